Background: an optimization exercise with open tools, aiming at small area, a short achievable clock period and few clock cycles. Do not read the settings as production practice.
RTL that was checked went through simulation tests only; none was proved equivalent to the original.
Runs are listed by start time; runs that overlapped did not see each other's results, and the first one shown may already differ from the original design.
Some runs may be left out. An edit can pass the tests and still lose a function that they never use.
For run 1, only the layout was checked, not whether the RTL still works.
Power is estimated from default activity; no workload was simulated.

[flow/flow/run.sh]
#!/bin/bash
# The standard layout (standard.sh, all ORFS steps unchanged), except that the
# port buffers ORFS inserts on every input and output are plain sky130_fd_sc_hd__buf_2
# cells instead of the delay buffers buffer_ports picks by default.
set -euo pipefail
bash standard.sh finish "BUFFER_PORTS_ARGS=-buffer_cell sky130_fd_sc_hd__buf_2" > flow_make.log 2>&1
[flow/standard.sh]
#!/bin/bash
# synth_recipe.tcl (not shown) runs the flow's synth.tcl, then flattens the netlist and writes it again
# the make line also repeats each setting of config.mk as NAME=value (left out here)
make -C /OpenROAD-flow-scripts/flow DESIGN_CONFIG=/design/flow/config.mk WORK_HOME=/design/flow/orfs CLKGATE_MAP_FILE= SYNTH_SCRIPT=/design/flow/synth_recipe.tcl "${@:-finish}"
[flow/config.mk]
export PLATFORM = sky130hd
export DESIGN_NAME = vm20_core
export DESIGN_NICKNAME = vm20_core
export VERILOG_FILES = /design/flow/design.v
export SDC_FILE = /design/flow/constraint.sdc
export NUM_CORES = 4
export LEC_CHECK = 0
export ABC_AREA = 1
export CAP_MARGIN = 20
export CORE_MARGIN = 2
export CORE_UTILIZATION = 35
export SETUP_SLACK_MARGIN = 2.6
export SLEW_MARGIN = 20
[flow/constraint.sdc]
create_clock -name core_clock -period 8.0 [get_ports {clk}]
set_input_delay 1.6000 -clock core_clock [delete_from_list [all_inputs] [get_ports {clk}]]
set_output_delay 1.6000 -clock core_clock [all_outputs]
set_load 0.01 [all_outputs]
[flow/design.v]
module vm20_core (
    input  wire        clk,
    input  wire        rst,           
    input  wire [7:0]  exec_start,    
    output reg         mem_req,
    output reg         mem_we,
    output reg  [7:0]  mem_addr,
    output reg  [19:0] mem_wdata,
    input  wire        mem_ready,
    input  wire [19:0] mem_rdata,
    input  wire        in_valid,
    input  wire [7:0]  in_data,
    input  wire        in_eof,
    input  wire        in_err,
    output reg         in_take,
    output reg         out_valid,
    output reg         out_kind,      
    output reg  [19:0] out_data,
    input  wire        out_ready,
    input  wire        out_err,
    output wire [2:0]  status,
    output wire [7:0]  pc,
    output wire [19:0] r0,
    output wire [19:0] r1,
    output wire [19:0] r2,
    output wire [19:0] r3
);
    localparam [2:0] ST_RUNNING = 3'd0, ST_HALTED = 3'd1, ST_EOI = 3'd2,
                     ST_ILLIO   = 3'd3, ST_LIMIT  = 3'd4;
    localparam [3:0] OP_LD = 4'd0,  OP_LDI = 4'd1, OP_ST  = 4'd2,  OP_ADD = 4'd3,
                     OP_SUB = 4'd4, OP_MUL = 4'd5, OP_DIV = 4'd6,  OP_OR  = 4'd7,
                     OP_AND = 4'd8, OP_SHL = 4'd9, OP_SHR = 4'd10, OP_IO  = 4'd11,
                     OP_BR  = 4'd12, OP_BRZ = 4'd13, OP_BRN = 4'd14, OP_BRS = 4'd15;
    localparam [7:0] INSTR_LIMIT = 8'd200;
    localparam [3:0] S_F   = 4'd0, S_E   = 4'd1, S_O   = 4'd2, S_RD  = 4'd3,
                     S_WR  = 4'd4, S_MD  = 4'd5, S_OUT = 4'd6, S_TOK = 4'd7,
                     S_CHR = 4'd8, S_X   = 4'd9, S_TW  = 4'd10, S_DONE = 4'd11;
    reg [19:0] rg0, rg1, rg2, rg3;
    reg [7:0]  pc_q;       
    reg [7:0]  count;
    reg [2:0]  status_q;
    reg [3:0]  state;
    reg [3:0]  i_op;
    reg [1:0]  i_r;
    reg [1:0]  i_x;
    reg [7:0]  i_a;        
    reg        i_aok;      
    reg        i_jok;      
    reg        i_c8;       
    reg [19:0] md_p;       
    reg [19:0] md_d;       
    reg [19:0] md_q;       
    reg [4:0]  md_k;       
    reg [1:0]  md_ph;      
    reg        md_neg;     
    reg        md_b;       
    reg        c_v;
    reg [7:0]  c_a;
    reg [19:0] c_d;
    reg        tok_started;
    reg        tok_neg;
    reg        tok_digit;
    reg        tok_bad;
    reg        tok_ovf;
    assign status = status_q;
    assign pc     = pc_q;
    assign r0     = rg0;
    assign r1     = rg1;
    assign r2     = rg2;
    assign r3     = rg3;
    wire [3:0] rz  = {rg3 == 20'd0, rg2 == 20'd0, rg1 == 20'd0, rg0 == 20'd0};
    wire [3:0] rn  = {rg3[19], rg2[19], rg1[19], rg0[19]};
    function [19:0] rsel;
        input [1:0] i;
        begin
            case (i)
                2'd0: rsel = rg0;
                2'd1: rsel = rg1;
                2'd2: rsel = rg2;
                default: rsel = rg3;
            endcase
        end
    endfunction
    function [19:0] rev20;
        input [19:0] v;
        integer k;
        begin
            for (k = 0; k < 20; k = k + 1) rev20[k] = v[19 - k];
        end
    endfunction
    wire st_e = (state == S_E);
    wire [3:0]  w_op  = mem_rdata[19:16];
    wire [1:0]  w_r   = mem_rdata[15:14];
    wire [1:0]  w_x   = mem_rdata[13:12];
    wire        w_nop = (mem_rdata[11:8] != 4'd0);
    wire [7:0]  w_s   = mem_rdata[7:0];
    wire        w_x0  = (w_x == 2'd0);
    wire        w_memop = (w_op == OP_LD) || (w_op == OP_ADD) || (w_op == OP_SUB) ||
                          (w_op == OP_MUL) || (w_op == OP_DIV) || (w_op == OP_OR) ||
                          (w_op == OP_AND) || (w_op == OP_IO && w_r == 2'd2);
    reg         w_cond;
    always @(*) begin
        case (w_op)
            OP_BR:   w_cond = w_r[0];                  
            OP_BRZ:  w_cond = rz[w_r];
            OP_BRN:  w_cond = rn[w_r];
            OP_BRS:  w_cond = 1'b1;
            default: w_cond = 1'b0;
        endcase
    end
    wire        w_hit   = !w_nop && w_x0 && (w_op == OP_LD) && c_v && (c_a == w_s);
    wire        w_use_s = !w_nop && w_x0 && (w_memop || w_op == OP_ST || w_cond) && !w_hit;
    wire [1:0]  pa_i  = st_e ? w_x : i_r;
    wire [1:0]  pb_i  = st_e ? w_r : i_r;
    wire [19:0] pa    = rsel(pa_i);
    wire [19:0] pb    = rsel(pb_i);
    wire        alu_sub = (i_op == OP_SUB);
    wire [19:0] alu_a   = (i_op == OP_LD) ? 20'd0 : pa;
    wire [19:0] alu_sum = alu_a + (alu_sub ? ~mem_rdata : mem_rdata) + {19'd0, alu_sub};
    wire        sh_r    = st_e ? w_op[1] : i_op[1];    
    wire [4:0]  sh_n    = st_e ? w_s[4:0] : i_a[4:0];
    wire        sh_fill = sh_r & pb[19];
    wire [19:0] sh_0    = sh_r ? pb : rev20(pb);
    wire [19:0] sh_1    = sh_n[0] ? {sh_fill, sh_0[19:1]} : sh_0;
    wire [19:0] sh_2    = sh_n[1] ? {{2{sh_fill}}, sh_1[19:2]} : sh_1;
    wire [19:0] sh_3    = sh_n[2] ? {{4{sh_fill}}, sh_2[19:4]} : sh_2;
    wire [19:0] sh_4    = sh_n[3] ? {{8{sh_fill}}, sh_3[19:8]} : sh_3;
    wire [19:0] sh_5    = sh_n[4] ? {{16{sh_fill}}, sh_4[19:16]} : sh_4;
    wire [19:0] sh_out  = sh_r ? sh_5 : rev20(sh_5);
    wire        w_shok  = (w_s[7:5] == 3'd0) && (w_s[4:0] <= 5'd19);
    wire        i_shok  = i_aok && (i_a[7:5] == 3'd0) && (i_a[4:0] <= 5'd19);
    function [4:0] lflags;       
        input [19:0] v;
        begin
            lflags[0] = (v[19:8] == 12'h000);
            lflags[1] = (v[19:8] == 12'hfff);
            lflags[2] = v[19] || (v[18:8] == 11'h000);
            lflags[3] = v[19] || (v[18:8] == 11'h7ff);
            lflags[4] = (v[19] || (v[18:9] == 10'h3ff)) && (v[19:8] != 12'hfff);
        end
    endfunction
    wire [4:0]  lf0 = lflags(rg0), lf1 = lflags(rg1), lf2 = lflags(rg2), lf3 = lflags(rg3);
    wire [4:0]  w_lf = (w_x == 2'd1) ? lf1 : (w_x == 2'd2) ? lf2 : (w_x == 2'd3) ? lf3 : lf0;
    wire [8:0]  sx_lo   = {1'b0, w_s} + {1'b0, w_x0 ? 8'd0 : pa[7:0]};
    wire        c8      = sx_lo[8];
    wire [11:0] sx_hi0  = w_x0 ? 12'd0 : pa[19:8];
    wire [19:0] sx_full = {c8 ? sx_hi0 + 12'd1 : sx_hi0, sx_lo[7:0]};
    wire        sx_aok  = w_x0 || (c8 ? w_lf[1] : w_lf[0]);
    wire        sx_jok  = w_x0 || (c8 ? w_lf[3] : w_lf[2]);
    wire        i_rel   = (i_op == OP_BR) && (i_r == 2'd2);
    wire [8:0]  rel_lo  = {1'b0, pc_q} + {1'b0, i_a};
    wire [4:0]  i_lf    = (i_x == 2'd1) ? lf1 : (i_x == 2'd2) ? lf2 : (i_x == 2'd3) ? lf3 : lf0;
    wire        rel_ok  = (i_x == 2'd0) ? !rel_lo[8] :
                          (i_c8 && rel_lo[8]) ? i_lf[4] :
                          (i_c8 || rel_lo[8]) ? i_lf[3] : i_lf[2];
    reg         i_cond;
    always @(*) begin
        case (i_op)
            OP_BR:   i_cond = i_r[0];                  
            OP_BRZ:  i_cond = rz[i_r];
            OP_BRN:  i_cond = rn[i_r];
            OP_BRS:  i_cond = 1'b1;
            default: i_cond = 1'b0;
        endcase
    end
    wire        i_hit   = (i_op == OP_LD) && c_v && (c_a == i_a);
    wire        i_memop = (i_op == OP_LD) || (i_op == OP_ADD) || (i_op == OP_SUB) ||
                          (i_op == OP_MUL) || (i_op == OP_DIV) || (i_op == OP_OR) ||
                          (i_op == OP_AND) || (i_op == OP_IO);
    wire        md_mul  = (i_op == OP_MUL);
    wire        md_sub  = md_mul ? (md_q[0] && !md_b) : 1'b1;
    wire [19:0] md_lhs  = (!md_mul && md_ph == 2'd1) ? {1'b0, md_p[19:1]} : md_p;
    wire [20:0] md_sum  = {1'b0, md_lhs} + {1'b0, md_sub ? ~md_d : md_d} + {20'd0, md_sub};
    wire        md_ge   = md_sum[20];            
    wire [19:0] mul_res = (md_q[0] ^ md_b) ? md_sum[19:0] : md_p;
    wire [19:0] div_q   = {md_q[18:0], md_ge};
    wire        md_qend = (md_ph == 2'd2 && md_k == 5'd0);    
    wire        md_last = md_mul ? (md_q[19:1] == {19{md_q[0]}})
                                 : ((md_qend && !md_neg) || md_ph == 2'd3);
    wire        m_zero  = (mem_rdata == 20'd0);
    reg  [19:0] ng_in;
    reg         ng_do;
    always @(*) begin
        if (state == S_O) begin
            ng_in = mem_rdata;
            ng_do = mem_rdata[19];
        end else if (state == S_TOK) begin
            ng_in = md_p;
            ng_do = tok_neg;
        end else if (md_ph == 2'd0) begin
            ng_in = md_p;
            ng_do = md_p[19];
        end else begin
            ng_in = md_q;
            ng_do = 1'b1;
        end
    end
    wire [19:0] ng_out  = ng_do ? (20'd0 - ng_in) : ng_in;
    wire [19:0] md_res  = md_mul ? mul_res : (md_ph == 2'd3) ? ng_out : div_q;
    wire        in_sep   = (in_data <= 8'd32) || (in_data >= 8'd127 && in_data <= 8'd160);
    wire        in_digit = (in_data >= 8'h30) && (in_data <= 8'h39);
    wire [23:0] tok_next = {1'b0, md_p, 3'd0} + {3'd0, md_p, 1'b0} + {20'd0, in_data[3:0]};
    wire        tok_ok   = !tok_bad && tok_digit && !tok_ovf &&
                           (tok_neg || md_p != 20'd524288);
    wire        tok_end  = tok_started && (in_eof || (in_valid && in_sep));
    wire        tok_st   = tok_end && tok_ok && i_aok;
    wire        limit    = (count == INSTR_LIMIT);
    reg  [7:0]  x_npc;      
    always @(*) begin
        x_npc = (i_cond && i_jok) ? i_a : pc_q;
    end
    always @(*) begin
        mem_req   = 1'b0;
        mem_we    = 1'b0;
        mem_addr  = pc_q;
        mem_wdata = pb;
        in_take   = 1'b0;
        out_valid = 1'b0;
        out_kind  = (i_r == 2'd3);
        out_data  = md_p;
        case (state)
            S_F, S_O, S_MD, S_CHR: begin
                mem_req  = 1'b1;
            end
            S_E: begin
                mem_req  = 1'b1;
                mem_we   = !w_nop && w_x0 && (w_op == OP_ST);
                if (w_use_s) mem_addr = w_s;
            end
            S_X: begin
                mem_req  = 1'b1;
                if ((i_memop && !i_hit) || i_op == OP_ST) begin
                    mem_we = i_aok && (i_op == OP_ST);
                    if (i_aok) mem_addr = i_a;
                end else begin
                    mem_addr = x_npc;
                end
            end
            S_RD: begin
                mem_req  = 1'b1;
                mem_addr = i_a;
            end
            S_WR: begin
                mem_req  = 1'b1;
                mem_we   = 1'b1;
                mem_addr = i_a;
            end
            S_OUT: begin
                mem_req   = 1'b1;
                out_valid = 1'b1;
            end
            S_TOK: begin
                mem_req   = 1'b1;
                in_take   = in_valid && !(tok_started && in_sep);
            end
            S_TW: begin
                mem_req   = 1'b1;
                mem_we    = 1'b1;
                mem_addr  = i_a;
                mem_wdata = md_p;
            end
            default: ;
        endcase
        if (state == S_CHR) in_take = in_valid;
    end
    reg        wb_en;
    reg [1:0]  wb_idx;
    reg [19:0] wb_val;
    reg        chr_en;
    always @(*) begin
        wb_en  = 1'b0;
        wb_idx = i_r;
        wb_val = md_res;
        chr_en = 1'b0;
        case (state)
            S_E: begin
                wb_idx = w_r;
                if (!w_nop) begin
                    case (w_op)
                        OP_LDI: begin
                            wb_en  = 1'b1;
                            wb_val = sx_full;
                        end
                        OP_LD: begin
                            wb_en  = w_hit;
                            wb_val = c_d;
                        end
                        OP_SHL, OP_SHR: begin
                            wb_en  = w_x0 && w_shok;
                            wb_val = sh_out;
                        end
                        OP_BRS: begin
                            wb_en  = 1'b1;
                            wb_val = {12'd0, pc_q};
                        end
                        default: ;
                    endcase
                end
            end
            S_X: begin
                if (i_op == OP_LD) begin
                    wb_en  = i_hit && i_aok;
                    wb_val = c_d;
                end else begin
                    wb_en  = (i_op == OP_SHL || i_op == OP_SHR) && i_shok;
                    wb_val = sh_out;
                end
            end
            S_O: begin
                case (i_op)
                    OP_LD,
                    OP_ADD,
                    OP_SUB: begin wb_en = 1'b1; wb_val = alu_sum;          end
                    OP_OR:  begin wb_en = 1'b1; wb_val = pa | mem_rdata;   end
                    OP_AND: begin wb_en = 1'b1; wb_val = pa & mem_rdata;   end
                    OP_MUL: begin wb_en = m_zero; wb_val = 20'd0; end
                    default: ;
                endcase
            end
            S_MD: begin
                wb_en = md_last;
            end
            S_CHR: begin
                wb_idx = i_x;
                chr_en = in_valid;
            end
            default: ;
        endcase
    end
    task complete;
        input [7:0] npc;
        begin
            if (limit) begin
                pc_q     <= npc;
                status_q <= ST_LIMIT;
                state    <= S_DONE;
            end else if (mem_ready) begin
                pc_q  <= npc + 8'd1;
                count <= count + 8'd1;
                state <= S_E;
            end else begin
                pc_q  <= npc;
                state <= S_F;
            end
        end
    endtask
    task issued;
        input is_store;
        begin
            if (is_store) state <= mem_ready ? S_F : S_WR;
            else          state <= mem_ready ? S_O : S_RD;
        end
    endtask
    always @(posedge clk) begin
        if (rst) begin
            rg0      <= 20'd0;
            rg1      <= 20'd0;
            rg2      <= 20'd0;
            rg3      <= 20'd0;
            pc_q     <= exec_start;
            count    <= 8'd0;
            c_v      <= 1'b0;
            status_q <= ST_RUNNING;
            state    <= S_F;
        end else begin
            if (wb_en) begin
                case (wb_idx)
                    2'd0: rg0 <= wb_val;
                    2'd1: rg1 <= wb_val;
                    2'd2: rg2 <= wb_val;
                    default: rg3 <= wb_val;
                endcase
            end
            if (chr_en) begin
                case (wb_idx)
                    2'd0: rg0[7:0] <= in_data;
                    2'd1: rg1[7:0] <= in_data;
                    2'd2: rg2[7:0] <= in_data;
                    default: rg3[7:0] <= in_data;
                endcase
            end
            if (mem_req && mem_we && mem_ready) begin
                c_v <= 1'b1;
                c_a <= mem_addr;
                c_d <= mem_wdata;
            end else if (state == S_O) begin
                c_v <= 1'b1;
                c_a <= i_a;
                c_d <= mem_rdata;
            end
            case (state)
                S_F: begin
                    if (limit) begin
                        status_q <= ST_LIMIT;
                        state    <= S_DONE;
                    end else if (mem_ready) begin
                        pc_q  <= pc_q + 8'd1;
                        count <= count + 8'd1;
                        state <= S_E;
                    end
                end
                S_E: begin
                    i_op   <= w_op;
                    i_r    <= w_r;
                    i_x    <= w_x;
                    i_a    <= sx_lo[7:0];
                    i_c8   <= c8;
                    i_aok  <= sx_aok;
                    i_jok  <= sx_jok;
                    if (w_nop) begin
                        complete(pc_q);
                    end else begin
                        case (w_op)
                            OP_LDI: complete(pc_q);
                            OP_LD: begin
                                if (w_hit)     complete(pc_q);
                                else if (w_x0) issued(1'b0);
                                else           state <= S_X;
                            end
                            OP_ST: begin
                                if (w_x0) issued(1'b1);
                                else      state <= S_X;
                            end
                            OP_SHL, OP_SHR: begin
                                if (w_x0) complete(pc_q);
                                else      state <= S_X;
                            end
                            OP_BRZ, OP_BRN, OP_BRS: begin
                                if (w_x0 || !w_cond) complete(w_use_s ? w_s : pc_q);
                                else                 state <= S_X;
                            end
                            OP_IO: begin
                                case (w_r)
                                    2'd0: begin
                                        tok_started <= 1'b0;
                                        tok_neg     <= 1'b0;
                                        tok_digit   <= 1'b0;
                                        tok_bad     <= 1'b0;
                                        tok_ovf     <= 1'b0;
                                        md_p        <= 20'd0;
                                        state       <= S_TOK;
                                    end
                                    2'd1: state <= S_CHR;
                                    2'd2: begin
                                        if (w_x0) issued(1'b0);
                                        else      state <= S_X;
                                    end
                                    default: begin
                                        md_p  <= {12'd0, pa[19:12]};
                                        state <= S_OUT;
                                    end
                                endcase
                            end
                            OP_BR: begin
                                case (w_r)
                                    2'd0: begin
                                        status_q <= ST_HALTED;
                                        state    <= S_DONE;
                                    end
                                    2'd2: state <= S_X;
                                    default: begin
                                        if (w_x0) complete(w_s);
                                        else      state <= S_X;
                                    end
                                endcase
                            end
                            default: begin
                                if (w_x0) issued(1'b0);
                                else      state <= S_X;
                            end
                        endcase
                    end
                end
                S_X: begin
                    if (i_memop || i_op == OP_ST) begin
                        if (i_aok && !i_hit) issued(i_op == OP_ST);
                        else       complete(pc_q);
                    end else if (i_rel) begin
                        if (rel_ok) pc_q <= rel_lo[7:0];
                        state <= S_F;
                    end else begin
                        complete(x_npc);
                    end
                end
                S_RD: begin
                    if (mem_ready) state <= S_O;
                end
                S_WR, S_TW: begin
                    if (mem_ready) state <= S_F;
                end
                S_O: begin
                    md_p <= mem_rdata;        
                    case (i_op)
                        OP_MUL: begin
                            md_p   <= 20'd0;
                            md_q   <= pa;
                            md_b   <= 1'b0;
                            md_d   <= mem_rdata;
                            if (rz[i_r] || m_zero) complete(pc_q);
                            else                   state <= S_MD;
                        end
                        OP_DIV: begin
                            md_p   <= pa;
                            md_q   <= 20'd0;
                            md_d   <= ng_out;
                            md_k   <= 5'd0;
                            md_ph  <= pa[19] ? 2'd0 : 2'd1;
                            md_neg <= pa[19] ^ mem_rdata[19];
                            if (rz[i_r] || m_zero) complete(pc_q);
                            else                   state <= S_MD;
                        end
                        OP_IO: state <= S_OUT;
                        default: complete(pc_q);
                    endcase
                end
                S_MD: begin
                    if (md_mul) begin
                        md_p <= mul_res;
                        md_d <= {md_d[18:0], 1'b0};
                        md_q <= {md_q[19], md_q[19:1]};
                        md_b <= md_q[0];
                    end else if (md_ph == 2'd0) begin
                        md_p  <= ng_out;
                        md_ph <= 2'd1;
                    end else if (md_ph == 2'd1) begin
                        if (md_ge) begin
                            md_d <= {md_d[18:0], 1'b0};
                            md_k <= md_k + 5'd1;
                        end else begin
                            md_ph <= 2'd2;
                        end
                    end else if (md_ph == 2'd2) begin
                        if (md_ge) md_p <= md_sum[19:0];
                        md_q <= div_q;
                        md_d <= {1'b0, md_d[19:1]};
                        md_k <= md_k - 5'd1;
                        if (md_qend) md_ph <= 2'd3;
                    end
                    if (md_last) complete(pc_q);
                end
                S_OUT: begin
                    if (out_ready) begin
                        if (out_err) begin
                            status_q <= ST_ILLIO;
                            state    <= S_DONE;
                        end else begin
                            complete(pc_q);
                        end
                    end
                end
                S_TOK: begin
                    if (in_err) begin
                        status_q <= ST_ILLIO;
                        state    <= S_DONE;
                    end else if (!tok_started && in_eof) begin
                        status_q <= ST_EOI;
                        state    <= S_DONE;
                    end else if (tok_end) begin
                        if (!tok_st) begin
                            complete(pc_q);
                        end else begin
                            md_p  <= ng_out;     
                            state <= S_TW;
                        end
                    end else if (in_valid && !(in_sep && !tok_started)) begin
                        tok_started <= 1'b1;
                        if (!tok_started && (in_data == 8'h2B || in_data == 8'h2D)) begin
                            tok_neg <= (in_data == 8'h2D);
                        end else if (in_digit) begin
                            tok_digit <= 1'b1;
                            if (!tok_ovf) begin
                                if (tok_next > 24'd524288) tok_ovf <= 1'b1;
                                else                       md_p    <= tok_next[19:0];
                            end
                        end else begin
                            tok_bad <= 1'b1;
                        end
                    end
                end
                S_CHR: begin
                    if (in_err) begin
                        status_q <= ST_ILLIO;
                        state    <= S_DONE;
                    end else if (in_eof) begin
                        status_q <= ST_EOI;
                        state    <= S_DONE;
                    end else if (in_valid) begin
                        complete(pc_q);
                    end
                end
                default: state <= S_DONE;   
            endcase
        end
    end
endmodule
==> flow_metrics.py, run 1 <==
metrics = {
    "outcome": {
        "outcome": "complete, no violations",
    },
    "clocking": {
        "cts_buffers": 34,
        "htreeDepth": 2,
        "cts_hold_buf": 0,
        "cts_tree": "done",
        "clock_path_buffers": 3,
        "cts.root.buffer_cell": "clkbuf_16",
        "clk_pin_slew_ns": 0.06,
        "cts.sinks": 225,
        "insertion_delay_ns": 0.59,
    },
    "worst_setup_path": {
        "end_kind": "flop",
        "cp_max_fo": 19,
        "cp.required_ns": 8.48,
        "startpoint_type": "input pin",
        "critPathKind": "in2reg",
        "worstPathArrival_ns": 6.00,
    },
    "cells_and_area": {
        "syn_to_final_growth_pct": 15.8,
        "final_cells": 5418,
        "final_cell_mix": "843 x nand2_1, 442 x inv_1, 400 x a21oi_1",
        "drive_gt1_share_pct": 14.2,
        "fin_util_pct": 41.1,
        "layout_commonest_cell": "nand2_1",
        "n_fill_cell": 8169,
        "fin_nets": 4587,
    },
    "placement": {
        "gp_congestion": 1.10,
        "place_inst": 5289,
        "dp_hpwl_um": 126000,
        "portBuffers": 187,
        "place_ws_ns": 1.42,
    },
    "sta": {
        "tightest_slew_ns": 1.30,
        "finalCritPeriodShare_pct": 69.1,
        "max_slew_margin_pct": 11.7,
        "setup_viol": 0,
        "finalHoldViolations": 0,
        "worst_slack_ns": 2.47,
        "clock.fmax_mhz": 181,
        "rsz0062_at_grt": "true",
        "drv_slew": 0,
        "tns_ns": 0,
        "skew_ns": 0.0453,
        "period_needed_ns": 5.53,
        "hold-worst-slack_ns": 0.455,
    },
    "global_route": {
        "track_usage_pct": 40.2,
        "antenna_found_initial": 4,
        "grt_first_pass_wirelength_um": 227000,
        "grt_max_degree": 75,
        "grtUsageMet2_pct": 56.7,
        "grt_use_met3_pct": 11.3,
        "grt-ovfl-total": 0,
        "globalRoute.busiestLayer": "met2",
        "grtUsageMet1_pct": 53.3,
        "grt_pass1_vias": 30900,
    },
    "run": {
        "drv_cap": 0,
    },
    "yosys": {
        "syn_inst": 4255,
        "ys_types": 72,
        "synth_seq_cells": 225,
        "yosys_warnings": 1,
        "synth-main-ff-cell": "edfxtp_1",
        "synth_edf_count": 129,
        "async_reset_ff_share_pct": 0,
        "avgSynthCellArea_um2": 6.24,
        "syn_nets": 4420,
        "yosysSeqAreaShare_pct": 21.8,
        "syn_area_mm2": 0.0265,
    },
    "route": {
        "via_per_inst": 6.37,
        "drc_errors": 0,
        "post_drt_wl_per_cell_um": 30.4,
        "firstDrtPassIters": 7,
        "vias": 34500,
        "drt_iter0_markers": 5762,
        "wirelength_um": 164000,
        "antenna_left": 0,
    },
    "floorplan": {
        "initial_core_util_pct": 35.5,
        "die_h_um": 279,
        "die_w_um": 279,
        "rows": 100,
        "boundaryPins": 188,
        "core_mm2": 0.0748,
        "die_area_mm2": 0.0781,
    },
    "min_path": {
        "hold_class": "reg2reg",
    },
    "pwr": {
        "powerDensity_mw_per_mm2": 407,
        "p_leak_nw": 13.4,
        "irDropWorstVdd_uv": 162,
    },
}
[layer usage]
layer / routed length, um / part of all wire (%)
met1: 63400 / 39
met2: 64800 / 39
met3: 22900 / 14
met4: 13300 / 8.1
met5: 33 / 0.020
[logic make-up (layout without fill, tap and decap cells)]
kind of cell / after synthesis / in the layout / synth area share (%)
other: 0 / 2 / 0
adder cells (fa/ha/maj): 121 / 121 / 5.90
buffers and inverters: 697 / 885 / 10.5
AO/OA/AOI/OAI: 1230 / 1231 / 26.6
XOR/XNOR: 113 / 113 / 3.78
AND/OR/NAND/NOR: 1869 / 1872 / 31.4
flip-flops: 225 / 225 / 21.8
[registers in the layout, summed over array words and instances, names as in the netlist, 20 cells and up]
register / count
md_q: 20
c_d: 20
rg0: 20
rg2: 20
md_p: 20
md_d: 20
rg1: 20
rg3: 20
[worst paths after layout]
path,cells past startpoint,slack (ns),startpoint,endpoint
worst min-delay path,2,0.45,count[7],count[7]
worst max-delay path,17,2.47,mem_rdata[12],rg1[2]
worst min register to register,2,0.45,count[7],count[7]
worst max register to register,19,2.69,state[0],rg1[2]
[synthesized netlist by cell type, types with 30 or more instances]
cell type  instances  area (um2)
nand2_1          861        3230
ha_1             114        1430
buf_2             35         175
o21ai_0          436        2180
nor4_1            37         231
clkbuf_1         113         424
nand4_1          100         626
o211ai_1          77         578
dfxtp_1           96        1920
edfxtp_1         129        3870
nand3_1          395        1980
a21oi_1          402        2010
o21ai_1           84         420
nor2_1           330        1240
xor2_1            87         762
inv_2             30         113
nor3_1            55         275
inv_1            464        1740
[timing repair]
action | 4_1_cts | 5_1_grt
gates resized for setup | 108 | 113
setup buffers | 25 | 34
gates cloned | 5 | 2
setup endpoints to repair | 120 | 149
pin swaps | 11 | 21
[cell type report]
type	instances	area [um2]	share of cell area [%]
Clock buffer	46	947	3.08
Tap cell	969	1210	3.94
Timing Repair Buffer	316	2040	6.62
Antenna cell	2	5.00	0.0163
Inverter	506	1980	6.43
Sequential cell	225	5800	18.9
Multi-Input combinational cell	3337	18600	60.3
Timing Repair inverter	2	15.0	0.0488
Clock inverter	15	203	0.659
[stage by stage]
step                cell area, um2  power (mW)
floorplan                    26600        6.85
global placement             28400        10.1
detailed placement           28400        10.0
CTS                          30100        11.8
global route                 30700        13.0
finish                       30700        12.5
[worst max-delay path, cell delays in order]
cell and delay [ns]:
buf_4 0.24, inv_4 0.15, o21ai_4 0.32, buf_4 0.20, nand2_8 0.14, inv_2 0.13
nand2_1 0.18, nand3_2 0.16, a21boi_0 0.14, fa_1 0.56, or2_2 0.33, a311oi_1 0.74
o22ai_1 0.32, a21oi_1 0.22, nand2_1 0.32, nand2_1 0.16, a21oi_1 0.07
[power by group]
part           internal, mW  total, mW  switching, mW
clock                 0.939       1.61          0.670
combinational          2.41       8.94           6.54
sequential             1.52       1.96          0.440
==> run 2, diff against run 1 <==
--- a/flow/design.v
+++ b/flow/design.v
@@ -46,7 +46,6 @@
     reg [7:0]  i_a;        
     reg        i_aok;      
     reg        i_jok;      
-    reg        i_c8;       
     reg [19:0] md_p;       
     reg [19:0] md_d;       
     reg [19:0] md_q;       
@@ -114,9 +113,10 @@
     wire [1:0]  pb_i  = st_e ? w_r : i_r;
     wire [19:0] pa    = rsel(pa_i);
     wire [19:0] pb    = rsel(pb_i);
-    wire        alu_sub = (i_op == OP_SUB);
-    wire [19:0] alu_a   = (i_op == OP_LD) ? 20'd0 : pa;
-    wire [19:0] alu_sum = alu_a + (alu_sub ? ~mem_rdata : mem_rdata) + {19'd0, alu_sub};
+    wire        alu_sub = !st_e && (i_op == OP_SUB);
+    wire [19:0] alu_a   = ((st_e && w_x0) || (!st_e && i_op == OP_LD)) ? 20'd0 : pa;
+    wire [19:0] alu_b   = {st_e ? 12'd0 : mem_rdata[19:8], mem_rdata[7:0]};
+    wire [19:0] alu_sum = alu_a + (alu_sub ? ~alu_b : alu_b) + {19'd0, alu_sub};
     wire        sh_r    = st_e ? w_op[1] : i_op[1];    
     wire [4:0]  sh_n    = st_e ? w_s[4:0] : i_a[4:0];
     wire        sh_fill = sh_r & pb[19];
@@ -143,20 +143,17 @@
     wire [4:0]  w_lf = (w_x == 2'd1) ? lf1 : (w_x == 2'd2) ? lf2 : (w_x == 2'd3) ? lf3 : lf0;
     wire [8:0]  sx_lo   = {1'b0, w_s} + {1'b0, w_x0 ? 8'd0 : pa[7:0]};
     wire        c8      = sx_lo[8];
-    wire [11:0] sx_hi0  = w_x0 ? 12'd0 : pa[19:8];
-    wire [19:0] sx_full = {c8 ? sx_hi0 + 12'd1 : sx_hi0, sx_lo[7:0]};
     wire        sx_aok  = w_x0 || (c8 ? w_lf[1] : w_lf[0]);
     wire        sx_jok  = w_x0 || (c8 ? w_lf[3] : w_lf[2]);
-    wire        i_rel   = (i_op == OP_BR) && (i_r == 2'd2);
-    wire [8:0]  rel_lo  = {1'b0, pc_q} + {1'b0, i_a};
-    wire [4:0]  i_lf    = (i_x == 2'd1) ? lf1 : (i_x == 2'd2) ? lf2 : (i_x == 2'd3) ? lf3 : lf0;
-    wire        rel_ok  = (i_x == 2'd0) ? !rel_lo[8] :
-                          (i_c8 && rel_lo[8]) ? i_lf[4] :
-                          (i_c8 || rel_lo[8]) ? i_lf[3] : i_lf[2];
+    wire        w_rel   = (w_op == OP_BR) && (w_r == 2'd2);
+    wire [8:0]  rel_lo  = {1'b0, pc_q} + {1'b0, sx_lo[7:0]};
+    wire        rel_ok  = w_x0 ? !rel_lo[8] :
+                          (c8 && rel_lo[8]) ? w_lf[4] :
+                          (c8 || rel_lo[8]) ? w_lf[3] : w_lf[2];
     reg         i_cond;
     always @(*) begin
         case (i_op)
-            OP_BR:   i_cond = i_r[0];                  
+            OP_BR:   i_cond = 1'b1;                    
             OP_BRZ:  i_cond = rz[i_r];
             OP_BRN:  i_cond = rn[i_r];
             OP_BRS:  i_cond = 1'b1;
@@ -279,7 +276,7 @@
                     case (w_op)
                         OP_LDI: begin
                             wb_en  = 1'b1;
-                            wb_val = sx_full;
+                            wb_val = alu_sum;
                         end
                         OP_LD: begin
                             wb_en  = w_hit;
@@ -403,10 +400,9 @@
                     i_op   <= w_op;
                     i_r    <= w_r;
                     i_x    <= w_x;
-                    i_a    <= sx_lo[7:0];
-                    i_c8   <= c8;
+                    i_a    <= w_rel ? rel_lo[7:0] : sx_lo[7:0];
                     i_aok  <= sx_aok;
-                    i_jok  <= sx_jok;
+                    i_jok  <= w_rel ? rel_ok : sx_jok;
                     if (w_nop) begin
                         complete(pc_q);
                     end else begin
@@ -475,9 +471,6 @@
                     if (i_memop || i_op == OP_ST) begin
                         if (i_aok && !i_hit) issued(i_op == OP_ST);
                         else       complete(pc_q);
-                    end else if (i_rel) begin
-                        if (rel_ok) pc_q <= rel_lo[7:0];
-                        state <= S_F;
                     end else begin
                         complete(x_npc);
                     end
==> flow/run.sh (new file) <==
#!/bin/bash
# synth_recipe.tcl (not shown) runs the flow's synth.tcl, then flattens the netlist and writes it again
# the make line also repeats each setting of config.mk as NAME=value (left out here)
make -C /OpenROAD-flow-scripts/flow DESIGN_CONFIG=/design/flow/config.mk WORK_HOME=/design/flow/orfs CLKGATE_MAP_FILE= SYNTH_SCRIPT=/design/flow/synth_recipe.tcl finish
removed: flow/flow/run.sh
removed: flow/standard.sh
==> run 2 against run 1 <==
Clock power is 7% lower. Still clean. Largest cell class unchanged. Core utilization is 1.5 points higher. Total power is 7.9% lower. Via count is 3.0% lower. Die area is 1.1% lower. Combinational power is 8.2% lower. Global-route usage is 3.1 points lower. Sequential share of layout area is 0.66 points lower. Register-to-register slack better by 0.13 ns. First-iteration DRC count is 8.8% lower.
==> flow_metrics.py, run 2 <==
metrics = {
    "route": {
        "firstDrtPassIters": 9,
        "drc_errors": 0,
        "drt_iter0_markers": 5254,
        "vias": 33500,
        "via_per_inst": 6.23,
        "post_drt_wl_per_cell_um": 27.8,
        "antenna_left": 0,
        "wirelength_um": 150000,
    },
    "clocking": {
        "cts_buffers": 30,
        "cts.root.buffer_cell": "clkbuf_16",
        "clock_path_buffers": 3,
        "htreeDepth": 1,
        "clk_pin_slew_ns": 0.05,
        "insertion_delay_ns": 0.63,
        "cts_tree": "done",
        "cts.sinks": 224,
    },
    "placement": {
        "portBuffers": 187,
        "dpl_cell_area_mm2": 0.0292,
        "gp_congestion": 1.06,
        "dp_hpwl_um": 114000,
    },
    "yosys": {
        "synth_edf_count": 128,
        "yosysSeqAreaShare_pct": 22.0,
        "ys_types": 75,
        "synthTopCellsByArea": "edfxtp_1 15%, nand2_1 12%, nand3_1 8.2%",
        "async_reset_ff_share_pct": 0,
        "synth.most_common_cell": "nand2_1",
        "syn_nets": 4345,
        "synth_common_cells": "859 x nand2_1, 432 x inv_1, 428 x nand3_1",
        "syn_inst": 4180,
        "synth_seq_cells": 224,
        "yosys_warnings": 1,
        "synth.top_cell.area_share_pct": 14.6,
        "synth-main-ff-cell": "edfxtp_1",
        "avgSynthCellArea_um2": 6.28,
        "syn_area_mm2": 0.0262,
        "yosys.area.top_type": "edfxtp_1",
    },
    "floorplan": {
        "die_w_um": 278,
        "core_mm2": 0.0743,
        "boundaryPins": 188,
        "die_h_um": 278,
        "rows": 100,
        "die_area_mm2": 0.0772,
        "initial_core_util_pct": 35.3,
    },
    "sta": {
        "tns_ns": 0,
        "skew_ns": 0.0330,
        "setup_viol": 0,
        "period_needed_ns": 5.38,
        "tightest_slew_ns": 1.15,
        "finalHoldViolations": 0,
        "rsz0062_at_grt": "false",
        "clock.fmax_mhz": 186,
        "hold-worst-slack_ns": 0.472,
        "max_slew_margin_pct": 22.3,
        "drv_slew": 0,
        "finalCritPeriodShare_pct": 67.3,
    },
    "cells_and_area": {
        "multiInputGateArea_mm2": 0.0185,
        "n_fill_cell": 8003,
        "postLayoutCellArea_mm2": 0.0317,
        "layout_commonest_cell": "nand2_1",
        "drive_gt1_share_pct": 11.8,
        "fin_nets": 4548,
        "final_cell_mix": "845 x nand2_1, 421 x inv_1, 417 x nand3_1",
        "register_area_mm2": 0.00577,
        "syn_to_final_growth_pct": 20.7,
    },
    "global_route": {
        "grt_first_pass_wirelength_um": 212000,
        "grt-ovfl-total": 0,
        "globalRoute.busiestLayer": "met2",
        "track_usage_pct": 37.1,
        "grt_pass1_vias": 30200,
        "grt_use_met3_pct": 9.06,
        "grtUsageMet2_pct": 53.6,
        "grtUsageMet1_pct": 48.9,
        "grt_max_degree": 69,
        "antenna_found_initial": 2,
    },
    "worst_setup_path": {
        "cp_slowest_stage_delay_ns": 0.32,
        "path_depth": 12,
        "cp.required_ns": 6.40,
        "critPathKind": "in2out",
        "path_cells": "clkdlybuf4s15_2 > buf_4 > nand3_1 > nand2_4 > buf_8 > inv_1 > nor2_1 > nand2_1 > nand3_2 > nand3_1 > o21ai_2 > dlygate4sd2_1",
        "rrSetupSlack_ns": 2.82,
        "startpoint": "mem_rdata[14]",
        "path_delay_family": "buffers and inverters",
        "critical_path.slowest_cell": "dlygate4sd2_1",
        "critPathCapture": "mem_wdata[6]",
        "startpoint_type": "input pin",
        "end_kind": "output port",
        "cp_max_fo": 27,
        "crit_top_cell": "nand3_1",
        "rr_startpoint": "i_op[1]",
        "cp_num_buf_inv": 5,
        "r2r_cells": 27,
        "worstPathArrival_ns": 3.78,
        "r2r_end": "md_p[5]",
    },
    "run": {
        "drv_cap": 0,
    },
    "pwr": {
        "powerDensity_mw_per_mm2": 364,
        "p_seq_share_pct": 15.8,
        "p_sw_mw": 6.66,
        "irDropWorstVdd_uv": 231,
        "p_int_mw": 4.86,
        "pwr-share-comb_pct": 71.3,
        "p_leak_nw": 13.4,
        "pwr-share-clk_pct": 12.9,
        "swShare_pct": 57.8,
    },
    "outcome": {
        "outcome": "complete, no violations",
    },
    "min_path": {
        "hold_class": "reg2reg",
    },
}
## run 2: changes by cell type in the layout (fill, tap and decap cells not counted), sizes merged, moves of 12 or more
cell	change
buf	-109
clkdlybuf4s50	+136
nand3b	+12
o21ai	-57
a21oi	-36
nand3	+52
inv	-30
nand4	-13
a31oi	-12
dlymetal6s2s	+14
## run 2: how the worst min path moves through the flow
stage	startpoint	slack, ns	cells past startpoint	to
after floorplan	count[7]	0.43	1	count[7]
after CTS	count[7]	0.47	1	count[7]
after global placement	count[7]	0.45	1	count[7]
final	count[7]	0.47	1	count[7]
after detailed placement	count[7]	0.46	1	count[7]
after global routing	count[7]	0.50	1	count[7]
## run 2: logic make-up after synthesis
logic type	Yosys count	share of synthesized area (%)
AND/OR/NAND/NOR	1907	32.6
AO/OA/AOI/OAI	1149	25.5
buffers and inverters	671	10.3
flip-flops	224	22.0
adder cells (fa/ha/maj)	121	5.97
XOR/XNOR	107	3.66
multiplexers	1	0.0381
## run 2: through the flow
step | power (mW) | cells | util [%] | setup slack [ns]
after floorplan | 6.37 | 4180 | - | 2.65
after global placement | 9.17 | 5234 | 39.3 | 0.708
after detailed placement | 9.14 | 5234 | 39.3 | 0.656
after CTS | 11.0 | 5348 | 42.0 | 2.53
after global routing | 12.0 | 5376 | 42.6 | 2.57
final | 11.5 | 5378 | 42.6 | 2.62
## run 2: routing by layer
metal / routed length, um / vias to the layer above
li1: - / 14900
met1: 58600 / 15600
met2: 60500 / 2472
met3: 18300 / 512
met4: 12300 / 0
met5: 0 / -
## run 2: area by class of cell
class / count / area share, %
Multi-Input combinational cell: 3288 / 58.4
Sequential cell: 224 / 18.2
Timing Repair Buffer: 372 / 10.5
Inverter: 467 / 5.71
Tap cell: 969 / 3.83
Clock buffer: 45 / 2.96
Clock inverter: 11 / 0.367
Antenna cell: 2 / 0.0158
## run 2: power by group through the flow
stage	Clock [mW]	Combinational [mW]	Sequential, mW
CTS	1.49	7.68	1.79
global placement	0	7.35	1.81
floorplan	0	4.73	1.64
detailed placement	0	7.34	1.81
finish	1.49	8.21	1.82
global route	1.53	8.70	1.82
## run 2: what timing repair did
item / in CTS / in global routing
hold buffers: 0 / 0
resized for setup: 240 / 109
endpoints found under the setup margin: 158 / 119
setup buffers: 55 / 28
gates cloned: 3 / 0
pin swaps: 22 / 29
Testbench counts for the RTL of run 2, summed over its fixed seeds: cycles 81,305.
==> run 3, diff against run 2 <==
--- a/flow/design.v
+++ b/flow/design.v
@@ -46,6 +46,7 @@
     reg [7:0]  i_a;        
     reg        i_aok;      
     reg        i_jok;      
+    reg        i_c8;       
     reg [19:0] md_p;       
     reg [19:0] md_d;       
     reg [19:0] md_q;       
@@ -61,6 +62,8 @@
     reg        tok_digit;
     reg        tok_bad;
     reg        tok_ovf;
+    reg        tok_ph;     
+    reg [3:0]  tok_d;
     assign status = status_q;
     assign pc     = pc_q;
     assign r0     = rg0;
@@ -108,15 +111,17 @@
         endcase
     end
     wire        w_hit   = !w_nop && w_x0 && (w_op == OP_LD) && c_v && (c_a == w_s);
-    wire        w_use_s = !w_nop && w_x0 && (w_memop || w_op == OP_ST || w_cond) && !w_hit;
-    wire [1:0]  pa_i  = st_e ? w_x : i_r;
-    wire [1:0]  pb_i  = st_e ? w_r : i_r;
-    wire [19:0] pa    = rsel(pa_i);
-    wire [19:0] pb    = rsel(pb_i);
-    wire        alu_sub = !st_e && (i_op == OP_SUB);
-    wire [19:0] alu_a   = ((st_e && w_x0) || (!st_e && i_op == OP_LD)) ? 20'd0 : pa;
-    wire [19:0] alu_b   = {st_e ? 12'd0 : mem_rdata[19:8], mem_rdata[7:0]};
-    wire [19:0] alu_sum = alu_a + (alu_sub ? ~alu_b : alu_b) + {19'd0, alu_sub};
+    wire        w_isbr  = (w_op == OP_BR && w_r[0]) || (w_op == OP_BRZ) ||
+                          (w_op == OP_BRN) || (w_op == OP_BRS);
+    wire        w_use_s = !w_nop && w_x0 && (w_memop || w_isbr) && !w_hit;
+    wire [7:0]  w_s_inc = w_s + 8'd1;
+    wire [19:0] w_xr  = rsel(w_x);
+    wire [19:0] w_rv  = rsel(w_r);
+    wire [19:0] pa    = rsel(i_r);
+    wire [19:0] pb    = st_e ? w_rv : pa;
+    wire        alu_sub = (i_op == OP_SUB);
+    wire [19:0] alu_a   = (i_op == OP_LD) ? 20'd0 : pa;
+    wire [19:0] alu_sum = alu_a + (alu_sub ? ~mem_rdata : mem_rdata) + {19'd0, alu_sub};
     wire        sh_r    = st_e ? w_op[1] : i_op[1];    
     wire [4:0]  sh_n    = st_e ? w_s[4:0] : i_a[4:0];
     wire        sh_fill = sh_r & pb[19];
@@ -141,19 +146,24 @@
     endfunction
     wire [4:0]  lf0 = lflags(rg0), lf1 = lflags(rg1), lf2 = lflags(rg2), lf3 = lflags(rg3);
     wire [4:0]  w_lf = (w_x == 2'd1) ? lf1 : (w_x == 2'd2) ? lf2 : (w_x == 2'd3) ? lf3 : lf0;
-    wire [8:0]  sx_lo   = {1'b0, w_s} + {1'b0, w_x0 ? 8'd0 : pa[7:0]};
+    wire [8:0]  sx_lo   = {1'b0, w_s} + {1'b0, w_x0 ? 8'd0 : w_xr[7:0]};
     wire        c8      = sx_lo[8];
+    wire [11:0] hi1 = rg1[19:8] + 12'd1, hi2 = rg2[19:8] + 12'd1, hi3 = rg3[19:8] + 12'd1;
+    wire [11:0] sx_hi0  = w_x0 ? 12'd0 : w_xr[19:8];
+    wire [11:0] sx_hi1  = (w_x == 2'd1) ? hi1 : (w_x == 2'd2) ? hi2 : hi3;
+    wire [19:0] sx_full = {c8 ? sx_hi1 : sx_hi0, sx_lo[7:0]};
     wire        sx_aok  = w_x0 || (c8 ? w_lf[1] : w_lf[0]);
     wire        sx_jok  = w_x0 || (c8 ? w_lf[3] : w_lf[2]);
-    wire        w_rel   = (w_op == OP_BR) && (w_r == 2'd2);
-    wire [8:0]  rel_lo  = {1'b0, pc_q} + {1'b0, sx_lo[7:0]};
-    wire        rel_ok  = w_x0 ? !rel_lo[8] :
-                          (c8 && rel_lo[8]) ? w_lf[4] :
-                          (c8 || rel_lo[8]) ? w_lf[3] : w_lf[2];
+    wire        i_rel   = (i_op == OP_BR) && (i_r == 2'd2);
+    wire [8:0]  rel_lo  = {1'b0, pc_q} + {1'b0, i_a};
+    wire [4:0]  i_lf    = (i_x == 2'd1) ? lf1 : (i_x == 2'd2) ? lf2 : (i_x == 2'd3) ? lf3 : lf0;
+    wire        rel_ok  = (i_x == 2'd0) ? !rel_lo[8] :
+                          (i_c8 && rel_lo[8]) ? i_lf[4] :
+                          (i_c8 || rel_lo[8]) ? i_lf[3] : i_lf[2];
     reg         i_cond;
     always @(*) begin
         case (i_op)
-            OP_BR:   i_cond = 1'b1;                    
+            OP_BR:   i_cond = i_r[0];                  
             OP_BRZ:  i_cond = rz[i_r];
             OP_BRN:  i_cond = rn[i_r];
             OP_BRS:  i_cond = 1'b1;
@@ -165,9 +175,12 @@
                           (i_op == OP_MUL) || (i_op == OP_DIV) || (i_op == OP_OR) ||
                           (i_op == OP_AND) || (i_op == OP_IO);
     wire        md_mul  = (i_op == OP_MUL);
-    wire        md_sub  = md_mul ? (md_q[0] && !md_b) : 1'b1;
-    wire [19:0] md_lhs  = (!md_mul && md_ph == 2'd1) ? {1'b0, md_p[19:1]} : md_p;
-    wire [20:0] md_sum  = {1'b0, md_lhs} + {1'b0, md_sub ? ~md_d : md_d} + {20'd0, md_sub};
+    wire        tok_s   = (state == S_TOK);
+    wire        md_sub  = tok_s ? 1'b0 : md_mul ? (md_q[0] && !md_b) : 1'b1;
+    wire [19:0] md_lhs  = tok_s ? (tok_ph ? {md_p[18:0], 1'b0} : md_p) :
+                          (!md_mul && md_ph == 2'd1) ? {1'b0, md_p[19:1]} : md_p;
+    wire [19:0] md_rhs  = tok_s ? (tok_ph ? {16'd0, tok_d} : {md_p[17:0], 2'b00}) : md_d;
+    wire [20:0] md_sum  = {1'b0, md_lhs} + {1'b0, md_sub ? ~md_rhs : md_rhs} + {20'd0, md_sub};
     wire        md_ge   = md_sum[20];            
     wire [19:0] mul_res = (md_q[0] ^ md_b) ? md_sum[19:0] : md_p;
     wire [19:0] div_q   = {md_q[18:0], md_ge};
@@ -196,7 +209,7 @@
     wire [19:0] md_res  = md_mul ? mul_res : (md_ph == 2'd3) ? ng_out : div_q;
     wire        in_sep   = (in_data <= 8'd32) || (in_data >= 8'd127 && in_data <= 8'd160);
     wire        in_digit = (in_data >= 8'h30) && (in_data <= 8'h39);
-    wire [23:0] tok_next = {1'b0, md_p, 3'd0} + {3'd0, md_p, 1'b0} + {20'd0, in_data[3:0]};
+    wire        tok_big  = (md_p > 20'd52428) || (md_p == 20'd52428 && in_data[3:0] == 4'd9);
     wire        tok_ok   = !tok_bad && tok_digit && !tok_ovf &&
                            (tok_neg || md_p != 20'd524288);
     wire        tok_end  = tok_started && (in_eof || (in_valid && in_sep));
@@ -206,11 +219,12 @@
     always @(*) begin
         x_npc = (i_cond && i_jok) ? i_a : pc_q;
     end
+    reg  [7:0]  addr_r;
     always @(*) begin
         mem_req   = 1'b0;
         mem_we    = 1'b0;
-        mem_addr  = pc_q;
-        mem_wdata = pb;
+        addr_r    = pc_q;
+        mem_wdata = pa;
         in_take   = 1'b0;
         out_valid = 1'b0;
         out_kind  = (i_r == 2'd3);
@@ -221,26 +235,24 @@
             end
             S_E: begin
                 mem_req  = 1'b1;
-                mem_we   = !w_nop && w_x0 && (w_op == OP_ST);
-                if (w_use_s) mem_addr = w_s;
             end
             S_X: begin
                 mem_req  = 1'b1;
                 if ((i_memop && !i_hit) || i_op == OP_ST) begin
                     mem_we = i_aok && (i_op == OP_ST);
-                    if (i_aok) mem_addr = i_a;
+                    if (i_aok) addr_r = i_a;
                 end else begin
-                    mem_addr = x_npc;
+                    addr_r = x_npc;
                 end
             end
             S_RD: begin
                 mem_req  = 1'b1;
-                mem_addr = i_a;
+                addr_r   = i_a;
             end
             S_WR: begin
                 mem_req  = 1'b1;
                 mem_we   = 1'b1;
-                mem_addr = i_a;
+                addr_r   = i_a;
             end
             S_OUT: begin
                 mem_req   = 1'b1;
@@ -248,17 +260,18 @@
             end
             S_TOK: begin
                 mem_req   = 1'b1;
-                in_take   = in_valid && !(tok_started && in_sep);
+                in_take   = in_valid && (in_sep ? !tok_started : (tok_ph || !in_digit || tok_ovf));
             end
             S_TW: begin
                 mem_req   = 1'b1;
                 mem_we    = 1'b1;
-                mem_addr  = i_a;
+                addr_r    = i_a;
                 mem_wdata = md_p;
             end
             default: ;
         endcase
         if (state == S_CHR) in_take = in_valid;
+        mem_addr = (st_e && w_use_s) ? w_s : addr_r;
     end
     reg        wb_en;
     reg [1:0]  wb_idx;
@@ -276,7 +289,7 @@
                     case (w_op)
                         OP_LDI: begin
                             wb_en  = 1'b1;
-                            wb_val = alu_sum;
+                            wb_val = sx_full;
                         end
                         OP_LD: begin
                             wb_en  = w_hit;
@@ -341,6 +354,25 @@
             end
         end
     endtask
+    task complete_e;
+        input next_s;
+        begin
+            if (limit) begin
+                if (next_s) pc_q <= w_s;
+                status_q <= ST_LIMIT;
+                state    <= S_DONE;
+            end else if (w_use_s && !next_s) begin
+                state <= S_F;
+            end else if (mem_ready) begin
+                pc_q  <= w_use_s ? w_s_inc : pc_q + 8'd1;
+                count <= count + 8'd1;
+                state <= S_E;
+            end else begin
+                if (w_use_s) pc_q <= w_s;
+                state <= S_F;
+            end
+        end
+    endtask
     task issued;
         input is_store;
         begin
@@ -400,9 +432,10 @@
                     i_op   <= w_op;
                     i_r    <= w_r;
                     i_x    <= w_x;
-                    i_a    <= w_rel ? rel_lo[7:0] : sx_lo[7:0];
+                    i_a    <= sx_lo[7:0];
+                    i_c8   <= c8;
                     i_aok  <= sx_aok;
-                    i_jok  <= w_rel ? rel_ok : sx_jok;
+                    i_jok  <= sx_jok;
                     if (w_nop) begin
                         complete(pc_q);
                     end else begin
@@ -414,15 +447,14 @@
                                 else           state <= S_X;
                             end
                             OP_ST: begin
-                                if (w_x0) issued(1'b1);
-                                else      state <= S_X;
+                                state <= w_x0 ? S_WR : S_X;
                             end
                             OP_SHL, OP_SHR: begin
                                 if (w_x0) complete(pc_q);
                                 else      state <= S_X;
                             end
                             OP_BRZ, OP_BRN, OP_BRS: begin
-                                if (w_x0 || !w_cond) complete(w_use_s ? w_s : pc_q);
+                                if (w_x0 || !w_cond) complete_e(w_cond);
                                 else                 state <= S_X;
                             end
                             OP_IO: begin
@@ -433,6 +465,7 @@
                                         tok_digit   <= 1'b0;
                                         tok_bad     <= 1'b0;
                                         tok_ovf     <= 1'b0;
+                                        tok_ph      <= 1'b0;
                                         md_p        <= 20'd0;
                                         state       <= S_TOK;
                                     end
@@ -442,7 +475,7 @@
                                         else      state <= S_X;
                                     end
                                     default: begin
-                                        md_p  <= {12'd0, pa[19:12]};
+                                        md_p  <= {12'd0, w_xr[19:12]};
                                         state <= S_OUT;
                                     end
                                 endcase
@@ -455,7 +488,7 @@
                                     end
                                     2'd2: state <= S_X;
                                     default: begin
-                                        if (w_x0) complete(w_s);
+                                        if (w_x0) complete_e(1'b1);
                                         else      state <= S_X;
                                     end
                                 endcase
@@ -471,6 +504,9 @@
                     if (i_memop || i_op == OP_ST) begin
                         if (i_aok && !i_hit) issued(i_op == OP_ST);
                         else       complete(pc_q);
+                    end else if (i_rel) begin
+                        if (rel_ok) pc_q <= rel_lo[7:0];
+                        state <= S_F;
                     end else begin
                         complete(x_npc);
                     end
@@ -557,14 +593,19 @@
                         end
                     end else if (in_valid && !(in_sep && !tok_started)) begin
                         tok_started <= 1'b1;
-                        if (!tok_started && (in_data == 8'h2B || in_data == 8'h2D)) begin
+                        if (tok_ph) begin
+                            if (!tok_ovf) md_p <= md_sum[19:0];
+                            tok_ph <= 1'b0;
+                        end else if (in_digit && !tok_ovf) begin
+                            tok_digit <= 1'b1;
+                            if (tok_big) tok_ovf <= 1'b1;
+                            else         md_p    <= md_sum[19:0];
+                            tok_d  <= in_data[3:0];
+                            tok_ph <= 1'b1;
+                        end else if (!tok_started && (in_data == 8'h2B || in_data == 8'h2D)) begin
                             tok_neg <= (in_data == 8'h2D);
                         end else if (in_digit) begin
                             tok_digit <= 1'b1;
-                            if (!tok_ovf) begin
-                                if (tok_next > 24'd524288) tok_ovf <= 1'b1;
-                                else                       md_p    <= tok_next[19:0];
-                            end
                         end else begin
                             tok_bad <= 1'b1;
                         end
==> flow/flow/run.sh (new file) <==
#!/bin/bash
# The standard layout (standard.sh, all ORFS steps unchanged), except that the
# port buffers ORFS inserts on every input and output are plain sky130_fd_sc_hd__buf_2
# cells instead of the delay buffers buffer_ports picks by default.
set -euo pipefail
bash standard.sh finish "BUFFER_PORTS_ARGS=-buffer_cell sky130_fd_sc_hd__buf_2" > flow_make.log 2>&1
==> flow/standard.sh (new file) <==
#!/bin/bash
# synth_recipe.tcl (not shown) runs the flow's synth.tcl, then flattens the netlist and writes it again
# the make line also repeats each setting of config.mk as NAME=value (left out here)
make -C /OpenROAD-flow-scripts/flow DESIGN_CONFIG=/design/flow/config.mk WORK_HOME=/design/flow/orfs CLKGATE_MAP_FILE= SYNTH_SCRIPT=/design/flow/synth_recipe.tcl "${@:-finish}"
--- a/flow/config.mk
+++ b/flow/config.mk
@@ -9,5 +9,5 @@
 export CAP_MARGIN = 20
 export CORE_MARGIN = 2
 export CORE_UTILIZATION = 35
-export SETUP_SLACK_MARGIN = 2.6
+export SETUP_SLACK_MARGIN = 3.0
 export SLEW_MARGIN = 20
removed: flow/run.sh
==> run 3 against run 2 <==
Still clean on timing, DRC and antenna. Fmax rose by 5.5%. Via count rose by 8.2%. Critical path depth fell by 3. Worst hold slack improved by 0.0086 ns. Critical path type is now reg2out.
==> flow_metrics.py, run 3 <==
metrics = {
    "cells_and_area": {
        "n_fill_cell": 8327,
        "drive_gt1_share_pct": 14.8,
        "fin_nets": 4732,
        "final_cell_mix": "1063 x nand2_1, 434 x a21oi_1, 428 x inv_1",
        "syn_to_final_growth_pct": 17.4,
        "layout_commonest_cell": "nand2_1",
    },
    "pwr": {
        "total_power_mw": 9.89,
        "irDropWorstVdd_uv": 204,
        "powerDensity_mw_per_mm2": 313,
        "p_leak_nw": 13.7,
    },
    "clocking": {
        "cts.sinks": 230,
        "cts_tree": "done",
        "cts_buffers": 31,
        "htreeDepth": 1,
        "clock_path_buffers": 3,
        "cts.root.buffer_cell": "clkbuf_16",
        "clk_pin_slew_ns": 0.06,
        "cts_hold_buf": 0,
        "insertion_delay_ns": 0.66,
    },
    "route": {
        "via_per_inst": 6.40,
        "vias": 36300,
        "wirelength_um": 170000,
        "drc_errors": 0,
        "firstDrtPassIters": 9,
        "drt_iter0_markers": 6161,
        "antenna_left": 0,
        "post_drt_wl_per_cell_um": 29.9,
    },
    "yosys": {
        "synth_common_cells": "1085 x nand2_1, 470 x inv_1, 452 x a21oi_1",
        "syn_nets": 4597,
        "synth_edf_count": 134,
        "avgSynthCellArea_um2": 6.02,
        "syn_inst": 4473,
        "synth.top_cell.area_share_pct": 15.1,
        "yosysSeqAreaShare_pct": 22.1,
        "syn_area_mm2": 0.0269,
        "ys_types": 71,
        "synthTopCellsByArea": "nand2_1 15%, edfxtp_1 15%, a21oi_1 8.4%",
        "yosys_warnings": 1,
        "async_reset_ff_share_pct": 0,
        "yosys.area.top_type": "nand2_1",
        "synth-main-ff-cell": "edfxtp_1",
        "synth.most_common_cell": "nand2_1",
        "synth_seq_cells": 230,
    },
    "min_path": {
        "hold_class": "reg2reg",
    },
    "floorplan": {
        "rows": 101,
        "die_w_um": 281,
        "die_h_um": 281,
        "core_mm2": 0.0761,
        "boundaryPins": 188,
        "die_area_mm2": 0.0791,
        "initial_core_util_pct": 35.4,
    },
    "sta": {
        "setup_viol": 0,
        "period_needed_ns": 5.10,
        "tightest_slew_ns": 1.01,
        "clock.fmax_mhz": 196,
        "max_slew_margin_pct": 31.9,
        "drv_slew": 0,
        "rsz0062_at_grt": "true",
        "finalHoldViolations": 0,
        "finalCritPeriodShare_pct": 63.8,
        "skew_ns": 0.0376,
        "tns_ns": 0,
    },
    "global_route": {
        "grt_first_pass_wirelength_um": 236000,
        "antenna_found_initial": 7,
        "grt-ovfl-total": 0,
        "grt_pass1_vias": 32200,
        "track_usage_pct": 41.2,
        "grt_max_degree": 52,
    },
    "worst_setup_path": {
        "crit_top_cell": "nand3_1",
        "path_delay_family": "buffers and inverters",
        "worstPathArrival_ns": 3.50,
        "cp.required_ns": 6.40,
        "critical_path.slowest_cell": "o21ai_0",
        "critPathKind": "reg2out",
        "cp_num_buf_inv": 5,
        "rrSetupSlack_ns": 3.07,
        "startpoint_type": "flop",
        "cp_max_fo": 8,
        "path_cells": "buf_6 > inv_1 > buf_12 > buf_4 > nand3_1 > nand3_1 > nand2_1 > o21ai_0 > buf_2",
        "end_kind": "output port",
        "cp_slowest_stage_delay_ns": 0.85,
    },
    "outcome": {
        "outcome": "complete, no violations",
    },
    "run": {
        "drv_cap": 0,
    },
    "placement": {
        "gp_congestion": 1.11,
        "portBuffers": 187,
        "dp_hpwl_um": 127000,
    },
}
[run 3: changes by cell type in the layout (fill, tap and decap cells not counted), moves of 18 or more]
cell	previous run	this run
a21oi_1	355	434
a31oi_1	9	27
o22ai_1	33	59
buf_4	168	136
ha_1	111	71
nand2_1	845	1063
nand3_2	39	14
clkdlybuf4s50_1	136	0
nor2_1	327	301
buf_2	11	170
o221ai_1	30	52
inv_2	22	47
[run 3: power by group]
| part | total (mW) | internal [mW] | leakage (nW) | switching, mW |
|---|---|---|---|---|
| clock | 1.58 | 0.902 | 0.543 | 0.674 |
| combinational | 6.51 | 1.75 | 11.1 | 4.76 |
| sequential | 1.80 | 1.48 | 2.01 | 0.324 |
| total | 9.89 | 4.13 | 13.7 | 5.76 |
[run 3: path summary, 6_finish.rpt]
kind | to | startpoint | cells after the start
worst max-delay path | mem_wdata[1] | i_r[1] | 9
worst min-delay path | count[7] | count[7] | 2
worst max register to register | rg3[14] | i_r[0] | 24
worst min register to register | count[7] | count[7] | 2
[run 3: per-layer routing]
layer | vias to the layer above | GRT usage [%] | routed length [um]
met2 | 2993 | 56.7 | 65700
met5 | - | 0.438 | 48
li1 | 15700 | - | -
met1 | 16900 | 55.8 | 66000
met4 | 2 | 24.4 | 12800
met3 | 643 | 12.8 | 25200
[run 3: worst register-to-register path, cell delays in order, from the launching register on]
cell      delay [ns]
edfxtp_1        0.41
buf_6           0.15
buf_6           0.15
nor2_4          0.20
buf_2           0.39
nand2_1         0.09
nand3_1         0.21
nand2_1         0.36
nor2_1          0.23
ha_1            0.32
a21oi_1         0.14
o21ai_0         0.14
a21oi_4         0.21
o21ai_1         0.15
a21oi_2         0.24
xor2_2          0.31
o21ai_0         0.22
nand3_1         0.21
nand2_1         0.08
nand2_1         0.18
nand2_1         0.14
inv_2           0.10
nand3_1         0.08
nand2_1         0.08
inv_1           0.04
[run 3: layout make-up]
| cell class | instances | area, um2 | share of cell area (%) |
|---|---|---|---|
| Multi-Input combinational cell | 3497 | 18800 | 59.6 |
| Sequential cell | 230 | 5960 | 18.9 |
| Timing Repair Buffer | 340 | 2400 | 7.61 |
| Inverter | 506 | 2000 | 6.34 |
| Tap cell | 1030 | 1290 | 4.08 |
| Clock buffer | 36 | 825 | 2.61 |
| Clock inverter | 22 | 272 | 0.859 |
| Timing Repair inverter | 2 | 12.5 | 0.0396 |
| Antenna cell | 4 | 10.0 | 0.0317 |
[run 3: through the flow]
stage	setup WS, ns	cell area, um2	std cells	hold slack, ns	util, %
3_3_place_gp	1.96	28800	5533	0.471	37.8
6_report	2.90	31600	5667	0.481	41.5
5_1_grt	2.94	31600	5663	0.513	41.5
2_1_floorplan	2.99	27000	4473	0.451	-
3_5_place_dp	1.83	28800	5533	0.478	37.8
4_1_cts	2.92	30500	5619	0.488	40.2
[run 3: kinds of logic after synthesis]
group                      count (synthesis)  share of synthesized area (%)
adders and majority gates                 80                           3.86
AOI/OAI and AO/OA                       1238                           26.6
DFF                                      230                           22.1
buffers and inverters                    749                           11.1
xor gates and xnor gates                  81                           2.69
and+or+nand+nor                         2095                           33.7
[run 3: timing repair]
item	in CTS	in global routing
gates cloned	2	5
pin swaps	10	31
endpoints found under the setup margin	144	123
setup buffers	26	39
gates resized for setup	130	202
Testbench counts for the RTL of run 3, summed over its fixed seeds: cycles 84,204.
==> run 4, diff against run 3 <==
--- a/flow/design.v
+++ b/flow/design.v
@@ -115,10 +115,11 @@
                           (w_op == OP_BRN) || (w_op == OP_BRS);
     wire        w_use_s = !w_nop && w_x0 && (w_memop || w_isbr) && !w_hit;
     wire [7:0]  w_s_inc = w_s + 8'd1;
-    wire [19:0] w_xr  = rsel(w_x);
-    wire [19:0] w_rv  = rsel(w_r);
-    wire [19:0] pa    = rsel(i_r);
-    wire [19:0] pb    = st_e ? w_rv : pa;
+    wire [1:0]  pa_i  = st_e ? w_x : i_r;
+    wire [1:0]  pb_i  = st_e ? w_r : i_r;
+    wire [19:0] pa    = rsel(pa_i);
+    wire [19:0] pb    = rsel(pb_i);
+    wire [19:0] w_xr  = pa;
     wire        alu_sub = (i_op == OP_SUB);
     wire [19:0] alu_a   = (i_op == OP_LD) ? 20'd0 : pa;
     wire [19:0] alu_sum = alu_a + (alu_sub ? ~mem_rdata : mem_rdata) + {19'd0, alu_sub};
@@ -224,7 +225,7 @@
         mem_req   = 1'b0;
         mem_we    = 1'b0;
         addr_r    = pc_q;
-        mem_wdata = pa;
+        mem_wdata = pb;
         in_take   = 1'b0;
         out_valid = 1'b0;
         out_kind  = (i_r == 2'd3);
--- a/flow/config.mk
+++ b/flow/config.mk
@@ -9,5 +9,6 @@
 export CAP_MARGIN = 20
 export CORE_MARGIN = 2
 export CORE_UTILIZATION = 35
+export CTS_BUF_LIST = sky130_fd_sc_hd__clkbuf_8
 export SETUP_SLACK_MARGIN = 3.0
 export SLEW_MARGIN = 20
==> run 4 against run 3 <==
Still clean. Combinational power increased by 36%. Register-to-register slack worse by 0.20 ns. Worst hold slack got worse by 0.0023 ns. Synthesized cell count decreased by 5.1%. Sequential share of layout area shrank 0.34 points. Sequential power grew 3%. Via count is 1.3% lower. Final area grew 2.2%. Wire length is essentially flat. Clock-buffer cell count is 15 higher. Critical path depth increased by 4. Critical endpoint is now mem_addr[0].
==> flow_metrics.py, run 4 <==
metrics = {
    "cells_and_area": {
        "n_fill_cell": 7958,
        "syn_to_final_growth_pct": 22.8,
        "multiInputGateArea_mm2": 0.0188,
        "postLayoutCellArea_mm2": 0.0323,
        "final_cell_mix": "884 x nand2_1, 424 x o21ai_0, 395 x inv_1",
        "register_area_mm2": 0.00598,
        "fin_nets": 4646,
        "drive_gt1_share_pct": 19.8,
        "layout_commonest_cell": "nand2_1",
    },
    "route": {
        "drc_errors": 0,
        "via_per_inst": 6.46,
        "drt_iter0_markers": 5906,
        "firstDrtPassIters": 7,
        "post_drt_wl_per_cell_um": 30.6,
        "vias": 35800,
        "wirelength_um": 169000,
        "antenna_left": 0,
    },
    "worst_setup_path": {
        "startpoint_type": "input pin",
        "end_kind": "output port",
        "cp_max_fo": 11,
        "r2r_cells": 13,
        "startpoint": "mem_rdata[5]",
        "cp.required_ns": 6.40,
        "rr_startpoint": "md_q[0]",
        "worstPathArrival_ns": 3.56,
        "critPathKind": "in2out",
    },
    "global_route": {
        "grt_first_pass_wirelength_um": 235000,
        "grt_pass1_vias": 31800,
        "track_usage_pct": 41.8,
        "grt_max_degree": 55,
        "antenna_found_initial": 12,
        "grt-ovfl-total": 0,
    },
    "clocking": {
        "cts_buffers": 49,
        "cts_hold_buf": 0,
        "clk_pin_slew_ns": 0.05,
        "clock_path_buffers": 3,
        "cts.sinks": 230,
        "insertion_delay_ns": 0.72,
        "cts.root.buffer_cell": "clkbuf_8",
        "cts_tree": "done",
        "htreeDepth": 2,
    },
    "yosys": {
        "synth.most_common_cell": "nand2_1",
        "synth_seq_cells": 230,
        "syn_inst": 4244,
        "yosysSeqAreaShare_pct": 22.6,
        "ys_types": 80,
        "synth-main-ff-cell": "edfxtp_1",
        "async_reset_ff_share_pct": 0,
        "synth_common_cells": "919 x nand2_1, 457 x o21ai_0, 417 x inv_1",
        "yosys.area.top_type": "edfxtp_1",
        "syn_nets": 4367,
        "synth_edf_count": 134,
        "synthTopCellsByArea": "edfxtp_1 15%, nand2_1 13%, o21ai_0 8.7%",
        "syn_area_mm2": 0.0263,
        "synth.top_cell.area_share_pct": 15.3,
        "avgSynthCellArea_um2": 6.20,
        "yosys_warnings": 1,
    },
    "sta": {
        "setup_viol": 0,
        "finalHoldViolations": 0,
        "skew_ns": 0.0781,
        "drv_slew": 0,
        "finalCritPeriodShare_pct": 64.5,
        "clock.fmax_mhz": 194,
        "period_needed_ns": 5.16,
        "tns_ns": 0,
        "rsz0062_at_grt": "true",
        "max_slew_margin_pct": 13.7,
        "tightest_slew_ns": 1.28,
    },
    "floorplan": {
        "die_h_um": 278,
        "die_w_um": 278,
        "rows": 100,
        "die_area_mm2": 0.0773,
        "boundaryPins": 188,
        "core_mm2": 0.0744,
        "initial_core_util_pct": 35.3,
    },
    "pwr": {
        "irDropWorstVdd_uv": 213,
        "p_seq_share_pct": 15.0,
        "p_int_mw": 4.98,
        "p_sw_mw": 7.34,
        "p_leak_nw": 13.8,
        "swShare_pct": 59.6,
        "pwr-share-clk_pct": 13.0,
        "pwr-share-comb_pct": 72.0,
        "powerDensity_mw_per_mm2": 381,
    },
    "min_path": {
        "min_from": "status_q[2]",
        "whs_path_depth": 2,
        "hold_class": "reg2reg",
    },
    "run": {
        "drv_cap": 0,
    },
    "placement": {
        "gp_congestion": 1.11,
        "portBuffers": 187,
        "dpl_cell_area_mm2": 0.0284,
        "dp_hpwl_um": 126000,
    },
    "outcome": {
        "outcome": "complete, no violations",
    },
}
## run 4: cell families (layout without fill, tap and decap cells)
family / Yosys count / after routing / share of synthesized area (%)
flops: 230 / 230 / 22.6
buf+inv: 689 / 1000 / 10.6
compound gates: 1257 / 1258 / 27.9
xor+xnor: 89 / 89 / 3.05
fa+ha+maj: 79 / 79 / 3.90
other cells: 0 / 8 / 0
simple gates: 1900 / 1908 / 31.9
## run 4: power by group through the flow
| stage | Clock (mW) | Combinational, mW | Sequential [mW] |
|---|---|---|---|
| detailed placement | 0 | 7.45 | 1.85 |
| global placement | 0 | 7.49 | 1.85 |
| finish | 1.60 | 8.87 | 1.85 |
| floorplan | 0 | 4.64 | 1.71 |
| global route | 1.65 | 9.22 | 1.85 |
| CTS | 1.60 | 7.88 | 1.82 |
## run 4: stage by stage
| step | setup slack, ns | power, mW | hold WS [ns] | std cells | util, % |
|---|---|---|---|---|---|
| 2_1_floorplan | 2.99 | 6.35 | 0.444 | 4244 | - |
| 3_3_place_gp | 1.23 | 9.34 | 0.470 | 5288 | 38.1 |
| 3_5_place_dp | 1.23 | 9.29 | 0.475 | 5288 | 38.1 |
| 4_1_cts | 2.82 | 11.3 | 0.485 | 5432 | 41.3 |
| 5_1_grt | 2.80 | 12.7 | 0.506 | 5533 | 43.4 |
| 6_report | 2.84 | 12.3 | 0.478 | 5541 | 43.4 |
## run 4: worst paths after layout
path	endpoint	slack, ns
min	status_q[2]	0.48
min reg2reg	status_q[2]	0.48
max	mem_addr[0]	2.84
max reg2reg	rg1[14]	2.87
## run 4: critical path: stages
cell and delay, ns:
buf_2 0.36, clkinvlp_4 0.24, o21ai_0 0.19, nor2_1 0.07, nand2_1 0.08, a211oi_2 0.04, nand2_2 0.15, nand2_4 0.08
clkinvlp_4 0.16, buf_12 0.13, nand2_8 0.07, o21ai_2 0.21, buf_2 0.15
## run 4: layer usage
layer / vias to the layer above / track usage [%] / part of all wire (%)
li1: 15300 / - / -
met1: 16800 / 55.1 / 38
met2: 3026 / 59.9 / 40
met3: 648 / 13.0 / 14
met4: 8 / 24.3 / 7.0
met5: - / 0 / 0.023
## run 4: final cells by class
cell class / count / area share [%]
multi-input cells: 3334 / 58.3
flip-flops and latches: 230 / 18.5
repair buffers: 446 / 10.0
inverters: 461 / 5.80
well taps: 969 / 3.75
clock buffers: 51 / 2.17
clock inverters: 41 / 1.36
diodes: 8 / 0.0620
repair inverters: 1 / 0.0232
## run 4: repair_timing
item | 4_1_cts | 5_1_grt
gates resized for setup | 204 | 204
setup buffers | 43 | 99
cloned | 9 | 2
setup endpoints to repair | 126 | 102
pin swaps | 38 | 73
Testbench counts for the RTL of run 4, summed over its fixed seeds: cycles 84,204.
==> run 5, diff against run 4 <==
--- a/flow/design.v
+++ b/flow/design.v
@@ -115,11 +115,10 @@
                           (w_op == OP_BRN) || (w_op == OP_BRS);
     wire        w_use_s = !w_nop && w_x0 && (w_memop || w_isbr) && !w_hit;
     wire [7:0]  w_s_inc = w_s + 8'd1;
-    wire [1:0]  pa_i  = st_e ? w_x : i_r;
-    wire [1:0]  pb_i  = st_e ? w_r : i_r;
-    wire [19:0] pa    = rsel(pa_i);
-    wire [19:0] pb    = rsel(pb_i);
-    wire [19:0] w_xr  = pa;
+    wire [19:0] w_xr  = rsel(w_x);
+    wire [19:0] w_rv  = rsel(w_r);
+    wire [19:0] pa    = rsel(i_r);
+    wire [19:0] pb    = st_e ? w_rv : pa;
     wire        alu_sub = (i_op == OP_SUB);
     wire [19:0] alu_a   = (i_op == OP_LD) ? 20'd0 : pa;
     wire [19:0] alu_sum = alu_a + (alu_sub ? ~mem_rdata : mem_rdata) + {19'd0, alu_sub};
@@ -225,7 +224,7 @@
         mem_req   = 1'b0;
         mem_we    = 1'b0;
         addr_r    = pc_q;
-        mem_wdata = pb;
+        mem_wdata = pa;
         in_take   = 1'b0;
         out_valid = 1'b0;
         out_kind  = (i_r == 2'd3);
==> run 5 against run 4 <==
Via count grew 1.7%. Sequential cell count is the same. Sequential power shrank 3%. Largest power group unchanged. Sequential share of layout area grew 0.50 points. Non-clock buffer count shrank 112. Wire length grew 0.40%. Die area grew 2.3%.
==> flow_metrics.py, run 5 <==
metrics = {
    "sta": {
        "tightest_slew_ns": 0.996,
        "finalHoldViolations": 0,
        "clock.fmax_mhz": 191,
        "setup_viol": 0,
        "drv_slew": 0,
        "max_slew_margin_pct": 33.5,
        "rsz0062_at_grt": "true",
        "skew_ns": 0.0639,
        "tns_ns": 0,
        "period_needed_ns": 5.22,
        "finalCritPeriodShare_pct": 65.3,
    },
    "min_path": {
        "hold_class": "reg2reg",
    },
    "global_route": {
        "grt-ovfl-total": 0,
        "grt_first_pass_wirelength_um": 237000,
        "track_usage_pct": 41.4,
        "antenna_found_initial": 9,
        "grt_max_degree": 52,
        "grt_pass1_vias": 32300,
    },
    "worst_setup_path": {
        "end_kind": "output port",
        "cp_max_fo": 7,
        "cp.required_ns": 6.40,
        "startpoint_type": "flop",
        "critPathKind": "reg2out",
        "critical_path.slowest_cell": "dfxtp_1",
        "path_cells": "nor4_4 > nand3_4 > o21ai_4 > o21ai_2 > nand2_4 > nand2_4 > o21ai_4 > o21ai_0 > o22ai_1 > a21oi_1 > a21oi_2 > buf_2",
        "cp_slowest_stage_delay_ns": 0.48,
        "worstPathArrival_ns": 3.62,
    },
    "clocking": {
        "cts_buffers": 49,
        "cts.root.buffer_cell": "clkbuf_8",
        "cts_tree": "done",
        "cts.sinks": 230,
        "cts_hold_buf": 0,
        "insertion_delay_ns": 0.75,
        "htreeDepth": 2,
        "clk_pin_slew_ns": 0.08,
        "clock_path_buffers": 3,
    },
    "route": {
        "drc_errors": 0,
        "drt_iter0_markers": 6366,
        "post_drt_wl_per_cell_um": 29.9,
        "antenna_left": 0,
        "via_per_inst": 6.38,
        "firstDrtPassIters": 8,
        "vias": 36400,
        "wirelength_um": 170000,
    },
    "pwr": {
        "pwr-share-clk_pct": 14.3,
        "irDropWorstVdd_uv": 151,
        "total_power_mw": 9.65,
        "swShare_pct": 59.5,
        "pwr-share-comb_pct": 67.0,
        "p_int_mw": 3.91,
        "powerDensity_mw_per_mm2": 308,
        "p_seq_share_pct": 18.7,
        "p_sw_mw": 5.74,
        "p_leak_nw": 13.6,
    },
    "yosys": {
        "synth.most_common_cell": "nand2_1",
        "yosysSeqAreaShare_pct": 22.1,
        "syn_nets": 4597,
        "synth_seq_cells": 230,
        "syn_inst": 4473,
        "async_reset_ff_share_pct": 0,
        "ys_types": 71,
        "synth_edf_count": 134,
        "synth_common_cells": "1085 x nand2_1, 470 x inv_1, 452 x a21oi_1",
        "synthTopCellsByArea": "nand2_1 15%, edfxtp_1 15%, a21oi_1 8.4%",
        "yosys.area.top_type": "nand2_1",
        "yosys_warnings": 1,
        "synth-main-ff-cell": "edfxtp_1",
        "avgSynthCellArea_um2": 6.02,
        "syn_area_mm2": 0.0269,
        "synth.top_cell.area_share_pct": 15.1,
    },
    "floorplan": {
        "die_h_um": 281,
        "boundaryPins": 188,
        "initial_core_util_pct": 35.4,
        "rows": 101,
        "die_area_mm2": 0.0791,
        "die_w_um": 281,
        "core_mm2": 0.0761,
    },
    "placement": {
        "dp_hpwl_um": 127000,
        "dpl_cell_area_mm2": 0.0288,
        "portBuffers": 187,
        "gp_congestion": 1.11,
    },
    "outcome": {
        "outcome": "complete, no violations",
    },
    "cells_and_area": {
        "syn_to_final_growth_pct": 16.3,
        "postLayoutCellArea_mm2": 0.0313,
        "fin_nets": 4745,
        "fin_util_pct": 41.1,
        "layout_commonest_cell": "nand2_1",
        "final_cell_mix": "1062 x nand2_1, 451 x inv_1, 436 x a21oi_1",
        "n_fill_cell": 8383,
        "drive_gt1_share_pct": 14.5,
    },
    "run": {
        "drv_cap": 0,
    },
}
-- run 5: per-stage QoR --
step,hold slack (ns),setup WS [ns],std cells
finish,0.480,2.78,5697
global route,0.513,2.87,5689
CTS,0.487,2.84,5649
detailed placement,0.478,1.83,5533
global placement,0.471,1.96,5533
floorplan,0.451,2.99,4473
-- run 5: logic make-up (layout without fill, tap and decap cells) --
family / Yosys count / in the layout / share of synthesized area, %
fa+ha+maj: 80 / 80 / 3.86
xor+xnor: 81 / 81 / 2.69
compound gates: 1238 / 1238 / 26.6
other cells: 0 / 10 / 0
flops: 230 / 230 / 22.1
buf+inv: 749 / 929 / 11.1
simple gates: 2095 / 2099 / 33.7
-- run 5: layout make-up --
class                      count  area, um2  area share (%)
antenna                       10       25.0          0.0800
clock buffer                  56        771            2.46
clock inverter                31        206           0.660
inverter                     506       1990            6.36
multi-input combinational   3498      18800            59.9
sequential                   230       5950            19.0
tap                         1030       1290            4.12
timing repair buffer         334       2300            7.34
timing repair inverter         2       12.5          0.0400
-- run 5: power by group through the flow --
stage / combinational (mW) / sequential, mW / clock [mW]
floorplan: 3.72 / 1.67 / 0
global placement: 5.86 / 1.81 / 0
global route: 6.79 / 1.80 / 1.42
CTS: 5.98 / 1.77 / 1.37
finish: 6.47 / 1.80 / 1.38
detailed placement: 5.85 / 1.80 / 0
-- run 5: final timing paths --
check	start	end	slack, ns	depth (start not counted)
worst max-delay path	rg1[17]	mem_addr[2]	2.78	12
worst min-delay path	count[7]	count[7]	0.48	2
worst max register to register	i_r[0]	rg3[14]	3.11	24
worst min register to register	count[7]	count[7]	0.48	2
-- run 5: critical path, delay by kind of cell (launching register included) --
family	cells	cell delay (ns)
AND/OR/NAND/NOR	4	0.88
AO/OA/AOI/OAI	7	1.38
flip-flops	1	0.48
buffers and inverters	1	0.13
-- run 5: routing by layer --
layer	up-vias	global-route usage, %	wire [um]
li1	15700	-	-
met1	17000	56.4	66500
met2	3008	56.8	65600
met3	628	12.6	25300
met4	4	24.5	12800
met5	-	0.750	35
-- run 5: timing repair --
item,4_1_cts,5_1_grt
pin swaps,6,32
endpoints found under the setup margin,144,111
gates resized for setup,133,170
setup buffers,26,34
cloned,3,4
Testbench counts for the RTL of run 5, summed over its fixed seeds: cycles 84,204.
==> run 6, diff against run 5 <==
--- a/flow/design.v
+++ b/flow/design.v
@@ -111,9 +111,7 @@
         endcase
     end
     wire        w_hit   = !w_nop && w_x0 && (w_op == OP_LD) && c_v && (c_a == w_s);
-    wire        w_isbr  = (w_op == OP_BR && w_r[0]) || (w_op == OP_BRZ) ||
-                          (w_op == OP_BRN) || (w_op == OP_BRS);
-    wire        w_use_s = !w_nop && w_x0 && (w_memop || w_isbr) && !w_hit;
+    wire        w_use_s = !w_nop && w_x0 && (w_memop || w_op == OP_ST || w_cond) && !w_hit;
     wire [7:0]  w_s_inc = w_s + 8'd1;
     wire [19:0] w_xr  = rsel(w_x);
     wire [19:0] w_rv  = rsel(w_r);
@@ -234,7 +232,9 @@
                 mem_req  = 1'b1;
             end
             S_E: begin
-                mem_req  = 1'b1;
+                mem_req   = 1'b1;
+                mem_we    = !w_nop && w_x0 && (w_op == OP_ST);
+                mem_wdata = w_rv;
             end
             S_X: begin
                 mem_req  = 1'b1;
@@ -361,8 +361,6 @@
                 if (next_s) pc_q <= w_s;
                 status_q <= ST_LIMIT;
                 state    <= S_DONE;
-            end else if (w_use_s && !next_s) begin
-                state <= S_F;
             end else if (mem_ready) begin
                 pc_q  <= w_use_s ? w_s_inc : pc_q + 8'd1;
                 count <= count + 8'd1;
@@ -447,7 +445,8 @@
                                 else           state <= S_X;
                             end
                             OP_ST: begin
-                                state <= w_x0 ? S_WR : S_X;
+                                if (w_x0) issued(1'b1);
+                                else      state <= S_X;
                             end
                             OP_SHL, OP_SHR: begin
                                 if (w_x0) complete(pc_q);
==> run 6 against run 5 <==
Non-clock buffer count rose by 30. Register-to-register slack got worse by 0.14 ns. Clock skew decreased by 0.012 ns. Sequential cell count unchanged. Core utilization grew 0.49 points. Die area grew 1.2%. Total power increased by 2.0%. Worst setup slack better by 0.089 ns. Critical path type unchanged. Largest cell class unchanged.
==> flow_metrics.py, run 6 <==
metrics = {
    "route": {
        "drc_errors": 0,
        "via_per_inst": 6.27,
        "wirelength_um": 165000,
        "vias": 36000,
        "post_drt_wl_per_cell_um": 28.8,
        "antenna_left": 0,
        "drt_iter0_markers": 5633,
        "firstDrtPassIters": 8,
    },
    "floorplan": {
        "core_mm2": 0.0772,
        "die_h_um": 283,
        "rows": 102,
        "boundaryPins": 188,
        "die_w_um": 283,
        "initial_core_util_pct": 35.3,
        "die_area_mm2": 0.0801,
    },
    "yosys": {
        "avgSynthCellArea_um2": 6.11,
        "syn_nets": 4587,
        "synthTopCellsByArea": "edfxtp_1 15%, nand2_1 14%, nand3_1 8.3%",
        "synth.most_common_cell": "nand2_1",
        "yosysSeqAreaShare_pct": 21.8,
        "synth_seq_cells": 230,
        "syn_area_mm2": 0.0272,
        "syn_inst": 4463,
        "yosys.area.top_type": "edfxtp_1",
        "synth.top_cell.area_share_pct": 14.8,
        "ys_types": 79,
        "synth_common_cells": "999 x nand2_1, 489 x inv_1, 453 x nand3_1",
        "synth-main-ff-cell": "edfxtp_1",
        "async_reset_ff_share_pct": 0,
        "synth_edf_count": 134,
        "yosys_warnings": 1,
    },
    "cells_and_area": {
        "postLayoutCellArea_mm2": 0.0321,
        "fin_util_pct": 41.6,
        "final_cell_mix": "974 x nand2_1, 486 x inv_1, 448 x nand3_1",
        "drive_gt1_share_pct": 15.3,
        "fin_nets": 4776,
        "syn_to_final_growth_pct": 18.0,
        "layout_commonest_cell": "nand2_1",
    },
    "global_route": {
        "antenna_found_initial": 6,
        "grt-ovfl-total": 0,
        "grt_first_pass_wirelength_um": 232000,
        "grt_max_degree": 50,
        "grt_pass1_vias": 32700,
        "track_usage_pct": 39.0,
    },
    "worst_setup_path": {
        "end_kind": "output port",
        "cp.required_ns": 6.40,
        "worstPathArrival_ns": 3.53,
        "cp_slowest_stage_delay_ns": 0.43,
        "r2r_end": "pc_q[1]",
        "critPathKind": "reg2out",
        "cp_num_buf_inv": 3,
        "path_cells": "inv_1 > nand4_1 > nor2_1 > nand4_1 > nand2_1 > nor2_4 > o21ai_4 > buf_4 > nand3_1 > and2_4 > o211ai_1 > a31oi_4 > buf_2",
        "path_delay_family": "simple AND/OR/NAND/NOR gates",
        "startpoint_type": "flop",
        "cp_max_fo": 5,
        "critPathCapture": "mem_addr[0]",
        "path_depth": 13,
        "r2r_cells": 35,
        "critical_path.slowest_cell": "nor2_1",
        "rrSetupSlack_ns": 2.97,
        "crit_top_cell": "nand4_1",
        "rr_startpoint": "i_op[1]",
        "startpoint": "rg1[4]",
    },
    "sta": {
        "max_slew_margin_pct": 25.3,
        "tns_ns": 0,
        "tightest_slew_ns": 1.09,
        "period_needed_ns": 5.13,
        "skew_ns": 0.0514,
        "setup_viol": 0,
        "finalHoldViolations": 0,
        "drv_slew": 0,
        "rsz0062_at_grt": "true",
        "clock.fmax_mhz": 195,
        "finalCritPeriodShare_pct": 64.2,
        "worst_slack_ns": 2.87,
    },
    "clocking": {
        "clk_pin_slew_ns": 0.06,
        "clock_path_buffers": 3,
        "cts.root.buffer_cell": "clkbuf_8",
        "cts_buffers": 50,
        "htreeDepth": 2,
        "cts.sinks": 230,
        "insertion_delay_ns": 0.71,
        "cts_tree": "done",
    },
    "pwr": {
        "pwr-share-comb_pct": 68.5,
        "swShare_pct": 58.7,
        "irDropWorstVdd_uv": 138,
        "powerDensity_mw_per_mm2": 306,
        "pwr-share-clk_pct": 13.7,
        "p_sw_mw": 5.78,
        "p_int_mw": 4.07,
        "p_seq_share_pct": 17.8,
        "p_leak_nw": 14.1,
    },
    "placement": {
        "place_ws_ns": 1.50,
        "gp_congestion": 1.07,
        "dp_hpwl_um": 125000,
        "dpl_cell_area_mm2": 0.0291,
        "portBuffers": 187,
    },
    "min_path": {
        "hold_class": "reg2reg",
    },
    "run": {
        "drv_cap": 0,
    },
    "outcome": {
        "outcome": "complete, no violations",
    },
}
run 6: area by class of cell:
type	instances	area, um2
Timing Repair inverter	1	7.51
Fill cell	8394	45100
Multi-Input combinational cell	3478	19100
Timing Repair Buffer	364	2670
Inverter	527	2120
Tap cell	1040	1300
Antenna cell	6	15.0
Clock buffer	56	771
Sequential cell	230	5950
Clock inverter	34	201
run 6: routing by layer:
layer | vias to the layer above | wire length, um | track usage [%] | part of all wire (%)
met4 | 4 | 12100 | 23.2 | 7.4
met3 | 607 | 22700 | 12.1 | 14
li1 | 15900 | - | - | -
met5 | - | 80 | 0 | 0.048
met2 | 2670 | 67000 | 57.0 | 41
met1 | 16800 | 63000 | 50.2 | 38
run 6: worst min-delay path: cells and delay by family (launching register included):
family	cells	cell delay, ns
flops	1	0.32
buf+inv	1	0.07
compound gates	1	0.06
run 6: how the worst min path moves through the flow:
| stage | start | to | cells past startpoint |
|---|---|---|---|
| final | count[1] | count[1] | 2 |
| after global routing | count[7] | count[7] | 2 |
| after CTS | count[1] | count[1] | 2 |
| after detailed placement | count[1] | count[1] | 2 |
| after global placement | count[1] | count[1] | 2 |
| after floorplan | count[1] | count[1] | 2 |
run 6: through the flow:
step                std cells  power (mW)  hold slack [ns]
floorplan                4463        5.42            0.465
global placement         5525        7.69            0.495
detailed placement       5525        7.65            0.498
CTS                      5678        9.25            0.506
global route             5731        10.2            0.540
finish                   5736        9.85            0.500
run 6: logic make-up (layout without fill, tap and decap cells):
kind of cell / count (synthesis) / in the layout / synth area share, %
AOI/OAI and AO/OA: 1236 / 1236 / 27.0
other: 0 / 6 / 0
DFF: 230 / 230 / 21.8
xor gates and xnor gates: 82 / 82 / 2.69
buffers and inverters: 759 / 982 / 11.0
adders and majority gates: 80 / 80 / 3.81
and+or+nand+nor: 2076 / 2080 / 33.7
run 6: what timing repair did:
| action | in CTS | in global routing |
|---|---|---|
| hold buffers | 0 | 0 |
| cloned | 5 | 4 |
| gates resized for setup | 170 | 123 |
| pin swaps | 20 | 36 |
| hold endpoints to repair | 0 | 0 |
| setup buffers | 58 | 47 |
| endpoints found under the setup margin | 137 | 127 |
run 6: power groups by stage:
| stage | sequential, mW | combinational (mW) | clock, mW |
|---|---|---|---|
| 2_1_floorplan | 1.66 | 3.76 | 0 |
| 3_3_place_gp | 1.76 | 5.93 | 0 |
| 3_5_place_dp | 1.76 | 5.89 | 0 |
| 4_1_cts | 1.73 | 6.17 | 1.35 |
| 5_1_grt | 1.76 | 7.09 | 1.40 |
| 6_report | 1.75 | 6.75 | 1.35 |
Testbench counts for the RTL of run 6, summed over its fixed seeds: cycles 82,288.
==> run 7, diff against run 6 <==
--- a/flow/design.v
+++ b/flow/design.v
@@ -111,7 +111,9 @@
         endcase
     end
     wire        w_hit   = !w_nop && w_x0 && (w_op == OP_LD) && c_v && (c_a == w_s);
-    wire        w_use_s = !w_nop && w_x0 && (w_memop || w_op == OP_ST || w_cond) && !w_hit;
+    wire        w_isbr  = (w_op == OP_BR && w_r[0]) || (w_op == OP_BRZ) ||
+                          (w_op == OP_BRN) || (w_op == OP_BRS);
+    wire        w_use_s = !w_nop && w_x0 && (w_memop || w_isbr) && !w_hit;
     wire [7:0]  w_s_inc = w_s + 8'd1;
     wire [19:0] w_xr  = rsel(w_x);
     wire [19:0] w_rv  = rsel(w_r);
@@ -232,9 +234,7 @@
                 mem_req  = 1'b1;
             end
             S_E: begin
-                mem_req   = 1'b1;
-                mem_we    = !w_nop && w_x0 && (w_op == OP_ST);
-                mem_wdata = w_rv;
+                mem_req  = 1'b1;
             end
             S_X: begin
                 mem_req  = 1'b1;
@@ -361,6 +361,8 @@
                 if (next_s) pc_q <= w_s;
                 status_q <= ST_LIMIT;
                 state    <= S_DONE;
+            end else if (w_use_s && !next_s) begin
+                state <= S_F;
             end else if (mem_ready) begin
                 pc_q  <= w_use_s ? w_s_inc : pc_q + 8'd1;
                 count <= count + 8'd1;
@@ -445,8 +447,7 @@
                                 else           state <= S_X;
                             end
                             OP_ST: begin
-                                if (w_x0) issued(1'b1);
-                                else      state <= S_X;
+                                state <= w_x0 ? S_WR : S_X;
                             end
                             OP_SHL, OP_SHR: begin
                                 if (w_x0) complete(pc_q);
--- a/flow/config.mk
+++ b/flow/config.mk
@@ -12,3 +12,4 @@
 export CTS_BUF_LIST = sky130_fd_sc_hd__clkbuf_8
 export SETUP_SLACK_MARGIN = 3.0
 export SLEW_MARGIN = 20
+export TNS_END_PERCENT = 0
==> run 7 against run 6 <==
Cell count fell by 0.63%. Total power is 0.87% lower. Die area down 1.2%. Core utilization down 0.95 points. Sequential power increased by 5%. Critical path depth grew 14. Sequential share of layout area is 0.74 points higher. Wire length rose by 11%. Final area shrank 3.7%. Synthesized cell count increased by 0.22%. Global-route usage is 5.4 points higher. Via count increased by 1.2%. Critical endpoint is now rg2[14]. Largest cell class unchanged.
==> flow_metrics.py, run 7 <==
metrics = {
    "worst_setup_path": {
        "startpoint": "i_r[0]",
        "critPathKind": "reg2reg",
        "cp.required_ns": 8.59,
        "rr_startpoint": "i_r[0]",
        "end_kind": "flop",
        "cp_max_fo": 9,
        "critical_path.slowest_cell": "edfxtp_1",
        "worstPathArrival_ns": 5.88,
        "cp_slowest_stage_delay_ns": 0.53,
        "startpoint_type": "flop",
        "r2r_end": "rg2[14]",
        "r2r_cells": 27,
        "crit_top_cell": "nand2_1",
        "rrSetupSlack_ns": 2.72,
    },
    "pwr": {
        "irDropWorstVdd_uv": 145,
        "pwr-share-clk_pct": 14.4,
        "p_leak_nw": 13.6,
        "pwr-share-comb_pct": 66.8,
        "powerDensity_mw_per_mm2": 316,
        "total_power_mw": 9.77,
        "p_seq_share_pct": 18.8,
        "swShare_pct": 60.3,
        "p_int_mw": 3.88,
        "p_sw_mw": 5.89,
    },
    "sta": {
        "clock.fmax_mhz": 189,
        "rsz0062_at_grt": "true",
        "period_needed_ns": 5.28,
        "tns_ns": 0,
        "max_slew_margin_pct": 20.1,
        "skew_ns": 0.0611,
        "setup_viol": 0,
        "finalCritPeriodShare_pct": 66.1,
        "drv_slew": 0,
        "finalHoldViolations": 0,
        "tightest_slew_ns": 1.20,
        "worst_slack_ns": 2.72,
    },
    "clocking": {
        "cts.root.buffer_cell": "clkbuf_8",
        "cts_hold_buf": 0,
        "cts_buffers": 49,
        "clock_path_buffers": 3,
        "insertion_delay_ns": 0.73,
        "clk_pin_slew_ns": 0.06,
        "cts.sinks": 230,
        "htreeDepth": 2,
        "cts_tree": "done",
    },
    "route": {
        "antenna_left": 0,
        "drc_errors": 0,
        "vias": 36400,
        "wirelength_um": 182000,
        "drt_iter0_markers": 6291,
        "post_drt_wl_per_cell_um": 32.0,
        "via_per_inst": 6.39,
        "firstDrtPassIters": 7,
    },
    "run": {
        "drv_cap": 0,
    },
    "yosys": {
        "synthTopCellsByArea": "nand2_1 15%, edfxtp_1 15%, a21oi_1 8.4%",
        "yosys_warnings": 1,
        "syn_nets": 4597,
        "synthAdderAreaFrac_pct": 3.86,
        "synth_seq_cells": 230,
        "synth_edf_count": 134,
        "syn_area_mm2": 0.0269,
        "synth.most_common_cell": "nand2_1",
        "yosysSeqAreaShare_pct": 22.1,
        "synth-compound-area-share_pct": 26.6,
        "synth.top_cell.area_share_pct": 15.1,
        "async_reset_ff_share_pct": 0,
        "avgSynthCellArea_um2": 6.02,
        "synth_comb_area_leader": "simple AND/OR/NAND/NOR gates",
        "syn_inst": 4473,
        "muxShareOfSynthArea_pct": 0,
        "ys_types": 71,
        "synth-main-ff-cell": "edfxtp_1",
        "yosys.area.top_type": "nand2_1",
        "synth_xor_area_share_pct": 2.69,
        "synth_common_cells": "1085 x nand2_1, 470 x inv_1, 452 x a21oi_1",
        "synth-simple-area-share_pct": 33.7,
    },
    "floorplan": {
        "initial_core_util_pct": 35.4,
        "core_mm2": 0.0761,
        "die_h_um": 281,
        "rows": 101,
        "die_w_um": 281,
        "boundaryPins": 188,
        "die_area_mm2": 0.0791,
    },
    "placement": {
        "gp_congestion": 1.09,
        "portBuffers": 187,
        "place_ws_ns": 1.34,
        "dp_hpwl_um": 138000,
    },
    "global_route": {
        "grt-ovfl-total": 0,
        "antenna_found_initial": 18,
        "grt_pass1_vias": 32000,
        "grt_max_degree": 52,
        "grt_first_pass_wirelength_um": 249000,
        "track_usage_pct": 44.3,
    },
    "min_path": {
        "min_from": "count[7]",
        "whs_path_depth": 2,
        "hold_class": "reg2reg",
        "hold_path_end": "count[7]",
    },
    "cells_and_area": {
        "fin_nets": 4748,
        "syn_to_final_growth_pct": 15.0,
        "final_cell_mix": "1070 x nand2_1, 447 x inv_1, 439 x a21oi_1",
        "drive_gt1_share_pct": 13.9,
        "layout_commonest_cell": "nand2_1",
    },
    "outcome": {
        "outcome": "complete, no violations",
    },
}
-- run 7: cell families (layout without fill, tap and decap cells) --
group,Yosys count,in the layout
flops,230,230
xor+xnor,81,81
buf+inv,749,935
compound gates,1238,1238
simple gates,2095,2097
other cells,0,9
fa+ha+maj,80,80
-- run 7: timing repair --
| item | CTS | global route |
|---|---|---|
| resized for setup | 111 | 75 |
| setup endpoints to repair | 151 | 134 |
| pin swaps | 8 | 18 |
| setup buffers | 25 | 29 |
| cloned | 0 | 4 |
-- run 7: layout make-up --
type	count	area [um2]
clock buffers	55	757
inverters	506	1980
diodes	9	22.5
clock inverters	33	223
repair buffers	341	2240
well taps	1030	1290
multi-input cells	3496	18500
flip-flops and latches	230	5950
fillers	8543	45100
-- run 7: metrics by stage --
stage | hold slack, ns | utilization, % | cells | area [um2]
floorplan | 0.451 | - | 4473 | 27000
global placement | 0.465 | 38.0 | 5545 | 28900
detailed placement | 0.473 | 38.0 | 5545 | 28900
CTS | 0.483 | 39.9 | 5658 | 30400
global route | 0.522 | 40.7 | 5692 | 30900
finish | 0.485 | 40.7 | 5700 | 30900
-- run 7: worst max-delay path, delay by kind of cell, from the launching register on --
| kind | cells | cell delay [ns] |
|---|---|---|
| buffers and inverters | 6 | 0.86 |
| flip-flops | 1 | 0.53 |
| XOR/XNOR | 1 | 0.36 |
| AND/OR/NAND/NOR | 14 | 1.70 |
| adder cells (fa/ha/maj) | 1 | 0.49 |
| AO/OA/AOI/OAI | 5 | 1.19 |
-- run 7: power by group through the flow --
stage	registers [mW]	clock network (mW)	logic [mW]
2_1_floorplan	1.67	0	3.72
3_3_place_gp	1.83	0	5.97
3_5_place_dp	1.83	0	5.95
4_1_cts	1.80	1.40	6.06
5_1_grt	1.83	1.44	6.82
6_report	1.83	1.41	6.52
-- run 7: worst max-delay path by stage --
stage,endpoint,slack (ns),cells past startpoint
finish,rg2[14],2.72,27
global route,rg0[8],2.67,20
CTS,mem_addr[6],2.77,14
detailed placement,rg0[10],1.34,19
global placement,mem_addr[4],1.31,13
floorplan,mem_addr[2],2.93,12
-- run 7: metal layers --
layer | share of wire (%) | wire length, um | GRT usage [%] | vias to the layer above
met5 | 0.11 | 197 | 0.750 | -
met4 | 7.2 | 13100 | 25.5 | 18
met3 | 14 | 26300 | 15.1 | 598
met2 | 39 | 71000 | 61.4 | 2877
met1 | 39 | 71800 | 59.2 | 17200
li1 | - | - | - | 15700
Testbench counts for the RTL of run 7, summed over its fixed seeds: cycles 84,204.
==> run 8, diff against run 7 <==
--- a/flow/design.v
+++ b/flow/design.v
@@ -111,9 +111,7 @@
         endcase
     end
     wire        w_hit   = !w_nop && w_x0 && (w_op == OP_LD) && c_v && (c_a == w_s);
-    wire        w_isbr  = (w_op == OP_BR && w_r[0]) || (w_op == OP_BRZ) ||
-                          (w_op == OP_BRN) || (w_op == OP_BRS);
-    wire        w_use_s = !w_nop && w_x0 && (w_memop || w_isbr) && !w_hit;
+    wire        w_use_s = !w_nop && w_x0 && (w_memop || w_op == OP_ST || w_cond) && !w_hit;
     wire [7:0]  w_s_inc = w_s + 8'd1;
     wire [19:0] w_xr  = rsel(w_x);
     wire [19:0] w_rv  = rsel(w_r);
@@ -234,7 +232,9 @@
                 mem_req  = 1'b1;
             end
             S_E: begin
-                mem_req  = 1'b1;
+                mem_req   = 1'b1;
+                mem_we    = !w_nop && w_x0 && (w_op == OP_ST);
+                mem_wdata = w_rv;
             end
             S_X: begin
                 mem_req  = 1'b1;
@@ -361,8 +361,6 @@
                 if (next_s) pc_q <= w_s;
                 status_q <= ST_LIMIT;
                 state    <= S_DONE;
-            end else if (w_use_s && !next_s) begin
-                state <= S_F;
             end else if (mem_ready) begin
                 pc_q  <= w_use_s ? w_s_inc : pc_q + 8'd1;
                 count <= count + 8'd1;
@@ -447,7 +445,8 @@
                                 else           state <= S_X;
                             end
                             OP_ST: begin
-                                state <= w_x0 ? S_WR : S_X;
+                                if (w_x0) issued(1'b1);
+                                else      state <= S_X;
                             end
                             OP_SHL, OP_SHR: begin
                                 if (w_x0) complete(pc_q);
--- a/flow/config.mk
+++ b/flow/config.mk
@@ -9,7 +9,5 @@
 export CAP_MARGIN = 20
 export CORE_MARGIN = 2
 export CORE_UTILIZATION = 35
-export CTS_BUF_LIST = sky130_fd_sc_hd__clkbuf_8
 export SETUP_SLACK_MARGIN = 3.0
 export SLEW_MARGIN = 20
-export TNS_END_PERCENT = 0
==> run 8 against run 7 <==
Wire length down 10%. Largest power group unchanged. Worst setup slack gained 0.12 ns. Worst hold slack improved by 0.017 ns. Core utilization is 0.61 points higher. Still clean.
==> flow_metrics.py, run 8 <==
metrics = {
    "route": {
        "post_drt_wl_per_cell_um": 28.9,
        "antenna_left": 0,
        "wirelength_um": 164000,
        "vias": 35800,
        "firstDrtPassIters": 6,
        "drt_iter0_markers": 5576,
        "via_per_inst": 6.31,
        "drc_errors": 0,
    },
    "worst_setup_path": {
        "critPathKind": "reg2out",
        "worstPathArrival_ns": 3.56,
        "end_kind": "output port",
        "cp.required_ns": 6.40,
        "cp_max_fo": 21,
        "startpoint": "state[2]",
        "rr_startpoint": "i_r[1]",
        "critPathCapture": "mem_wdata[15]",
        "r2r_end": "rg3[4]",
        "rrSetupSlack_ns": 2.94,
        "r2r_cells": 19,
        "startpoint_type": "flop",
    },
    "floorplan": {
        "initial_core_util_pct": 35.3,
        "core_mm2": 0.0772,
        "boundaryPins": 188,
        "die_h_um": 283,
        "die_w_um": 283,
        "die_area_mm2": 0.0801,
        "rows": 102,
    },
    "sta": {
        "max_slew_margin_pct": 22.2,
        "setup_viol": 0,
        "skew_ns": 0.0491,
        "finalHoldViolations": 0,
        "clock.fmax_mhz": 194,
        "drv_slew": 0,
        "period_needed_ns": 5.16,
        "tns_ns": 0,
        "finalCritPeriodShare_pct": 64.5,
        "rsz0062_at_grt": "true",
        "tightest_slew_ns": 1.14,
    },
    "yosys": {
        "syn_nets": 4587,
        "syn_area_mm2": 0.0272,
        "yosys.area.top_type": "edfxtp_1",
        "synth_seq_cells": 230,
        "synth.most_common_cell": "nand2_1",
        "avgSynthCellArea_um2": 6.11,
        "synth_edf_count": 134,
        "ys_types": 79,
        "yosysSeqAreaShare_pct": 21.8,
        "async_reset_ff_share_pct": 0,
        "yosys_warnings": 1,
        "synth.top_cell.area_share_pct": 14.8,
        "synthTopCellsByArea": "edfxtp_1 15%, nand2_1 14%, nand3_1 8.3%",
        "synth-main-ff-cell": "edfxtp_1",
        "syn_inst": 4463,
        "synth_common_cells": "999 x nand2_1, 489 x inv_1, 453 x nand3_1",
    },
    "global_route": {
        "track_usage_pct": 38.7,
        "grt_max_degree": 50,
        "grt_first_pass_wirelength_um": 231000,
        "antenna_found_initial": 8,
        "grt_pass1_vias": 32400,
        "grt-ovfl-total": 0,
    },
    "pwr": {
        "swShare_pct": 57.9,
        "p_sw_mw": 5.72,
        "pwr-share-comb_pct": 66.8,
        "p_seq_share_pct": 17.7,
        "pwr-share-clk_pct": 15.5,
        "irDropWorstVdd_uv": 196,
        "powerDensity_mw_per_mm2": 310,
        "p_int_mw": 4.16,
        "p_leak_nw": 13.8,
    },
    "cells_and_area": {
        "postLayoutCellArea_mm2": 0.0319,
        "n_fill_cell": 8369,
        "drive_gt1_share_pct": 14.3,
        "final_cell_mix": "972 x nand2_1, 468 x inv_1, 448 x nand3_1",
        "fin_nets": 4724,
        "layout_commonest_cell": "nand2_1",
        "syn_to_final_growth_pct": 17.0,
    },
    "min_path": {
        "hold_class": "reg2reg",
    },
    "clocking": {
        "clock_path_buffers": 3,
        "cts_buffers": 31,
        "cts_tree": "done",
        "htreeDepth": 1,
        "insertion_delay_ns": 0.65,
        "clk_pin_slew_ns": 0.06,
        "cts.root.buffer_cell": "clkbuf_16",
        "cts_hold_buf": 0,
        "cts.sinks": 230,
    },
    "outcome": {
        "outcome": "complete, no violations",
    },
    "placement": {
        "dp_hpwl_um": 125000,
        "portBuffers": 187,
        "gp_congestion": 1.07,
        "dpl_cell_area_mm2": 0.0291,
    },
    "run": {
        "drv_cap": 0,
    },
}
## run 8: cell count changes after synthesis, sizes merged, moves of 7 or more
cell    previous run  this run
nand4             85        96
nand2           1097      1024
o21bai             9        20
o221ai            52        66
clkbuf           165       154
or2               11        18
inv              490       514
o21ai            459       415
o311ai             2        10
nand3            436       459
nor3              57        65
nor4              29        22
a22oi              6        17
## run 8: power groups by stage
stage	Combinational (mW)	Clock, mW	Sequential (mW)
2_1_floorplan	3.76	0	1.66
3_3_place_gp	5.93	0	1.76
3_5_place_dp	5.89	0	1.76
4_1_cts	6.14	1.53	1.73
5_1_grt	6.93	1.57	1.76
6_report	6.60	1.53	1.75
## run 8: area by class of cell
class	instances	area (um2)	area share, %
timing repair inverter	2	15.0	0.0471
inverter	527	2110	6.63
antenna	9	22.5	0.0706
clock buffer	35	791	2.48
tap	1040	1300	4.08
timing repair buffer	331	2380	7.46
clock inverter	23	274	0.860
multi-input combinational	3477	19000	59.7
sequential	230	5950	18.7
## run 8: cells by family (layout without fill, tap and decap cells)
group / count (synthesis) / after routing / share of synthesized area [%]
and+or+nand+nor: 2076 / 2079 / 33.7
AOI/OAI and AO/OA: 1236 / 1236 / 27.0
buffers and inverters: 759 / 918 / 11.0
DFF: 230 / 230 / 21.8
xor gates and xnor gates: 82 / 82 / 2.69
adders and majority gates: 80 / 80 / 3.81
other: 0 / 9 / 0
## run 8: worst max-delay path: stages, from the launching register on
cell and delay [ns]:
dfxtp_1 0.49, nor2_1 0.09, inv_1 0.13, nor2_1 0.13, inv_1 0.08, buf_4 0.42
nand2_2 0.62, o221ai_1 0.73, buf_2 0.24
## run 8: worst min-delay path by stage
stage / start / end / slack [ns] / depth (start not counted)
2_1_floorplan: count[1] / count[1] / 0.46 / 2
3_3_place_gp: count[1] / count[1] / 0.50 / 2
3_5_place_dp: count[1] / count[1] / 0.50 / 2
4_1_cts: count[1] / count[1] / 0.51 / 2
5_1_grt: count[7] / count[7] / 0.54 / 2
6_report: count[1] / count[1] / 0.50 / 2
## run 8: what timing repair did
| item | 4_1_cts | 5_1_grt |
|---|---|---|
| setup endpoints to repair | 137 | 124 |
| setup buffers | 43 | 31 |
| pin swaps | 24 | 26 |
| gates resized for setup | 186 | 100 |
| cloned | 5 | 2 |
## run 8: stage by stage
stage / instances / utilization [%] / hold slack [ns] / total power, mW / setup slack [ns]
after global placement: 5525 / 37.6 / 0.495 / 7.69 / 1.47
after CTS: 5631 / 40.5 / 0.507 / 9.40 / 2.95
after floorplan: 4463 / - / 0.465 / 5.42 / 2.95
final: 5674 / 41.3 / 0.501 / 9.88 / 2.84
after detailed placement: 5525 / 37.6 / 0.498 / 7.65 / 1.50
after global routing: 5665 / 41.3 / 0.543 / 10.3 / 2.84
## run 8: per-layer routing
metal / GRT usage [%] / routed length (um) / part of all wire, %
met5: 0 / 37 / 0.023
met4: 20.5 / 11100 / 6.8
met2: 57.6 / 67700 / 41
met1: 50.5 / 63100 / 39
met3: 11.1 / 21900 / 13
Testbench counts for the RTL of run 8, summed over its fixed seeds: cycles 82,288.

afterwards: timing with drivers on the ports:
How much do the figures lean on ideal ports? The routed layouts below were timed once more, with nothing changed but the port constraints. Step 1, drivers: a clkbuf_16 drives clk and a buf_2 each remaining input, both assumed. Step 2, shift: input delay + t, output delay - t, t = (earliest + latest rising clock arrival at the registers) / 2. This alone moves slack from input paths to output paths. Three values: no drivers, after step 1, after step 2; two values: the first two.
| run | t, ns | slack for setup (ns) | worst hold slack (ns) | worst setup path after step 2 |
|---|---|---|---|---|
| run 1 | 0.635 | 2.474 / 2.454 / 1.879 | 0.455 / 0.455 / 0.455 | input to register |
| run 2 | 0.680 | 2.617 / 2.595 / 2.036 | 0.472 / 0.472 / 0.472 | input to register |
| run 3 | 0.714 | 2.895 / 2.826 / 2.305 | 0.481 / 0.481 / 0.481 | input to register |
| run 4 | 0.747 | 2.843 / 2.795 / 2.106 | 0.478 / 0.478 / 0.478 | input to register |
| run 5 | 0.783 | 2.777 / 2.710 / 2.363 | 0.480 / 0.480 / 0.480 | input to register |
| run 6 | 0.748 | 2.865 / 2.800 / 2.247 | 0.500 / 0.500 / 0.500 | input to register |
| run 7 | 0.769 | 2.715 / 2.651 / 2.142 | 0.485 / 0.485 / 0.485 | input to register |
| run 8 | 0.692 | 2.839 / 2.770 / 2.441 | 0.501 / 0.501 / 0.501 | input to register |
After both steps setup and hold are still met in every run listed. For run 4, which loses most, drivers alone change the setup slack by -0.048 ns; drivers and shift together by -0.737 ns.
